What follows belongs to an exercise in optimizing a design on an open flow for small area and a short achievable clock period; a production flow would make more cautious choices.
Where RTL was checked, it was by simulation tests only, not by an equivalence proof against the original.
The runs stand in the order in which they began. Some may have run side by side, so a run need not build on the results above it, and the first need not be the original design.
Not every run is shown, and edits may drop behaviour that the tests do not exercise.
Only the layout flow was run in run 2; the RTL was not checked for function there.
No activity file was given, so power comes from the tool's default toggle rates.

## design/flow/config.mk

```make
export PLATFORM = sky130hd
export DESIGN_NAME = mdu4
export DESIGN_NICKNAME = mdu4
export VERILOG_FILES = /design/flow/design.v
export SDC_FILE = /design/flow/constraint.sdc
export NUM_CORES = 4
export LEC_CHECK = 0
export CAP_MARGIN = 20
export CORE_MARGIN = 2
export CORE_UTILIZATION = 40
export SLEW_MARGIN = 20
```

## design/flow/constraint.sdc

```tcl
create_clock -name core_clock -period 80.0 [get_ports {clk}]
set_input_delay 16.0000 -clock core_clock [delete_from_list [all_inputs] [get_ports {clk}]]
set_output_delay 16.0000 -clock core_clock [all_outputs]
set_load 0.01 [all_outputs]
```

## design/flow/design.v

```verilog
module mdu4 (
    input  wire        clk,
    input  wire        rst,
    input  wire        in_valid,
    input  wire        in_op,         
    input  wire [31:0] in_a,
    input  wire [31:0] in_b,
    input  wire [4:0]  in_tag,
    input  wire [3:0]  in_rob,
    input  wire [31:0] in_pc,
    output reg         out_valid,
    output reg  [31:0] out_value,
    output reg  [4:0]  out_tag,
    output reg  [3:0]  out_rob,
    output reg         fault,
    output reg  [31:0] fault_pc
);
    localparam UOPW = 1 + 1 + 32 + 32 + 5 + 4 + 32;
    reg [UOPW-1:0] mul1, mul2, mul3, mul4;
    wire        m4_valid = mul4[UOPW-1];
    wire        m4_op    = mul4[UOPW-2];
    wire [31:0] m4_a     = mul4[UOPW-3 -: 32];
    wire [31:0] m4_b     = mul4[UOPW-35 -: 32];
    wire [4:0]  m4_tag   = mul4[UOPW-67 -: 5];
    wire [3:0]  m4_rob   = mul4[UOPW-72 -: 4];
    wire [31:0] m4_pc    = mul4[31:0];
    wire [31:0] product  = m4_a * m4_b;
    wire        a_neg    = m4_a[31];
    wire        b_neg    = m4_b[31];
    wire [31:0] a_mag    = a_neg ? (~m4_a + 32'd1) : m4_a;
    wire [31:0] b_mag    = b_neg ? (~m4_b + 32'd1) : m4_b;
    wire [31:0] q_mag    = (b_mag == 32'd0) ? 32'd0 : (a_mag / b_mag);
    wire [31:0] quotient = (a_neg ^ b_neg) ? (~q_mag + 32'd1) : q_mag;
    wire [31:0] result   = m4_op ? quotient : product;
    wire        div_zero = m4_valid && m4_op && (m4_b == 32'd0);
    wire [UOPW-1:0] issue_uop = {in_valid, in_op, in_a, in_b, in_tag, in_rob, in_pc};
    always @(posedge clk) begin
        if (rst) begin
            mul1      <= {UOPW{1'b0}};
            mul2      <= {UOPW{1'b0}};
            mul3      <= {UOPW{1'b0}};
            mul4      <= {UOPW{1'b0}};
            out_valid <= 1'b0;
            out_value <= 32'd0;
            out_tag   <= 5'd0;
            out_rob   <= 4'd0;
            fault     <= 1'b0;
            fault_pc  <= 32'd0;
        end else if (!fault) begin
            if (div_zero) begin
                out_valid <= 1'b0;
                fault     <= 1'b1;
                fault_pc  <= m4_pc;
            end else begin
                out_valid <= m4_valid;
                if (m4_valid) begin
                    out_value <= result;
                    out_tag   <= m4_tag;
                    out_rob   <= m4_rob;
                end
                mul4 <= mul3;
                mul3 <= mul2;
                mul2 <= mul1;
                mul1 <= issue_uop;
            end
        end
    end
endmodule
```

## design/flow/run.sh

```bash
#!/bin/bash
# synth_recipe.tcl (not shown) runs the flow's synth.tcl, then flattens the netlist and writes it again
# the make line also repeats each setting of config.mk as NAME=value (left out here)
make -C /OpenROAD-flow-scripts/flow DESIGN_CONFIG=/design/flow/config.mk WORK_HOME=/design/flow/orfs CLKGATE_MAP_FILE= SYNTH_SCRIPT=/design/flow/synth_recipe.tcl finish
```

==> results of run 1 <==
[cell type report]
cell class	count	area (um^2)	share of cell area, %
Tap cell	2072	2590	3.54
Inverter	651	2450	3.35
Multi-Input combinational cell	7015	50900	69.5
Antenna cell	1	2.50	0.00342
Clock buffer	80	1630	2.23
Sequential cell	503	10100	13.8
Clock inverter	22	344	0.470
Timing Repair Buffer	605	5230	7.14
[registers in the layout, indices dropped and copies added, names as in the netlist]
register   flops
out_valid      1
out_value     32
fault_pc      32
mul2         107
fault          1
mul4         107
out_tag        5
mul3         107
mul1         107
out_rob        4
[how the worst min path moves through the flow]
| stage | endpoint | slack, ps | depth (start not counted) |
|---|---|---|---|
| final | mul3[106] | 420 | 2 |
| after global routing | mul3[106] | 440 | 2 |
| after CTS | mul2[26] | 420 | 2 |
| after detailed placement | mul2[17] | 440 | 2 |
| after global placement | mul3[87] | 440 | 2 |
| after floorplan | mul2[0] | 430 | 2 |
[cells in the final DEF, fill, tap and decap left out, drive strengths merged, types with 30 or more instances in the layout]
master and count:
or3 55, nor2b 62, fa 408, xor2 182, o21a 141, clkdlybuf4s50 182
o21ai 308, nand2b 50, and3 60, a31oi 70, buf 422, or2 44
clkbuf 81, o21bai 33, and2 170, a21oi 889, a21boi 30, nand4 53
nand2 1779, mux2i 33, a21o 168, nor4 44, xnor2 288, mux2 56
o211ai 51, nor2 549, nand3 141, ha 658, o31ai 63, inv 655
nor3 214, dfxtp 503, a211oi 55
[timing repair]
action	CTS	global route
pin swaps	3	49
setup endpoints to repair	32	32
gates cloned	0	3
hold endpoints to repair	0	0
hold buffers	0	0
gates resized for setup	29	208
setup buffers	10	55
[layer usage]
metal | routed length [um] | global-route usage [%] | share of wire (%) | vias up
met5 | 43 | 0 | 0.017 | -
met1 | 109000 | 40.5 | 43 | 30900
met2 | 112000 | 48.3 | 45 | 2398
li1 | - | - | - | 29800
met4 | 11700 | 12.1 | 4.6 | 6
met3 | 18600 | 4.44 | 7.4 | 516
[critical path, delay by kind of cell, from the launching register on]
kind	cells	cell delay [ps]
simple gates	81	15750
compound gates	199	44360
mux	2	780
flops	1	350
fa+ha+maj	32	9730
xor+xnor	1	280
buf+inv	27	4790
[cell usage after synthesis (all sizes together) (55+ instances only)]
cell       n
fa       408
mux2      56
clkbuf   396
a21oi    889
dfxtp    503
nor2     549
and3      60
ha       658
or3       55
and2     170
a211oi    55
buf       67
nor2b     62
nand3    141
inv      651
o21ai    308
nand2   1779
nor3     214
a31oi     70
o31ai     63
xnor2    288
o21a     141
xor2     182
a21o     168
[metrics by stage]
stage	hold slack [ps]	setup WS (ps)	cell area, um^2	TNS [ps]
2_1_floorplan	432	75.0	63800	0
3_3_place_gp	436	-1320	69600	-18680
3_5_place_dp	441	-1630	69600	-29360
4_1_cts	417	43.5	71800	0
5_1_grt	438	-395	73200	-3810
6_report	421	3760	73200	0
[cell families (layout without fill, tap and decap cells)]
kind of cell | after synthesis | count (layout) | synth area share, %
other | 0 | 1 | 0
XOR/XNOR | 470 | 470 | 6.49
multiplexers | 89 | 89 | 1.51
buffers and inverters | 1114 | 1358 | 6.69
adder cells (fa/ha/maj) | 1066 | 1066 | 25.7
AND/OR/NAND/NOR | 3291 | 3291 | 22.9
flip-flops | 503 | 503 | 15.8
AO/OA/AOI/OAI | 2098 | 2099 | 20.9
==> impl_metrics.tcl, run 1 <==
set metrics [dict create \
    worstSkewPairLatency_ps 680 \
    finalMaxSlewViolations 0 \
    max-slew-margin-rel_pct 25.1 \
    crit_path_end_kind "flop" \
    path_max_fanout 25 \
    ff2ff_path_depth 342 \
    antenna_left 0 \
    h-tree-depth 2 \
    critPathRequiredTime_ps 80540 \
    ys_types 111 \
    synth_area_leader_cell "dfxtp_1" \
    cpPeakStageDelay_ps 650 \
    synth_flop_cell "dfxtp_1" \
    layout-drive-gt1-share_pct 10.1 \
    synth.avg_cell_area_um2 7.38 \
    core-area_um2 158000 \
    num_io_pins 184 \
    max_freq_ghz 0.0131 \
    drc 0 \
    clk_path_buf_depth 3 \
    status "no timing/DRC/antenna violations" \
    worst_slew_pin_slew_ps 1120 \
    r2r_slack_ps 3760 \
    rows 146 \
    setup_viol 0 \
    ys_warn_count 1 \
    port_buffers 183 \
    worstSetupEndpoint "out_value[20]" \
    wl_um 252000 \
    cap_violations 0 \
    startpoint "mul4[47]" \
    area_growth_pct 14.9 \
    cts.sinks 503 \
    die_h_um 403 \
    layout_min_cycle_time_ps 76240 \
    worstReg2RegEnd "out_value[20]" \
    async_flop_share_pct 0 \
    worst-endpoint-arrival_ps 76780 \
    hold_class "flop to flop" \
    cts_buffers 55 \
    place_inst 10800 \
    ys_ff_latch 503 \
    dr.pass1.iters 7 \
    cpMostUsedCell "ha_1" \
    num-nets-final 10000 \
    gr-total-overflow 0 \
    ys_seq_area_share_pct 15.8 \
    netlist_area_um2 63700 \
    r2r_start "mul4[47]" \
    num-fill-cells 16100 \
    cts_tree "done" \
    cp-start-kind "flop" \
    final_hold_viol_count 0 \
    final_cells 10900 \
    vias_per_cell 5.82 \
    design.die.area_um2 162000 \
    clk_pin_slew_worst_paths_ps 70 \
    gp_congestion 1.00 \
    root_buffer "clkbuf_16" \
    vias 63700 \
    postSynthCellCount 8631 \
    layout_worst_path_cycle_share_pct 95.3 \
    grt_max_degree 270 \
    min_from "mul2[106]" \
    syn-num-nets 9806 \
    die_w_um 403 \
    drt_first_iter_violations 5770 \
    finalClockSkew_ps 40.1 \
    grt_pass1_wl_um 380000 \
    final_util_pct 46.3 \
    initial_core_util_pct 40.3 \
    first_global_vias 61900 \
    crit_type "flop to flop" \
    grt.total_usage_pct 30.1 \
    synth_edf_count 0 \
    grt_antenna_before_repair 5 \
    wl_per_cell_um 23.0 \
    yosys-top-cells-area "dfxtp_1 16%, ha_1 13%, fa_1 13%" \
    slowest_stage "or4_4" \
    synth.top_cell.area_share_pct 15.8 \
    hpwl_um 193000 \
]
Power of run 1 is left out: the tool's default activity adds up to more than one toggle a clock period on the data nets, which glitch-free logic cannot reach.
==> inputs of run 2 (changes only) <==
==> design/flow/design.v (replaced) <==
module mdu4 (
    input  wire        clk,
    input  wire        rst,
    input  wire        in_valid,
    input  wire        in_op,         
    input  wire [31:0] in_a,
    input  wire [31:0] in_b,
    input  wire [4:0]  in_tag,
    input  wire [3:0]  in_rob,
    input  wire [31:0] in_pc,
    output reg         out_valid,
    output reg  [31:0] out_value,
    output reg  [4:0]  out_tag,
    output reg  [3:0]  out_rob,
    output reg         fault,
    output reg  [31:0] fault_pc
);
    localparam K1 = 6, K2 = 15, K3 = 24;
    reg v1, v2, v3, v4;           
    reg z2, z3, z4;               
    reg op1, op2, op3, op4;
    reg [8:0] tr1, tr2, tr3, tr4;   
    reg [31:0] a1, b1;
    reg [31:0] y2, y3, y4;        
    reg [31:0] ab2, ab3, ab4;     
    reg        sn2, sn3, sn4;     
    reg [K1-1:0] r2;
    reg [K2-1:0] r3;
    reg [K3-1:0] r4;
    wire z1 = v1 & op1 & (b1 == 32'd0);
    wire [31:0] a_in = (op1 & a1[31]) ? (~a1 + 32'd1) : a1;
    wire [31:0] y_in = op1 ? (b1[31] ? (b1 - 32'd1) : ~b1) : b1;
    wire        sn_in = a1[31] ^ b1[31];
    wire [31:0] rin  [0:31];
    wire [31:0] rout [0:31];
    wire [31:0] abv  [0:32];
    wire        opv  [0:31];
    wire [31:0] yv   [0:31];
    genvar s;
    generate
        for (s = 0; s < 32; s = s + 1) begin : row
            if (s < K1) begin : st1
                assign opv[s] = op1;
                assign yv[s]  = y_in;
            end else if (s < K2) begin : st2
                assign opv[s] = op2;
                assign yv[s]  = y2;
            end else if (s < K3) begin : st3
                assign opv[s] = op3;
                assign yv[s]  = y3;
            end else begin : st4
                assign opv[s] = op4;
                assign yv[s]  = y4;
            end
            wire [31:0] abi = (s == 0)  ? a_in :
                              (s == K1) ? ab2 :
                              (s == K2) ? ab3 :
                              (s == K3) ? ab4 : abv[s];
            wire [31:0] ri  = (s == K1) ? {{(32-K1){1'b0}}, r2} :
                              (s == K2) ? {{(32-K2){1'b0}}, r3} :
                              (s == K3) ? {{(32-K3){1'b0}}, r4} :
                              (s == 0)  ? 32'd0 : rout[s-1];
            assign rin[s] = ri;
            wire        op   = opv[s];
            wire [31:0] y    = yv[s];
            wire        abit = abi[31-s];
            wire [s:0]  x;
            if (s == 0) begin : x0
                assign x = op & abit;
            end else begin : xs
                assign x = {ri[s-1:0], op & abit};
            end
            wire [s+1:0] sum = {1'b0, x} + {1'b0, y[s:0]} + {{(s+1){1'b0}}, op};
            wire         hz;
            if (s == 31) begin : hz31
                assign hz = 1'b1;
            end else begin : hzs
                assign hz = &y[31:s+1];
            end
            wire sel = op ? (sum[s+1] & hz) : abit;
            wire [s:0] ro = sel ? sum[s:0] : x;
            if (s == 31) begin : ro31
                assign rout[s] = ro;
            end else begin : ros
                assign rout[s] = {{(31-s){1'b0}}, ro};
            end
            assign abv[s+1] = (abi & ~(32'd1 << (31-s))) | ({31'd0, sel} << (31-s));
        end
    endgenerate
    wire [31:0] q      = abv[32];
    wire [31:0] result = op4 ? (sn4 ? (~q + 32'd1) : q) : rout[31];
    always @(posedge clk) begin
        v1 <= !rst & in_valid;
        v2 <= !rst & v1;
        v3 <= !rst & v2;
        v4 <= !rst & v3;
        z2 <= !rst & z1;
        z3 <= !rst & z2;
        z4 <= !rst & z3;
        op1 <= in_op;  a1 <= in_a;  b1 <= in_b;  tr1 <= {in_tag, in_rob};
        op2 <= op1;  y2 <= y_in;     ab2 <= abv[K1]; sn2 <= sn_in; r2 <= rout[K1-1][K1-1:0]; tr2 <= tr1;
        op3 <= op2;  y3 <= y2;       ab3 <= abv[K2]; sn3 <= sn2;   r3 <= rout[K2-1][K2-1:0]; tr3 <= tr2;
        op4 <= op3;  y4 <= y3;       ab4 <= abv[K3]; sn4 <= sn3;   r4 <= rout[K3-1][K3-1:0]; tr4 <= tr3;
        out_valid <= !rst & !fault & v4 & !z4;
        fault     <= !rst & (fault | z4);
        out_value <= result;
        {out_tag, out_rob} <= tr4;
        if (!(fault | z1 | z2 | z3 | z4))
            fault_pc <= in_pc;
    end
endmodule
--- a/design/flow/config.mk
+++ b/design/flow/config.mk
@@ -7,2 +7,3 @@
 export LEC_CHECK = 0
+export ABC_AREA = 1
 export CAP_MARGIN = 20
==> impl_metrics.tcl, run 2 <==
set metrics [dict create \
    gp_congestion 0.983 \
    crit_path_end_kind "flop" \
    cpPeakStageDelay_ps 840 \
    min_from "tr2[4]" \
    h-tree-depth 2 \
    final_cell_mix "1998 x nand2_1, 759 x inv_1, 690 x nand3_1, 530 x a21oi_1, 500 x ha_1" \
    worstReg2RegEnd "r4[18]" \
    status "no timing/DRC/antenna violations" \
    design.die.area_um2 118000 \
    setup_viol 0 \
    grtUsageMet1_pct 39.3 \
    area_growth_pct 11.4 \
    postSynthCellCount 7137 \
    synth_area_leader_cell "dfxtp_1" \
    crit_type "flop to flop" \
    worstSkewPairLatency_ps 670 \
    use_met2_pct 45.2 \
    cpMostUsedCell "nand2_1" \
    die_w_um 344 \
    clk_path_buf_depth 3 \
    worst-endpoint-arrival_ps 25980 \
    yosysMostFrequentCell "nand2_1" \
    synth_edf_count 32 \
    max-slew-margin-rel_pct 28.3 \
    use_met3_pct 3.25 \
    cp-start-kind "flop" \
    yosys-top-cells-area "dfxtp_1 17%, nand2_1 16%, ha_1 14%" \
    grt_pass1_wl_um 259000 \
    vias 47900 \
    rsz0062_at_grt "false" \
    path_max_fanout 35 \
    r2r_slack_ps 54610 \
    top_usage_layer "met2" \
    hpwl_um 139000 \
    first_global_vias 44600 \
    finalClockSkew_ps 56.5 \
    grt_antenna_before_repair 5 \
    num-nets-final 7976 \
    num-fill-cells 12000 \
    initial_core_util_pct 40.3 \
    ff2ff_path_depth 115 \
    antenna_left 0 \
    synth.top_cell.area_share_pct 17.1 \
    whs_path_depth 0 \
    root_buffer "clkbuf_16" \
    die_h_um 344 \
    synth_flop_cell "dfxtp_1" \
    grt.total_usage_pct 28.3 \
    hold_class "flop to flop" \
    gr-total-overflow 0 \
    syn-num-nets 7808 \
    final_util_pct 44.9 \
    synth_common_cells "1998 x nand2_1, 759 x inv_1, 690 x nand3_1" \
    hold_ws_ps 315 \
    drc 0 \
    layout_worst_path_cycle_share_pct 31.7 \
    drt_first_iter_violations 3981 \
    cp.buffers_inverters 13 \
    worst_slew_pin_slew_ps 1070 \
    postCtsSetupBuffers 0 \
    ys_seq_area_share_pct 19.2 \
    wl_um 172000 \
    ys_warn_count 1 \
    mostFrequentLayoutCell "nand2_1" \
    ys_types 73 \
    finalMaxSlewViolations 0 \
    core-area_um2 114000 \
    port_buffers 183 \
    place_inst 8766 \
    grt_max_degree 53 \
    cap_violations 0 \
    cts_resized 0 \
    rows 124 \
    cts.sinks 426 \
    clk_pin_slew_worst_paths_ps 70 \
    critPathTopFamily "simple AND/OR/NAND/NOR gates" \
    netlist_area_um2 46100 \
    whs_endpoint "tr3[4]" \
    final_cells 8859 \
    cts_buffers 49 \
    max_freq_ghz 0.0394 \
    fin_tns_setup_ps 0 \
    vias_per_cell 5.41 \
    wl_per_cell_um 19.4 \
    cts_tree "done" \
    dr.pass1.iters 6 \
    synth.avg_cell_area_um2 6.46 \
    async_flop_share_pct 0 \
    critPathRequiredTime_ps 80590 \
    cts_hold_buffers 0 \
    ys_ff_latch 426 \
    slowest_stage "inv_1" \
    layout-drive-gt1-share_pct 4.55 \
    final_hold_viol_count 0 \
    r2r_start "y3[0]" \
    layout_min_cycle_time_ps 25390 \
    num_io_pins 184 \
]
## run 2: cell types whose count changed after synthesis, sizes merged, moves of 132 or more
cell	delta
ha	-158
a21oi	-351
nand3	+557
nand2	+238
fa	-346
xnor2	-139
nor3	-132
clkbuf	-354
## run 2: logic make-up after synthesis
group / after synthesis / synth area share, %
simple gates: 3621 / 33.8
xor+xnor: 404 / 7.69
fa+ha+maj: 562 / 16.3
buf+inv: 904 / 7.74
compound gates: 1220 / 15.3
flops: 426 / 19.2
## run 2: how the worst max path moves through the flow
stage / from / end / slack [ps] / depth (start not counted)
2_1_floorplan: op3 / r4[20] / 62700 / 121
3_3_place_gp: y3[0] / r4[17] / 54830 / 112
3_5_place_dp: y3[0] / r4[18] / 54880 / 116
4_1_cts: y3[0] / r4[18] / 54790 / 116
5_1_grt: y3[0] / r4[21] / 52490 / 114
6_report: y3[0] / r4[18] / 54610 / 115
## run 2: per-stage QoR
step | area [um^2] | setup slack, ps
final | 51400 | 54610
after global placement | 49600 | 54830
after detailed placement | 49600 | 54880
after global routing | 51400 | 52490
after CTS | 51400 | 54790
after floorplan | 46100 | 62700
## run 2: area by class of cell
cell class / instances / area [um^2] / share of cell area (%)
multi-input combinational: 5807 / 33700 / 65.6
sequential: 426 / 8850 / 17.2
inverter: 784 / 2940 / 5.73
timing repair buffer: 237 / 2240 / 4.36
tap: 1512 / 1890 / 3.68
clock buffer: 61 / 1320 / 2.57
clock inverter: 30 / 419 / 0.816
antenna: 2 / 5.00 / 0.00974
## run 2: layer usage
layer,vias to the layer above,wire (um)
li1,24100,-
met1,22000,79100
met2,1534,75100
met3,268,10900
met4,2,6410
met5,-,16
Power of run 2 is not shown: the default activity estimate is doubtful for this run.
## Run 3: large edit since run 2, in outline
design/flow/design.v: 111 -> 2775 lines; modules unchanged: 0
  mdu4: edited, 111 -> 2775 lines, shown in part
==> module mdu4, changes in run 3, first 51 of 2819 lines <==
@@ -17,5 +17,4 @@
 );
-    localparam K1 = 6, K2 = 15, K3 = 24;
-    reg v1, v2, v3, v4;           
-    reg z2, z3, z4;               
+    reg v1, v2, v3, v4;             
+    reg z2, z3, z4;                 
     reg op1, op2, op3, op4;
@@ -23,70 +22,2735 @@
     reg [31:0] a1, b1;
-    reg [31:0] y2, y3, y4;        
-    reg [31:0] ab2, ab3, ab4;     
-    reg        sn2, sn3, sn4;     
-    reg [K1-1:0] r2;
-    reg [K2-1:0] r3;
-    reg [K3-1:0] r4;
+    reg [31:0] y2, y3, y4;          
+    reg [31:0] ab2, ab3, ab4;       
+    reg        sn2, sn3, sn4;       
+    reg [8:0] r2;
+    reg [16:0] r3;
+    reg [24:0] r4;
     wire z1 = v1 & op1 & (b1 == 32'd0);
-    wire [31:0] a_in = (op1 & a1[31]) ? (~a1 + 32'd1) : a1;
-    wire [31:0] y_in = op1 ? (b1[31] ? (b1 - 32'd1) : ~b1) : b1;
+    wire [31:0] a_in  = (op1 & a1[31]) ? (~a1 + 32'd1) : a1;
+    wire [31:0] y_in  = op1 ? (b1[31] ? (b1 - 32'd1) : ~b1) : b1;
     wire        sn_in = a1[31] ^ b1[31];
-    wire [31:0] rin  [0:31];
-    wire [31:0] rout [0:31];
-    wire [31:0] abv  [0:32];
-    wire        opv  [0:31];
-    wire [31:0] yv   [0:31];
-    genvar s;
-    generate
-        for (s = 0; s < 32; s = s + 1) begin : row
-            if (s < K1) begin : st1
-                assign opv[s] = op1;
-                assign yv[s]  = y_in;
-            end else if (s < K2) begin : st2
-                assign opv[s] = op2;
-                assign yv[s]  = y2;
-            end else if (s < K3) begin : st3
-                assign opv[s] = op3;
-                assign yv[s]  = y3;
-            end else begin : st4
-                assign opv[s] = op4;
-                assign yv[s]  = y4;
-            end
-            wire [31:0] abi = (s == 0)  ? a_in :
-                              (s == K1) ? ab2 :
removed: design/flow/run.sh
==> design/flow/flow/run.sh (new file) <==
#!/bin/bash
set -euo pipefail
MARGIN=61
bash standard.sh synth > synth.log 2>&1
bash standard.sh SETUP_SLACK_MARGIN=$MARGIN finish > layout.log 2>&1
==> design/flow/standard.sh (new file) <==
#!/bin/bash
# synth_recipe.tcl (not shown) runs the flow's synth.tcl, then flattens the netlist and writes it again
# the make line also repeats each setting of config.mk as NAME=value (left out here)
make -C /OpenROAD-flow-scripts/flow DESIGN_CONFIG=/design/flow/config.mk WORK_HOME=/design/flow/orfs CLKGATE_MAP_FILE= SYNTH_SCRIPT=/design/flow/synth_recipe.tcl "${@:-finish}"
==> impl_metrics.tcl, run 3 <==
set metrics [dict create \
    num_io_pins 184 \
    layout_min_cycle_time_ps 17850 \
    synth_comb_area_leader "simple AND/OR/NAND/NOR gates" \
    drc 0 \
    peakVddDrop_mv 0.0174 \
    cts_tree "done" \
    worst_slew_pin_slew_ps 1120 \
    netlist_area_um2 41800 \
    port_buffers 183 \
    initial_core_util_pct 40.4 \
    slowest_stage "dfxtp_1" \
    crit_type "flop to flop" \
    ys_ff_latch 432 \
    pwr-share-comb_pct 74.9 \
    rsz0062_at_grt "true" \
    mostFrequentLayoutCell "nand2_1" \
    synthSimpleGateAreaFrac_pct 33.4 \
    synth_compound_area_share_pct 9.18 \
    cap_violations 0 \
    layout_worst_path_cycle_share_pct 22.3 \
    die_w_um 327 \
    p_int_mw 0.981 \
    max_freq_ghz 0.0560 \
    status "no timing/DRC/antenna violations" \
    drt_first_iter_violations 2649 \
    clk_pin_slew_worst_paths_ps 70 \
    n_antenna_cell 0 \
    p_sw_mw 1.02 \
    root_buffer "clkbuf_16" \
    hold_ws_ps 324 \
    p_per_area_nw_per_um2 40.4 \
    final_cell_mix "1530 x nand2_1, 678 x nand3_1, 676 x inv_1, 483 x ha_1, 372 x dfxtp_1" \
    gr-total-overflow 0 \
    p_sw_share_pct 51.0 \
    ys_warn_count 1 \
    max-slew-margin-rel_pct 25.1 \
    hold_class "flop to flop" \
    p_leak_nw 24.8 \
    ys_seq_area_share_pct 21.5 \
    synth_area_leader_cell "dfxtp_1" \
    synthXorXnorAreaFrac_pct 6.48 \
    grt.total_usage_pct 25.7 \
    synth_adder_area_share_pct 21.3 \
    die_h_um 327 \
    first_global_vias 37700 \
    wl_per_cell_um 18.6 \
    synth_edf_count 32 \
    setup_viol 0 \
    clk_path_buf_depth 3 \
    crit_path_end_kind "flop" \
    area_growth_pct 18.6 \
    power_frac_clock_pct 10.6 \
    gp_congestion 0.946 \
    synthMuxAreaShare_pct 0.0240 \
    syn-num-nets 6683 \
    yosysMostFrequentCell "nand2_1" \
    h-tree-depth 2 \
    core-area_um2 103000 \
    vias 40000 \
    fin_tns_setup_ps 0 \
    synth_common_cells "1586 x nand2_1, 686 x nand3_1, 685 x inv_1" \
    grt_pass1_wl_um 215000 \
    vias_per_cell 5.21 \
    layout-drive-gt1-share_pct 13.2 \
    yosys-top-cells-area "dfxtp_1 19%, ha_1 15%, nand2_1 14%" \
    grt_antenna_before_repair 7 \
    synth.avg_cell_area_um2 7.03 \
    async_flop_share_pct 0 \
    synth.top_cell.area_share_pct 19.2 \
    ys_types 75 \
    p_seq_share_pct 14.5 \
    rows 118 \
    cts_buffers 46 \
    postSynthCellCount 5944 \
    cts_hold_buffers 0 \
    path_max_fanout 19 \
    finalClockSkew_ps 38.3 \
    antenna_left 0 \
    cpMostUsedCell "nand2_1" \
    synth_flop_cell "dfxtp_1" \
    grt_max_degree 43 \
    finalMaxSlewViolations 0 \
    design.die.area_um2 107000 \
    cts.sinks 432 \
    cp-start-kind "flop" \
    final_hold_viol_count 0 \
    critPathRequiredTime_ps 80520 \
    num-nets-final 7015 \
    hpwl_um 109000 \
    dr.pass1.iters 8 \
    wl_um 143000 \
    cpPeakStageDelay_ps 970 \
    worstSkewPairLatency_ps 640 \
    worst-endpoint-arrival_ps 18370 \
]
[run 3: what timing repair did]
action / in CTS / in global routing
setup endpoints to repair: 77 / 86
setup buffers: 33 / 118
resized for setup: 159 / 205
hold endpoints to repair: 0 / 0
cloned: 16 / 15
pin swaps: 21 / 78
[run 3: per-layer routing]
layer / track usage, % / up-vias / routed length (um)
li1: - / 20100 / -
met1: 33.5 / 18600 / 63100
met2: 43.6 / 1137 / 66500
met3: 3.22 / 258 / 8000
met4: 9.37 / 2 / 5720
met5: 0 / - / 12
[run 3: cell families (layout without fill, tap and decap cells)]
| logic type | count (synthesis) | in the layout |
|---|---|---|
| xor gates and xnor gates | 305 | 305 |
| adders and majority gates | 630 | 630 |
| buffers and inverters | 843 | 1198 |
| DFF | 432 | 432 |
| AOI/OAI and AO/OA | 649 | 654 |
| muxes | 1 | 1 |
| and+or+nand+nor | 3084 | 3090 |
[run 3: power by group through the flow]
stage	Combinational, mW	Sequential [mW]	Clock, mW
floorplan	1.06	0.280	0
global placement	1.36	0.294	0
detailed placement	1.37	0.294	0
CTS	1.41	0.289	0.217
global route	1.69	0.292	0.225
finish	1.50	0.290	0.212
[run 3: through the flow]
stage               setup slack, ps  cells  util [%]  power (mW)  cell area, um^2
global placement              55420   7426      43.5        1.65            45000
detailed placement            55080   7426      43.5        1.66            45000
floorplan                     62890   5944         -        1.34            41800
global route                  60800   7690      47.9        2.21            49600
CTS                           61000   7557      45.9        1.92            47600
finish                        62150   7690      47.9        2.00            49600
[run 3: worst max-delay path, delay by kind of cell, from the launching register on]
kind	cells	cell delay, ps
simple gates	92	8650
buf+inv	13	1370
compound gates	29	4450
flops	1	970
fa+ha+maj	8	2260
[run 3: cell type report]
cell class | instances | area [um^2]
repair inverters | 11 | 76.3
fillers | 10400 | 53900
multi-input cells | 4680 | 30600
inverters | 721 | 2820
repair buffers | 384 | 3810
flip-flops and latches | 432 | 9020
well taps | 1380 | 1730
clock inverters | 19 | 170
clock buffers | 63 | 1310
[run 3: worst paths after layout]
check | from | to | slack, ps | cells after the start
worst max-delay path | y3[11] | r4[2] | 62150 | 142
worst min-delay path | ab2[27] | ab3[27] | 320 | 0
worst max register to register | y3[11] | r4[2] | 62150 | 142
worst min register to register | ab2[27] | ab3[27] | 320 | 0
==> inputs of run 4 (changes only) <==
==> design/flow/flow/run.sh (replaced) <==
#!/bin/bash
set -euo pipefail
MARGIN=62
bash standard.sh synth > synth.log 2>&1
bash standard.sh SETUP_SLACK_MARGIN=$MARGIN finish > layout.log 2>&1
--- a/design/flow/config.mk
+++ b/design/flow/config.mk
@@ -10,3 +10,3 @@
 export CORE_MARGIN = 2
-export CORE_UTILIZATION = 40
+export CORE_UTILIZATION = 60
 export SLEW_MARGIN = 20
==> impl_metrics.tcl, run 4 <==
set metrics [dict create \
    synth.avg_cell_area_um2 7.03 \
    gp_congestion 0.951 \
    grt.total_usage_pct 37.1 \
    min_from "ab3[16]" \
    path_max_fanout 1 \
    worst-endpoint-arrival_ps 1640 \
    vias_per_cell 5.71 \
    vias 41400 \
    layout-drive-gt1-share_pct 15.1 \
    num-fill-cells 5740 \
    initial_core_util_pct 60.7 \
    worstSkewPairLatency_ps 630 \
    cts_tree "done" \
    setup_viol 0 \
    r2r_start "y3[16]" \
    max-slew-margin-rel_pct 28.2 \
    rows 96 \
    h-tree-depth 2 \
    ys_seq_area_share_pct 21.5 \
    fin_tns_setup_ps 0 \
    netlist_area_um2 41800 \
    mostFrequentLayoutCell "nand2_1" \
    yosysMostFrequentCell "nand2_1" \
    yosys-top-cells-area "dfxtp_1 19%, ha_1 15%, nand2_1 14%" \
    die_h_um 268 \
    finalMaxSlewViolations 0 \
    clk_pin_slew_worst_paths_ps 60 \
    drc 0 \
    synth_flop_cell "dfxtp_1" \
    gr-total-overflow 0 \
    root_buffer "clkbuf_16" \
    num_io_pins 184 \
    antenna_left 0 \
    path_cells "clkdlybuf4s50_1" \
    wl_um 138000 \
    whs_path_depth 0 \
    grt_max_degree 43 \
    p_per_area_nw_per_um2 41.7 \
    num-nets-final 7019 \
    critPathRequiredTime_ps 64000 \
    r2r_slack_ps 62610 \
    cpPeakStageDelay_ps 590 \
    layout_worst_path_cycle_share_pct 22.0 \
    p_leak_nw 25.1 \
    async_flop_share_pct 0 \
    seq_area_um2 9020 \
    peakVddDrop_mv 0.0235 \
    status "no timing/DRC/antenna violations" \
    worst_slew_pin_slew_ps 1080 \
    rsz0062_at_grt "false" \
    critPathTopFamily "buffers and inverters" \
    wl_per_cell_um 19.0 \
    drt_first_iter_violations 3539 \
    synth_compound_area_share_pct 9.18 \
    finalClockSkew_ps 57.0 \
    die_w_um 268 \
    design.die.area_um2 71800 \
    synth_comb_area_leader "simple AND/OR/NAND/NOR gates" \
    first_global_vias 38700 \
    synth.top_cell.area_share_pct 19.2 \
    cts_buffers 48 \
    synth_adder_area_share_pct 21.3 \
    synth_area_leader_cell "dfxtp_1" \
    syn-num-nets 6683 \
    grt_antenna_before_repair 6 \
    cts.sinks 432 \
    crit_path_end_kind "output pin" \
    ys_types 75 \
    hpwl_um 103000 \
    cap_violations 0 \
    finalPower_mw 2.08 \
    cp-start-kind "flop" \
    ys_ff_latch 432 \
    synth_edf_count 32 \
    core-area_um2 68800 \
    dr.pass1.iters 6 \
    synthXorXnorAreaFrac_pct 6.48 \
    ys_warn_count 1 \
    clk_path_buf_depth 3 \
    cp.buffers_inverters 1 \
    final_hold_viol_count 0 \
    synth_common_cells "1586 x nand2_1, 686 x nand3_1, 685 x inv_1" \
    slowest_stage "clkdlybuf4s50_1" \
    max_freq_ghz 0.0567 \
    layout_min_cycle_time_ps 17640 \
    worstReg2RegEnd "r4[3]" \
    crit_type "flop to output pin" \
    grt_pass1_wl_um 208000 \
    multi_input_area_um2 31300 \
    n_antenna_cell 0 \
    whs_endpoint "ab4[16]" \
    port_buffers 183 \
    postSynthCellCount 5944 \
    synthMuxAreaShare_pct 0.0240 \
    synthSimpleGateAreaFrac_pct 33.4 \
    area_growth_pct 19.4 \
    final_cell_mix "1510 x nand2_1, 672 x inv_1, 659 x nand3_1, 465 x ha_1, 375 x dfxtp_1" \
    hold_class "flop to flop" \
    ff2ff_path_depth 132 \
]
run 4: cell counts after synthesis:
No cell type changed its count.
run 4: logic make-up after synthesis:
family                   after synthesis
AO/OA/AOI/OAI                        649
XOR/XNOR                             305
adder cells (fa/ha/maj)              630
buffers and inverters                843
flip-flops                           432
multiplexers                           1
AND/OR/NAND/NOR                     3084
run 4: timing repair:
action,CTS,global route
hold buffers,0,0
gates cloned,17,12
endpoints found under the setup margin,88,86
pin swaps,40,114
setup buffers,58,96
gates resized for setup,194,322
run 4: layout make-up:
| cell class | instances | area share [%] |
|---|---|---|
| multi-input combinational | 4677 | 62.7 |
| timing repair inverter | 7 | 0.0903 |
| timing repair buffer | 393 | 7.78 |
| sequential | 432 | 18.1 |
| clock buffer | 61 | 2.65 |
| clock inverter | 25 | 0.707 |
| tap | 931 | 2.33 |
| inverter | 721 | 5.66 |
run 4: report_power, final:
group          switching, mW  leakage, nW  total (mW)  internal, mW
registers             0.0401         3.71       0.292         0.252
clock network         0.0971        0.808       0.233         0.135
logic                  0.916         20.6        1.55         0.639
total                   1.05         25.1        2.08          1.03
run 4: routing by layer:
| layer | share of wire (%) | track usage [%] |
|---|---|---|
| met1 | 40 | 47.7 |
| met5 | 0.033 | 0 |
| met4 | 5.2 | 15.8 |
| met2 | 46 | 61.4 |
| met3 | 8.8 | 6.34 |
run 4: worst max path at each step:
stage / startpoint / to / slack, ps / cells after the start
after floorplan: op2 / r3[14] / 62890 / 137
after global placement: y4[0] / out_value[7] / 57020 / 131
after detailed placement: y4[0] / out_value[7] / 57240 / 128
after CTS: op4 / out_value[12] / 62000 / 128
after global routing: op3 / r4[15] / 61500 / 151
final: out_value[6] / out_value[6] / 62360 / 1
run 4: through the flow:
step | util (%) | setup WS, ps | area (um^2) | std cells | hold WS (ps)
6_report | 72.5 | 62360 | 49900 | 7247 | 308
3_3_place_gp | 64.6 | 57020 | 44400 | 6978 | 310
3_5_place_dp | 64.6 | 57240 | 44400 | 6978 | 312
2_1_floorplan | - | 62890 | 41800 | 5944 | 310
5_1_grt | 72.5 | 61500 | 49900 | 7247 | 311
4_1_cts | 69.0 | 62000 | 47500 | 7139 | 306
==> inputs of run 5 (changes only) <==
==> design/flow/flow/run.sh (replaced) <==
#!/bin/bash
set -euo pipefail
MARGIN=62
{
  sed -n 1p synth_recipe.tcl
  cat <<EOT
proc abc {args} {
  set i [lsearch -exact \$args -script]
  if {\$i >= 0} { lset args [expr {\$i + 1}] $PWD/flow/abc_delay.script }
  yosys abc {*}\$args
}
EOT
  tail -n +2 synth_recipe.tcl
} > my_synth.tcl
KNOBS=(SYNTH_SCRIPT=$PWD/my_synth.tcl ADDER_MAP_FILE=
       "BUFFER_PORTS_ARGS=-buffer_cell sky130_fd_sc_hd__buf_1"
       SETUP_SLACK_MARGIN=$MARGIN)
bash standard.sh "${KNOBS[@]}" synth > synth.log 2>&1
bash standard.sh "${KNOBS[@]}" finish > layout.log 2>&1
==> design/flow/flow/abc_delay.script (new file) <==
strash
dch
map -D 15000
topo
stime -c
buffer -c
upsize -c -D 15000
dnsize -c -D 15000
==> impl_metrics.tcl, run 5 <==
set metrics [dict create \
    status "no timing/DRC/antenna violations" \
    p_int_mw 0.887 \
    grt.total_usage_pct 38.4 \
    setup_viol 0 \
    top_usage_layer "met2" \
    vias_per_cell 5.69 \
    num_io_pins 184 \
    hold_ws_ps 310 \
    finalClockSkew_ps 60.4 \
    num-nets-final 7264 \
    die_h_um 258 \
    cpMostUsedCell "nor2_2" \
    cap_violations 0 \
    async_flop_share_pct 0 \
    rsz0062_at_grt "false" \
    mostFrequentLayoutCell "nor2_1" \
    ys_seq_area_share_pct 23.2 \
    antenna_left 0 \
    p_leak_nw 22.6 \
    port_buffers 183 \
    final_cell_mix "1565 x nor2_1, 1262 x nand2_1, 913 x inv_1, 377 x dfxtp_1, 372 x o21ai_0" \
    startpoint "y3[17]" \
    worstSkewPairLatency_ps 650 \
    dpl-instance-area_um2 39900 \
    path_max_fanout 24 \
    grt_max_degree 52 \
    synth.avg_cell_area_um2 5.69 \
    ff2ff_path_depth 131 \
    yosys-top-cells-area "dfxtp_1 21%, nor2_1 17%, nand2_1 13%" \
    worst_slew_pin_slew_ps 944 \
    root_buffer "clkbuf_16" \
    fin_ws_ps 62430 \
    drc 0 \
    synth_common_cells "1700 x nor2_1, 1308 x nand2_1, 958 x inv_1" \
    worst-endpoint-arrival_ps 18130 \
    slowest_stage "dfxtp_1" \
    design.die.area_um2 66400 \
    crit_path_end_kind "flop" \
    dr.pass1.iters 7 \
    core-area_um2 64000 \
    grt_pass1_wl_um 204000 \
    peakVddDrop_mv 0.0252 \
    synth_edf_count 32 \
    num-fill-cells 5514 \
    clk_path_buf_depth 3 \
    p_seq_share_pct 15.0 \
    layout_worst_path_cycle_share_pct 22.0 \
    cts_tree "done" \
    cp-start-kind "flop" \
    p_per_area_nw_per_um2 41.4 \
    clk_pin_slew_worst_paths_ps 60 \
    postSynthCellCount 6785 \
    worstReg2RegEnd "r4[19]" \
    final_area_um2 46700 \
    power_frac_clock_pct 11.8 \
    use_met3_pct 6.04 \
    yosysMostFrequentCell "nor2_1" \
    gp_congestion 1.01 \
    wl_per_cell_um 17.8 \
    final_hold_viol_count 0 \
    synth.top_cell.area_share_pct 20.7 \
    finalMaxSlewViolations 0 \
    r2r_start "y3[17]" \
    die_w_um 258 \
    hpwl_um 103000 \
    pwr-share-comb_pct 73.2 \
    max_freq_ghz 0.0569 \
    crit_type "flop to flop" \
    synth_flop_cell "dfxtp_1" \
    cpPeakStageDelay_ps 770 \
    grtUsageMet1_pct 48.2 \
    cts_hold_buffers 0 \
    ys_types 71 \
    netlist_area_um2 38600 \
    wl_um 143000 \
    drt_first_iter_violations 4710 \
    syn-num-nets 6894 \
    place_ws_ps 57900 \
    layout_min_cycle_time_ps 17570 \
    cts_buffers 47 \
    layout-drive-gt1-share_pct 14.3 \
    gr-total-overflow 0 \
    p_sw_mw 1.05 \
    cts.sinks 432 \
    worstSetupEndpoint "r4[19]" \
    use_met2_pct 64.0 \
    ys_ff_latch 432 \
    h-tree-depth 2 \
    vias 45800 \
    ys_warn_count 1 \
    p_sw_share_pct 54.1 \
    rows 93 \
    fin_tns_setup_ps 0 \
    critPathRequiredTime_ps 80560 \
    r2r_slack_ps 62430 \
    first_global_vias 38900 \
    area_growth_pct 21.0 \
    max-slew-margin-rel_pct 36.5 \
    grt_antenna_before_repair 2 \
    hold_class "flop to flop" \
    initial_core_util_pct 60.3 \
    synth_area_leader_cell "dfxtp_1" \
]
[run 5: cell count changes after synthesis, moves of 102 or more]
cell	change
nor2_1	+1409
nand3_1	-561
ha_1	-495
o21ai_0	+326
nand2_1	-278
inv_1	+273
xor2_1	+178
fa_1	-135
o21ai_1	+111
or2_2	-102
[run 5: timing repair]
item / CTS / global route
gates resized for setup: 188 / 690
gates cloned: 9 / 23
setup endpoints to repair: 87 / 86
pin swaps: 22 / 157
setup buffers: 53 / 168
[run 5: stage by stage]
| stage | total power, mW | utilization, % | cells |
|---|---|---|---|
| after floorplan | 1.21 | - | 6785 |
| after global placement | 1.44 | 62.3 | 7708 |
| after detailed placement | 1.45 | 62.3 | 7708 |
| after CTS | 1.72 | 66.7 | 7856 |
| after global routing | 2.09 | 73.0 | 8047 |
| final | 1.93 | 73.0 | 8049 |
[run 5: worst min-delay path by stage]
stage	startpoint	end	slack, ps	cells after the start
finish	y3[30]	y4[30]	310	0
global route	y3[30]	y4[30]	320	0
CTS	tr1[2]	tr2[2]	310	0
detailed placement	ab2[10]	ab3[10]	310	0
global placement	tr2[4]	tr3[4]	310	0
floorplan	ab2[0]	ab3[0]	310	0
[run 5: layout make-up]
cell class	instances	area [um^2]	area share [%]
antenna	2	5.00	0.0107
multi-input combinational	5179	27400	58.6
sequential	432	9020	19.3
timing repair buffer	470	3470	7.43
clock inverter	24	320	0.685
timing repair inverter	9	70.1	0.150
tap	855	1070	2.29
inverter	1016	4080	8.72
clock buffer	62	1320	2.83
[run 5: per-layer routing]
metal	share of wire, %	up-vias
met1	38	20600
met2	45	2465
met3	11	532
li1	-	22200
met4	6.1	0
met5	0	-
[run 5: worst max-delay path, delay by kind of cell (launching register included)]
| kind | cells | cell delay, ps |
|---|---|---|
| buf+inv | 34 | 4000 |
| compound gates | 30 | 5270 |
| simple gates | 67 | 7340 |
| flops | 1 | 770 |
[run 5: cells by family (layout without fill, tap and decap cells)]
group                    Yosys count  count (layout)  share of synthesized area [%]
multiplexers                       1               1                         0.0259
buffers and inverters           1179            1581                           12.1
other                              0               2                              0
XOR/XNOR                         499             499                           11.3
flip-flops                       432             432                           23.2
AND/OR/NAND/NOR                 3435            3438                           35.5
adder cells (fa/ha/maj)            3               3                         0.0778
AO/OA/AOI/OAI                   1236            1238                           17.8
[run 5: power groups by stage]
stage | clock [mW] | combinational [mW] | sequential, mW
4_1_cts | 0.230 | 1.21 | 0.287
2_1_floorplan | 0 | 0.933 | 0.275
3_3_place_gp | 0 | 1.15 | 0.291
6_report | 0.228 | 1.42 | 0.291
5_1_grt | 0.238 | 1.56 | 0.291
3_5_place_dp | 0 | 1.16 | 0.291
==> inputs of run 6 (changes only) <==
--- a/design/flow/design.v
+++ b/design/flow/design.v
@@ -30,3 +30,5 @@
     wire [31:0] a_in  = (op1 & a1[31]) ? (~a1 + 32'd1) : a1;
-    wire [31:0] y_in  = op1 ? (b1[31] ? (b1 - 32'd1) : ~b1) : b1;
+    wire [31:0] y_in  = op1 & ~b1[31] ? ~b1 : b1;
+    wire        ci_in = op1 & ~b1[31];
+    reg         ci2, ci3, ci4;       
     wire        sn_in = a1[31] ^ b1[31];
@@ -37,3 +39,3 @@
     wire [0:0] g0 = x0 & y_in[0:0];
-    wire [1:0] G0_0 = {g0, op1};
+    wire [1:0] G0_0 = {g0, ci_in};
     wire [1:0] P0_0 = {p0, 1'b0};
@@ -52,3 +54,3 @@
     wire [1:0] g1 = x1 & y_in[1:0];
-    wire [2:0] G1_0 = {g1, op1};
+    wire [2:0] G1_0 = {g1, ci_in};
     wire [2:0] P1_0 = {p1, 1'b0};
@@ -69,3 +71,3 @@
     wire [2:0] g2 = x2 & y_in[2:0];
-    wire [3:0] G2_0 = {g2, op1};
+    wire [3:0] G2_0 = {g2, ci_in};
     wire [3:0] P2_0 = {p2, 1'b0};
@@ -90,3 +92,3 @@
     wire [3:0] g3 = x3 & y_in[3:0];
-    wire [4:0] G3_0 = {g3, op1};
+    wire [4:0] G3_0 = {g3, ci_in};
     wire [4:0] P3_0 = {p3, 1'b0};
@@ -113,3 +115,3 @@
     wire [4:0] g4 = x4 & y_in[4:0];
-    wire [5:0] G4_0 = {g4, op1};
+    wire [5:0] G4_0 = {g4, ci_in};
     wire [5:0] P4_0 = {p4, 1'b0};
@@ -140,3 +142,3 @@
     wire [5:0] g5 = x5 & y_in[5:0];
-    wire [6:0] G5_0 = {g5, op1};
+    wire [6:0] G5_0 = {g5, ci_in};
     wire [6:0] P5_0 = {p5, 1'b0};
@@ -171,3 +173,3 @@
     wire [6:0] g6 = x6 & y_in[6:0];
-    wire [7:0] G6_0 = {g6, op1};
+    wire [7:0] G6_0 = {g6, ci_in};
     wire [7:0] P6_0 = {p6, 1'b0};
@@ -208,3 +210,3 @@
     wire [7:0] g7 = x7 & y_in[7:0];
-    wire [8:0] G7_0 = {g7, op1};
+    wire [8:0] G7_0 = {g7, ci_in};
     wire [8:0] P7_0 = {p7, 1'b0};
@@ -247,3 +249,3 @@
     wire [8:0] g8 = x8 & y_in[8:0];
-    wire [9:0] G8_0 = {g8, op1};
+    wire [9:0] G8_0 = {g8, ci_in};
     wire [9:0] P8_0 = {p8, 1'b0};
@@ -290,3 +292,3 @@
     wire [9:0] g9 = x9 & y2[9:0];
-    wire [10:0] G9_0 = {g9, op2};
+    wire [10:0] G9_0 = {g9, ci2};
     wire [10:0] P9_0 = {p9, 1'b0};
@@ -337,3 +339,3 @@
     wire [10:0] g10 = x10 & y2[10:0];
-    wire [11:0] G10_0 = {g10, op2};
+    wire [11:0] G10_0 = {g10, ci2};
     wire [11:0] P10_0 = {p10, 1'b0};
@@ -390,3 +392,3 @@
     wire [11:0] g11 = x11 & y2[11:0];
-    wire [12:0] G11_0 = {g11, op2};
+    wire [12:0] G11_0 = {g11, ci2};
     wire [12:0] P11_0 = {p11, 1'b0};
@@ -447,3 +449,3 @@
     wire [12:0] g12 = x12 & y2[12:0];
-    wire [13:0] G12_0 = {g12, op2};
+    wire [13:0] G12_0 = {g12, ci2};
     wire [13:0] P12_0 = {p12, 1'b0};
@@ -510,3 +512,3 @@
     wire [13:0] g13 = x13 & y2[13:0];
-    wire [14:0] G13_0 = {g13, op2};
+    wire [14:0] G13_0 = {g13, ci2};
     wire [14:0] P13_0 = {p13, 1'b0};
@@ -579,3 +581,3 @@
     wire [14:0] g14 = x14 & y2[14:0];
-    wire [15:0] G14_0 = {g14, op2};
+    wire [15:0] G14_0 = {g14, ci2};
     wire [15:0] P14_0 = {p14, 1'b0};
@@ -656,3 +658,3 @@
     wire [15:0] g15 = x15 & y2[15:0];
-    wire [16:0] G15_0 = {g15, op2};
+    wire [16:0] G15_0 = {g15, ci2};
     wire [16:0] P15_0 = {p15, 1'b0};
@@ -735,3 +737,3 @@
     wire [16:0] g16 = x16 & y2[16:0];
-    wire [17:0] G16_0 = {g16, op2};
+    wire [17:0] G16_0 = {g16, ci2};
     wire [17:0] P16_0 = {p16, 1'b0};
@@ -818,3 +820,3 @@
     wire [17:0] g17 = x17 & y3[17:0];
-    wire [18:0] G17_0 = {g17, op3};
+    wire [18:0] G17_0 = {g17, ci3};
     wire [18:0] P17_0 = {p17, 1'b0};
@@ -905,3 +907,3 @@
     wire [18:0] g18 = x18 & y3[18:0];
-    wire [19:0] G18_0 = {g18, op3};
+    wire [19:0] G18_0 = {g18, ci3};
     wire [19:0] P18_0 = {p18, 1'b0};
@@ -998,3 +1000,3 @@
     wire [19:0] g19 = x19 & y3[19:0];
-    wire [20:0] G19_0 = {g19, op3};
+    wire [20:0] G19_0 = {g19, ci3};
     wire [20:0] P19_0 = {p19, 1'b0};
@@ -1095,3 +1097,3 @@
     wire [20:0] g20 = x20 & y3[20:0];
-    wire [21:0] G20_0 = {g20, op3};
+    wire [21:0] G20_0 = {g20, ci3};
     wire [21:0] P20_0 = {p20, 1'b0};
@@ -1198,3 +1200,3 @@
     wire [21:0] g21 = x21 & y3[21:0];
-    wire [22:0] G21_0 = {g21, op3};
+    wire [22:0] G21_0 = {g21, ci3};
     wire [22:0] P21_0 = {p21, 1'b0};
@@ -1307,3 +1309,3 @@
     wire [22:0] g22 = x22 & y3[22:0];
-    wire [23:0] G22_0 = {g22, op3};
+    wire [23:0] G22_0 = {g22, ci3};
     wire [23:0] P22_0 = {p22, 1'b0};
@@ -1424,3 +1426,3 @@
     wire [23:0] g23 = x23 & y3[23:0];
-    wire [24:0] G23_0 = {g23, op3};
+    wire [24:0] G23_0 = {g23, ci3};
     wire [24:0] P23_0 = {p23, 1'b0};
@@ -1545,3 +1547,3 @@
     wire [24:0] g24 = x24 & y3[24:0];
-    wire [25:0] G24_0 = {g24, op3};
+    wire [25:0] G24_0 = {g24, ci3};
     wire [25:0] P24_0 = {p24, 1'b0};
@@ -1672,3 +1674,3 @@
     wire [25:0] g25 = x25 & y4[25:0];
-    wire [26:0] G25_0 = {g25, op4};
+    wire [26:0] G25_0 = {g25, ci4};
     wire [26:0] P25_0 = {p25, 1'b0};
@@ -1805,3 +1807,3 @@
     wire [26:0] g26 = x26 & y4[26:0];
-    wire [27:0] G26_0 = {g26, op4};
+    wire [27:0] G26_0 = {g26, ci4};
     wire [27:0] P26_0 = {p26, 1'b0};
@@ -1946,3 +1948,3 @@
     wire [27:0] g27 = x27 & y4[27:0];
-    wire [28:0] G27_0 = {g27, op4};
+    wire [28:0] G27_0 = {g27, ci4};
     wire [28:0] P27_0 = {p27, 1'b0};
@@ -2093,3 +2095,3 @@
     wire [28:0] g28 = x28 & y4[28:0];
-    wire [29:0] G28_0 = {g28, op4};
+    wire [29:0] G28_0 = {g28, ci4};
     wire [29:0] P28_0 = {p28, 1'b0};
@@ -2248,3 +2250,3 @@
     wire [29:0] g29 = x29 & y4[29:0];
-    wire [30:0] G29_0 = {g29, op4};
+    wire [30:0] G29_0 = {g29, ci4};
     wire [30:0] P29_0 = {p29, 1'b0};
@@ -2411,3 +2413,3 @@
     wire [30:0] g30 = x30 & y4[30:0];
-    wire [31:0] G30_0 = {g30, op4};
+    wire [31:0] G30_0 = {g30, ci4};
     wire [31:0] P30_0 = {p30, 1'b0};
@@ -2584,3 +2586,3 @@
     wire [31:0] g31 = x31 & y4[31:0];
-    wire [32:0] G31_0 = {g31, op4};
+    wire [32:0] G31_0 = {g31, ci4};
     wire [32:0] P31_0 = {p31, 1'b0};
@@ -2764,2 +2766,3 @@
         op1 <= in_op;  a1 <= in_a;  b1 <= in_b;  tr1 <= {in_tag, in_rob};
+        ci2 <= ci_in;  ci3 <= ci2;  ci4 <= ci3;
         op2 <= op1;  y2 <= y_in;  ab2 <= q8;  sn2 <= sn_in;  r2 <= o8;  tr2 <= tr1;
--- a/design/flow/config.mk
+++ b/design/flow/config.mk
@@ -11,2 +11,3 @@
 export CORE_UTILIZATION = 60
+export CTS_BUF_LIST = sky130_fd_sc_hd__clkbuf_8
 export SLEW_MARGIN = 20
==> impl_metrics.tcl, run 6 <==
set metrics [dict create \
    worst_slew_pin_slew_ps 998 \
    port_buffers 183 \
    worst-endpoint-arrival_ps 18410 \
    initial_core_util_pct 60.8 \
    design.die.area_um2 66000 \
    grtUsageMet1_pct 48.2 \
    die_w_um 257 \
    hold_class "flop to flop" \
    wl_um 143000 \
    drt_first_iter_violations 4507 \
    ys_ff_latch 435 \
    antenna_left 0 \
    slowest_stage "nor4_1" \
    pwr-share-comb_pct 74.2 \
    p_seq_share_pct 15.0 \
    synth.avg_cell_area_um2 5.71 \
    cpMostUsedCell "nand2_1" \
    max_freq_ghz 0.0560 \
    path_max_fanout 27 \
    grt_pass1_wl_um 207000 \
    rsz0062_at_grt "true" \
    grt_antenna_before_repair 9 \
    grt_max_degree 37 \
    root_buffer "clkbuf_8" \
    vias_per_cell 5.67 \
    first_global_vias 39300 \
    p_sw_mw 1.06 \
    fin_tns_setup_ps 0 \
    clk_pin_slew_worst_paths_ps 60 \
    num-nets-final 7242 \
    clk_path_buf_depth 3 \
    p_leak_nw 22.7 \
    syn-num-nets 6830 \
    layout_min_cycle_time_ps 17860 \
    grt.total_usage_pct 39.2 \
    wl_per_cell_um 17.8 \
    synth_edf_count 32 \
    gr-total-overflow 0 \
    cap_violations 0 \
    final_hold_viol_count 0 \
    ys_seq_area_share_pct 23.5 \
    layout_worst_path_cycle_share_pct 22.3 \
    use_met2_pct 64.6 \
    final_cell_mix "1509 x nor2_1, 1291 x nand2_1, 914 x inv_1, 363 x dfxtp_1, 354 x xor2_1" \
    power_frac_clock_pct 10.9 \
    status "no timing/DRC/antenna violations" \
    postSynthCellCount 6721 \
    async_flop_share_pct 0 \
    final_util_pct 73.7 \
    die_h_um 257 \
    mostFrequentLayoutCell "nor2_1" \
    synth.top_cell.area_share_pct 21.0 \
    hpwl_um 102000 \
    synth_flop_cell "dfxtp_1" \
    critPathRequiredTime_ps 80560 \
    synth_common_cells "1628 x nor2_1, 1323 x nand2_1, 929 x inv_1" \
    yosys-top-cells-area "dfxtp_1 21%, nor2_1 16%, nand2_1 13%" \
    vias 45600 \
    layout-drive-gt1-share_pct 14.3 \
    dr.pass1.iters 9 \
    p_sw_share_pct 55.1 \
    netlist_area_um2 38400 \
    setup_viol 0 \
    h-tree-depth 3 \
    synth_area_leader_cell "dfxtp_1" \
    finalMaxSlewViolations 0 \
    worstSkewPairLatency_ps 710 \
    ys_warn_count 1 \
    num-fill-cells 5401 \
    area_growth_pct 21.4 \
    use_met3_pct 7.54 \
    peakVddDrop_mv 0.0256 \
    cp-start-kind "flop" \
    cts_buffers 74 \
    top_usage_layer "met2" \
    drc 0 \
    max-slew-margin-rel_pct 33.2 \
    cts.sinks 435 \
    cpPeakStageDelay_ps 410 \
    yosysMostFrequentCell "nor2_1" \
    core-area_um2 63200 \
    crit_type "flop to flop" \
    cts_tree "done" \
    gp_congestion 1.06 \
    num_io_pins 184 \
    finalClockSkew_ps 57.4 \
    rows 92 \
    ys_types 74 \
    crit_path_end_kind "flop" \
    p_per_area_nw_per_um2 41.3 \
    p_int_mw 0.864 \
]
-- run 6: changes by cell type after synthesis, sizes merged, moves of 7 or more --
cell	change
buf	-26
clkbuf	+24
inv	-16
nand2	+16
nand3	+48
nand4	-10
nor2	-72
nor3	-26
nor4	+8
o21a	-7
o21ai	-20
xor2	+11
-- run 6: cell families after synthesis --
logic type,Yosys count,share of synthesized area [%]
mux,1,0.0261
buf+inv,1163,11.8
simple gates,3390,35.2
compound gates,1215,17.6
xor+xnor,513,11.7
fa+ha+maj,4,0.104
flops,435,23.5
-- run 6: final timing paths --
kind | to | start | cells past startpoint | slack, ps
worst max register to register | out_value[28] | ci4 | 129 | 62140
worst min register to register | sn4 | sn3 | 0 | 310
worst max-delay path | out_value[28] | ci4 | 129 | 62140
worst min-delay path | sn4 | sn3 | 0 | 310
-- run 6: power by group through the flow --
stage / sequential (mW) / combinational, mW / clock (mW)
floorplan: 0.277 / 0.951 / 0
global placement: 0.289 / 1.19 / 0
detailed placement: 0.289 / 1.19 / 0
CTS: 0.286 / 1.24 / 0.212
global route: 0.289 / 1.58 / 0.221
finish: 0.288 / 1.43 / 0.209
-- run 6: repair_timing --
item | 4_1_cts | 5_1_grt
pin swaps | 23 | 129
resized for setup | 220 | 630
setup buffers | 51 | 198
cloned | 13 | 18
hold buffers | 0 | 0
endpoints found under the setup margin | 88 | 86
-- run 6: final cells by class --
cell class	count	area, um^2	area share, %
diodes	3	7.51	0.0161
clock buffers	86	1180	2.54
clock inverters	45	357	0.765
inverters	1002	4080	8.74
multi-input cells	5127	27200	58.4
flip-flops and latches	435	9130	19.6
well taps	846	1060	2.27
repair buffers	476	3470	7.44
repair inverters	17	125	0.268
-- run 6: critical path: cells and delay by family, from the launching register on --
| kind | cells | cell delay, ps |
|---|---|---|
| buf+inv | 36 | 4220 |
| simple gates | 57 | 6410 |
| fa+ha+maj | 1 | 350 |
| compound gates | 35 | 6270 |
| flops | 1 | 390 |
-- run 6: metrics by stage --
step           cell area [um^2]  power [mW]  setup slack, ps  std cells  hold WS [ps]
3_3_place_gp              39600        1.48            57170       7623           310
6_report                  46600        1.92            62140       8037           311
3_5_place_dp              39600        1.48            57120       7623           312
5_1_grt                   46600        2.09            61300       8037           319
2_1_floorplan             38400        1.23            63580       6721           310
4_1_cts                   42600        1.74            62000       7818           315
-- run 6: layer usage --
metal / vias to the layer above / part of all wire, % / wire length, um
met4: 4 / 7.4 / 10500
li1: 22100 / - / -
met1: 20400 / 38 / 54000
met2: 2398 / 44 / 62900
met3: 686 / 11 / 15600
met5: - / 0.017 / 25
==> inputs of run 7 (changes only) <==
--- a/design/flow/design.v
+++ b/design/flow/design.v
@@ -21,3 +21,4 @@
     reg [8:0] tr1, tr2, tr3, tr4;   
-    reg [31:0] a1, b1;
+    reg [31:0] a1, y1;
+    reg        an1, ci1;
     reg [31:0] y2, y3, y4;          
@@ -25,11 +26,11 @@
     reg        sn2, sn3, sn4;       
-    reg [8:0] r2;
-    reg [16:0] r3;
+    reg [9:0] r2;
+    reg [17:0] r3;
     reg [24:0] r4;
-    wire z1 = v1 & op1 & (b1 == 32'd0);
-    wire [31:0] a_in  = (op1 & a1[31]) ? (~a1 + 32'd1) : a1;
-    wire [31:0] y_in  = op1 & ~b1[31] ? ~b1 : b1;
-    wire        ci_in = op1 & ~b1[31];
+    wire z1 = v1 & op1 & ci1 & (&y1);    
+    wire [31:0] a_in  = a1 + {31'd0, an1};
+    wire [31:0] y_in  = y1;
+    wire        ci_in = ci1;
     reg         ci2, ci3, ci4;       
-    wire        sn_in = a1[31] ^ b1[31];
+    wire        sn_in = an1 ^ ~ci1;
     wire [0:0] x0;
@@ -288,7 +289,7 @@
     wire [9:0] x9;
-    assign x9 = {r2[8:0], op2 & ab2[22]};
-    wire hz9 = &y2[31:10];
-    wire [9:0] p9 = x9 ^ y2[9:0];
-    wire [9:0] g9 = x9 & y2[9:0];
-    wire [10:0] G9_0 = {g9, ci2};
+    assign x9 = {o8[8:0], op1 & q8[22]};
+    wire hz9 = &y_in[31:10];
+    wire [9:0] p9 = x9 ^ y_in[9:0];
+    wire [9:0] g9 = x9 & y_in[9:0];
+    wire [10:0] G9_0 = {g9, ci_in};
     wire [10:0] P9_0 = {p9, 1'b0};
@@ -331,7 +332,7 @@
     wire [9:0] d9 = p9 ^ c9;
-    wire sel9 = op2 ? (co9 & hz9) : ab2[22];
+    wire sel9 = op1 ? (co9 & hz9) : q8[22];
     wire [9:0] o9 = sel9 ? d9 : x9;
-    wire [31:0] q9 = {ab2[31:23], sel9, ab2[21:0]};
+    wire [31:0] q9 = {q8[31:23], sel9, q8[21:0]};
     wire [10:0] x10;
-    assign x10 = {o9[9:0], op2 & q9[21]};
+    assign x10 = {r2[9:0], op2 & ab2[21]};
     wire hz10 = &y2[31:11];
@@ -384,5 +385,5 @@
     wire [10:0] d10 = p10 ^ c10;
-    wire sel10 = op2 ? (co10 & hz10) : q9[21];
+    wire sel10 = op2 ? (co10 & hz10) : ab2[21];
     wire [10:0] o10 = sel10 ? d10 : x10;
-    wire [31:0] q10 = {q9[31:22], sel10, q9[20:0]};
+    wire [31:0] q10 = {ab2[31:22], sel10, ab2[20:0]};
     wire [11:0] x11;
@@ -816,7 +817,7 @@
     wire [17:0] x17;
-    assign x17 = {r3[16:0], op3 & ab3[14]};
-    wire hz17 = &y3[31:18];
-    wire [17:0] p17 = x17 ^ y3[17:0];
-    wire [17:0] g17 = x17 & y3[17:0];
-    wire [18:0] G17_0 = {g17, ci3};
+    assign x17 = {o16[16:0], op2 & q16[14]};
+    wire hz17 = &y2[31:18];
+    wire [17:0] p17 = x17 ^ y2[17:0];
+    wire [17:0] g17 = x17 & y2[17:0];
+    wire [18:0] G17_0 = {g17, ci2};
     wire [18:0] P17_0 = {p17, 1'b0};
@@ -899,7 +900,7 @@
     wire [17:0] d17 = p17 ^ c17;
-    wire sel17 = op3 ? (co17 & hz17) : ab3[14];
+    wire sel17 = op2 ? (co17 & hz17) : q16[14];
     wire [17:0] o17 = sel17 ? d17 : x17;
-    wire [31:0] q17 = {ab3[31:15], sel17, ab3[13:0]};
+    wire [31:0] q17 = {q16[31:15], sel17, q16[13:0]};
     wire [18:0] x18;
-    assign x18 = {o17[17:0], op3 & q17[13]};
+    assign x18 = {r3[17:0], op3 & ab3[13]};
     wire hz18 = &y3[31:19];
@@ -992,5 +993,5 @@
     wire [18:0] d18 = p18 ^ c18;
-    wire sel18 = op3 ? (co18 & hz18) : q17[13];
+    wire sel18 = op3 ? (co18 & hz18) : ab3[13];
     wire [18:0] o18 = sel18 ? d18 : x18;
-    wire [31:0] q18 = {q17[31:14], sel18, q17[12:0]};
+    wire [31:0] q18 = {ab3[31:14], sel18, ab3[12:0]};
     wire [19:0] x19;
@@ -2765,6 +2766,8 @@
         z4 <= !rst & z3;
-        op1 <= in_op;  a1 <= in_a;  b1 <= in_b;  tr1 <= {in_tag, in_rob};
+        op1 <= in_op;  tr1 <= {in_tag, in_rob};
+        a1  <= in_a ^ {32{in_op & in_a[31]}};  an1 <= in_op & in_a[31];
+        y1  <= in_b ^ {32{in_op & ~in_b[31]}}; ci1 <= in_op & ~in_b[31];
         ci2 <= ci_in;  ci3 <= ci2;  ci4 <= ci3;
-        op2 <= op1;  y2 <= y_in;  ab2 <= q8;  sn2 <= sn_in;  r2 <= o8;  tr2 <= tr1;
-        op3 <= op2;  y3 <= y2;    ab3 <= q16;  sn3 <= sn2;    r3 <= o16;  tr3 <= tr2;
+        op2 <= op1;  y2 <= y_in;  ab2 <= q9;  sn2 <= sn_in;  r2 <= o9;  tr2 <= tr1;
+        op3 <= op2;  y3 <= y2;    ab3 <= q17;  sn3 <= sn2;    r3 <= o17;  tr3 <= tr2;
         op4 <= op3;  y4 <= y3;    ab4 <= q24;  sn4 <= sn3;    r4 <= o24;  tr4 <= tr3;
==> impl_metrics.tcl, run 7 <==
set metrics [dict create \
    status "no timing/DRC/antenna violations" \
    ys_ff_latch 439 \
    gp_congestion 1.03 \
    worst-endpoint-arrival_ps 1350 \
    area_growth_pct 15.2 \
    num_io_pins 184 \
    hpwl_um 105000 \
    async_flop_share_pct 0 \
    grt.total_usage_pct 38.4 \
    setup_viol 0 \
    grt_antenna_before_repair 7 \
    place_inst 7668 \
    synth_area_leader_cell "dfxtp_1" \
    cts_buffers 71 \
    path_cells "buf_1" \
    cp-start-kind "flop" \
    grt_pass1_wl_um 204000 \
    layout_worst_path_cycle_share_pct 21.7 \
    final_util_pct 70.0 \
    critPathTopFamily "flip-flops" \
    rows 93 \
    peakVddDrop_mv 0.0195 \
    root_buffer "clkbuf_8" \
    max-slew-margin-rel_pct 44.5 \
    ys_types 78 \
    cts_tree "done" \
    initial_core_util_pct 60.8 \
    met1_length_um 56900 \
    mostFrequentLayoutCell "nor2_1" \
    crit_path_end_kind "output pin" \
    max_freq_ghz 0.0576 \
    die_h_um 260 \
    postSynthCellCount 6738 \
    met2_length_um 60300 \
    clk_path_buf_depth 3 \
    cp.buffers_inverters 1 \
    cts_hold_buffers 0 \
    final_cell_mix "1608 x nor2_1, 1225 x nand2_1, 943 x inv_1, 410 x xor2_1, 397 x o21ai_0" \
    num-nets-final 7172 \
    synth_edf_count 32 \
    vias_per_cell 5.56 \
    synth.avg_cell_area_um2 5.84 \
    vias 44300 \
    ys_warn_count 1 \
    worst_slew_pin_slew_ps 831 \
    syn-num-nets 6847 \
    finalPower_mw 1.89 \
    final_cells 7973 \
    cap_violations 0 \
    synth_flop_cell "dfxtp_1" \
    ff2ff_path_depth 111 \
    port_buffers 183 \
    route.met3.wl_um 15100 \
    netlist_area_um2 39300 \
    wl_per_cell_um 17.5 \
    drt_first_iter_violations 4702 \
    cpPeakStageDelay_ps 500 \
    h-tree-depth 3 \
    core-area_um2 64700 \
    p_per_area_nw_per_um2 41.7 \
    path_depth 1 \
    final_hold_viol_count 0 \
    design.die.area_um2 67600 \
    first_global_vias 37800 \
    hold_ws_ps 299 \
    finalMaxSlewViolations 0 \
    top_layer "met5" \
    yosys-top-cells-area "dfxtp_1 21%, nor2_1 16%, nand2_1 12%" \
    drc 0 \
    clk_pin_slew_worst_paths_ps 60 \
    synth.top_cell.area_share_pct 20.7 \
    fin_tns_setup_ps 0 \
    worstSkewPairLatency_ps 670 \
    synth_common_cells "1663 x nor2_1, 1244 x nand2_1, 947 x inv_1" \
    slowest_stage "dfxtp_1" \
    wl_um 139000 \
    gr-total-overflow 0 \
    crit_type "flop to output pin" \
    layout_min_cycle_time_ps 17350 \
    layout-drive-gt1-share_pct 11.1 \
    die_w_um 260 \
    whs_path_depth 0 \
    p_leak_nw 22.2 \
    hold_class "flop to flop" \
    dr.pass1.iters 6 \
    cts.sinks 439 \
    ys_seq_area_share_pct 23.2 \
    grt_max_degree 39 \
    finalClockSkew_ps 55.0 \
    rsz0062_at_grt "false" \
    yosysMostFrequentCell "nor2_1" \
    path_max_fanout 1 \
    critPathRequiredTime_ps 64000 \
    antenna_left 0 \
]
## run 7: cell types whose count changed in the layout (fill, tap and decap cells not counted), sizes merged, moves of 13 or more
cell / change
buf: -84
nand2: -74
nand3: -33
nand4: +13
nor2: +36
nor3: +27
o21a: +15
o21ai: -30
or2: +19
xor2: +55
## run 7: layout make-up
| cell class | count | area [um^2] |
|---|---|---|
| clock inverter | 43 | 393 |
| fill | 5937 | 19400 |
| timing repair inverter | 12 | 86.3 |
| inverter | 1009 | 4060 |
| multi-input combinational | 5136 | 26700 |
| timing repair buffer | 394 | 2710 |
| clock buffer | 82 | 1130 |
| tap | 855 | 1070 |
| antenna | 3 | 7.51 |
| sequential | 439 | 9170 |
## run 7: stage by stage
step / worst slack (ps) / cell area (um^2)
2_1_floorplan: 63010 / 39300
3_3_place_gp: 58870 / 40300
3_5_place_dp: 58480 / 40300
4_1_cts: 62000 / 42500
5_1_grt: 61580 / 45300
6_report: 62650 / 45300
## run 7: repair_timing
action | CTS | global route
gates cloned | 10 | 18
setup buffers | 22 | 125
pin swaps | 7 | 77
endpoints found under the setup margin | 80 | 89
gates resized for setup | 132 | 437
## run 7: final timing paths
kind	startpoint	to	slack [ps]
worst max-delay path	out_value[11]	out_value[11]	62650
worst min-delay path	sn3	sn4	300
worst max register to register	op4	out_value[30]	62800
worst min register to register	sn3	sn4	300
## run 7: power breakdown
part           internal, mW  switching [mW]
clock                 0.114          0.0927
sequential            0.259          0.0378
combinational         0.481           0.905
total                 0.854            1.04
## run 7: kinds of logic (layout without fill, tap and decap cells)
family	after synthesis	after routing	share of synthesized area, %
simple gates	3374	3374	34.5
fa+ha+maj	2	2	0.0509
compound gates	1196	1199	17.2
mux	4	4	0.102
other cells	0	3	0
buf+inv	1166	1540	12.6
xor+xnor	557	557	12.4
flops	439	439	23.2
## run 7: metal layers
metal,GRT usage [%],vias to the layer above
met5,0,-
met4,17.1,2
met3,7.73,369
met2,60.6,2119
met1,50.6,19900
li1,-,22000
==> inputs of run 8 (changes only) <==
==> design/flow/flow/abc_delay.script (replaced) <==
strash
dch
map -D 14000
topo
stime -c
buffer -c
upsize -c -D 14000
dnsize -c -D 14000
==> impl_metrics.tcl, run 8 <==
set metrics [dict create \
    path_depth 1 \
    synth_flop_cell "dfxtp_1" \
    fin_ws_ps 62650 \
    drt_first_iter_violations 4418 \
    mostFrequentLayoutCell "nor2_1" \
    status "no timing/DRC/antenna violations" \
    rsz0062_at_grt "false" \
    pwr-share-comb_pct 72.6 \
    finalMaxSlewViolations 0 \
    grt_max_degree 58 \
    multi_input_area_um2 26700 \
    fin_tns_setup_ps 0 \
    worst-endpoint-arrival_ps 1350 \
    die_h_um 259 \
    path_cells "buf_1" \
    worstSkewPairLatency_ps 710 \
    wl_um 139000 \
    r2r_start "op3" \
    synth.top_cell.area_share_pct 20.8 \
    drc 0 \
    dr.pass1.iters 7 \
    cts_tree "done" \
    finalPower_mw 1.89 \
    yosys-top-cells-area "dfxtp_1 21%, nor2_1 16%, nand2_1 12%" \
    cts_buffers 73 \
    yosysMostFrequentCell "nor2_1" \
    netlist_area_um2 39100 \
    p_leak_nw 21.8 \
    place_ws_ps 57990 \
    ff2ff_path_depth 114 \
    final_cells 7907 \
    worstReg2RegEnd "r4[1]" \
    num-fill-cells 5916 \
    path_max_fanout 1 \
    first_global_vias 38900 \
    p_per_area_nw_per_um2 42.2 \
    layout-drive-gt1-share_pct 10.8 \
    cts.sinks 439 \
    crit_type "flop to output pin" \
    peakVddDrop_mv 0.0255 \
    grt_antenna_before_repair 5 \
    ys_ff_latch 439 \
    cpPeakStageDelay_ps 460 \
    final_hold_viol_count 0 \
    core-area_um2 64500 \
    setup_viol 0 \
    antenna_left 0 \
    num_io_pins 184 \
    final_cell_mix "1605 x nor2_1, 1233 x nand2_1, 870 x inv_1, 410 x xor2_1, 382 x dfxtp_1" \
    grt_pass1_wl_um 207000 \
    postSynthCellCount 6725 \
    design.die.area_um2 67200 \
    final_area_um2 44800 \
    vias_per_cell 5.58 \
    rows 93 \
    power_frac_clock_pct 11.7 \
    hpwl_um 103000 \
    synth.avg_cell_area_um2 5.81 \
    port_buffers 183 \
    gr-total-overflow 0 \
    slowest_stage "dfxtp_1" \
    clk_pin_slew_worst_paths_ps 70 \
    hold_ws_ps 309 \
    startpoint "out_value[8]" \
    place_inst 7648 \
    cp-start-kind "flop" \
    vias 44100 \
    synth_common_cells "1653 x nor2_1, 1248 x nand2_1, 865 x inv_1" \
    max_freq_ghz 0.0576 \
    hold_class "flop to flop" \
    wl_per_cell_um 17.6 \
    syn-num-nets 6834 \
    seq_area_um2 9170 \
    p_int_mw 0.857 \
    initial_core_util_pct 60.7 \
    ys_types 82 \
    num-nets-final 7106 \
    synth_edf_count 32 \
    ys_warn_count 1 \
    clk_path_buf_depth 3 \
    final_util_pct 69.4 \
    p_sw_mw 1.03 \
    p_seq_share_pct 15.7 \
    area_growth_pct 14.5 \
    layout_min_cycle_time_ps 17350 \
    worst_slew_pin_slew_ps 947 \
    root_buffer "clkbuf_8" \
    h-tree-depth 3 \
    p_sw_share_pct 54.6 \
    ys_seq_area_share_pct 23.3 \
    crit_path_end_kind "output pin" \
    layout_worst_path_cycle_share_pct 21.7 \
    die_w_um 259 \
    r2r_slack_ps 62740 \
    finalClockSkew_ps 90.0 \
    critPathRequiredTime_ps 64000 \
    cp.buffers_inverters 1 \
    critPathTopFamily "flip-flops" \
    dpl-instance-area_um2 40300 \
    worstSetupEndpoint "out_value[8]" \
    synth_area_leader_cell "dfxtp_1" \
    grt.total_usage_pct 39.2 \
    async_flop_share_pct 0 \
    cap_violations 0 \
    max-slew-margin-rel_pct 36.8 \
    gp_congestion 1.00 \
]
## run 8: cell count changes after synthesis, sizes merged, moves of 2 or more
cell | previous run | this run
nand3 | 140 | 135
o22ai | 25 | 23
nor2 | 1677 | 1671
buf | 66 | 103
nor4 | 38 | 43
a31oi | 44 | 47
or4 | 2 | 4
a41oi | 4 | 2
nor3 | 140 | 138
clkinv | 30 | 28
inv | 979 | 971
clkbuf | 91 | 53
## run 8: power groups by stage
stage          clock [mW]  combinational [mW]  sequential [mW]
2_1_floorplan           0               0.983            0.284
3_3_place_gp            0                1.21            0.298
3_5_place_dp            0                1.22            0.298
4_1_cts             0.223                1.26            0.294
5_1_grt             0.232                1.52            0.298
6_report            0.220                1.37            0.296
## run 8: cell type report
class / count / area share [%]
inverter: 999 / 8.91
multi-input combinational: 5138 / 59.6
sequential: 439 / 20.5
clock inverter: 39 / 0.864
timing repair buffer: 340 / 4.98
antenna: 3 / 0.0168
timing repair inverter: 6 / 0.0950
clock buffer: 88 / 2.71
tap: 855 / 2.39
## run 8: routing by layer
metal | global-route usage (%) | wire [um] | vias to the layer above
met5 | 0 | 13 | -
met4 | 22.7 | 9040 | 2
met3 | 8.52 | 15000 | 478
met2 | 61.3 | 59200 | 2088
met1 | 49.7 | 55800 | 19700
li1 | - | - | 21800
## run 8: worst min-delay path by stage
stage                      end  depth (start not counted)  slack [ps]  startpoint
detailed placement     ab3[24]                          0         310     ab2[24]
global route            tr3[2]                          0         310      tr2[2]
floorplan               ab3[0]                          0         310      ab2[0]
finish              out_tag[0]                          0         310      tr4[4]
global placement        tr3[2]                          0         310      tr2[2]
CTS                 out_tag[0]                          0         300      tr4[4]
## run 8: cells by family after synthesis
group	share of synthesized area, %
xor gates and xnor gates	12.5
muxes	0.102
AOI/OAI and AO/OA	17.4
and+or+nand+nor	34.7
adders and majority gates	0.0512
DFF	23.3
buffers and inverters	11.9
## run 8: what timing repair did
action	in CTS	in global routing
resized for setup	127	354
pin swaps	17	53
setup endpoints to repair	78	88
setup buffers	28	79
gates cloned	7	13
hold buffers	0	0

## what the ideal ports hide
In the flow no input, the clock included, has a driving cell. The finished layouts below were timed again as built, in two steps.
Step 1, drivers: a clkbuf_16 drives clk and a buf_2 each remaining input, both assumed.
Step 2 adds t to the input delays and takes it off the output delays; t is the mean of the earliest and latest rising clock arrival at the registers after step 1. Input paths then give back, and output paths get back, about the clock's delay inside the block.
a / b / c = ideal / step 1 / step 2; a / b = the first two.
run	t (ns)	slack for setup (ns)	worst slew at a driven data input, ns
run 1	0.729	3.763 / 3.763 / 3.763	0.10
run 2	0.710	54.613 / 54.613 / 54.613	0.06
run 3	0.690	62.154 / 62.154 / 62.154	0.06
run 4	0.669	62.363 / 62.298 / 62.610	0.08
run 5	0.686	62.432 / 62.432 / 62.432	0.09
run 6	0.748	62.143 / 62.143 / 62.143	0.14
run 7	0.708	62.649 / 62.584 / 62.801	0.10
run 8	0.737	62.645 / 62.578 / 62.736	0.08
After both steps setup and hold are still met in every run listed.
